This is an optimization exercise on Yosys and OpenROAD, whose aim is a short achievable clock period and few clock cycles, not a production implementation. The RTL was checked by simulation tests, not by an equivalence proof against the original design. The runs stand in the order in which they began. Some may have run side by side, so a run need not build on the results above it, and the first need not be the original design. Some runs may be left out. An edit can pass the tests and still lose a function that they never use. Power is estimated from default activity; no workload was simulated.

[flow/design.v]
module ccsds_tc_codec (
    input  wire        clk,
    input  wire        rst,
    input  wire        reg_wr,
    input  wire [3:0]  reg_addr,
    input  wire [31:0] reg_wdata,
    output reg  [31:0] reg_rdata,
    output wire        busy,
    output reg         mem_en,
    output reg         mem_we,
    output reg  [15:0] mem_addr,
    output reg  [7:0]  mem_wdata,
    input  wire [7:0]  mem_rdata
);
    localparam [33:0] DMEM_BYTES = 34'd65536;
    localparam [3:0] A_CMD = 4'h0, A_STATUS = 4'h1, A_RESULT = 4'h2, A_PKT = 4'h3,
                     A_CAP = 4'h4, A_PLADDR = 4'h5, A_PLLEN = 4'h6, A_APID = 4'h7,
                     A_SEQ = 4'h8, A_FUNC = 4'h9, A_DAPID = 4'hA, A_DSEQ = 4'hB,
                     A_DLEN = 4'hC, A_DFUNC = 4'hD;
    localparam [7:0] OP_CLEAR = 8'h01, OP_CSCOMP = 8'h30, OP_CSLOAD = 8'h31,
                     OP_CSVAL = 8'h32, OP_BUILD = 8'h40, OP_DECODE = 8'h41;
    localparam [3:0] E_NULL = 4'd1, E_SMALL = 4'd2, E_OVF = 4'd3, E_CSUM = 4'd4,
                     E_ACCESS = 4'd5, E_ILLEGAL = 4'd6;
    localparam [3:0] S_IDLE  = 4'd0,  S_EXEC  = 4'd1,  S_FRD  = 4'd2,  S_FRDW = 4'd3,
                     S_FEXEC = 4'd4,  S_FWR   = 4'd5,  S_XRD  = 4'd6,  S_XRDW = 4'd7,
                     S_XEND  = 4'd8,  S_BRD   = 4'd9,  S_BRDW = 4'd10, S_BWR  = 4'd11,
                     S_BHDR  = 4'd12;
    reg [3:0]  st_err;
    reg        st_valid;
    reg [16:0] result;
    reg [31:0] pkt, cap, pladdr, pllen, arg_apid, arg_seq, arg_func;
    reg [10:0] dec_apid;
    reg [13:0] dec_seq;
    reg [16:0] dec_len;
    reg [6:0]  dec_func;
    reg [3:0]  state;
    reg [7:0]  op;
    reg        rsvc_nz;
    reg [15:0] val;
    reg [63:0] hdr;       
    reg [16:0] idx;       
    reg [2:0]  span_hi;   
    reg [16:0] tlen;      
    reg [7:0]  acc;       
    reg [15:0] src, dst;  
    reg [15:0] cnt;       
    reg        bwd;       
    reg [7:0]  bbuf;      
    assign busy = (state != S_IDLE);
    wire [3:0] fld    = op[3:0];
    wire       is_set = (op[7:4] == 4'h1) && (op[3:0] <= 4'd9);
    wire       is_get = (op[7:4] == 4'h2) && (op[3:0] <= 4'd9);
    wire       is_cs  = (op == OP_CSCOMP) || (op == OP_CSLOAD) || (op == OP_CSVAL) ||
                        (op == OP_DECODE);
    wire       legal  = is_set || is_get || is_cs || (op == OP_CLEAR) || (op == OP_BUILD);
    wire       illegal = !legal || rsvc_nz || (!is_set && (val != 16'd0));
    wire [7:0] h0 = hdr[7:0],   h1 = hdr[15:8],  h2 = hdr[23:16], h3 = hdr[31:24];
    wire [7:0] h4 = hdr[39:32], h5 = hdr[47:40], h6 = hdr[55:48], h7 = hdr[63:56];
    reg [2:0] f_lo, f_hi;
    always @(*) begin
        case (fld)
            4'd0, 4'd1, 4'd2: begin f_lo = 3'd0; f_hi = 3'd0; end
            4'd3:             begin f_lo = 3'd0; f_hi = 3'd1; end
            4'd4:             begin f_lo = 3'd2; f_hi = 3'd2; end
            4'd5:             begin f_lo = 3'd2; f_hi = 3'd3; end
            4'd6:             begin f_lo = 3'd4; f_hi = 3'd5; end
            4'd7, 4'd8:       begin f_lo = 3'd6; f_hi = 3'd6; end
            default:          begin f_lo = 3'd7; f_hi = 3'd7; end
        endcase
    end
    reg [16:0] getf;
    always @(*) begin
        case (fld)
            4'd0:    getf = {14'd0, h0[7:5]};
            4'd1:    getf = {16'd0, h0[4]};
            4'd2:    getf = {16'd0, h0[3]};
            4'd3:    getf = {6'd0, h0[2:0], h1};
            4'd4:    getf = {15'd0, h2[7:6]};
            4'd5:    getf = {3'd0, h2[5:0], h3};
            4'd6:    getf = {1'b0, h4, h5} + 17'd7;
            4'd7:    getf = {16'd0, h6[7]};
            4'd8:    getf = {10'd0, h6[6:0]};
            default: getf = {9'd0, h7};
        endcase
    end
    wire [15:0] len_store = val - 16'd7;
    reg  [63:0] setf;
    always @(*) begin
        setf = hdr;
        case (fld)
            4'd0:    setf[7:5]   = val[2:0];
            4'd1:    setf[4]     = val[0];
            4'd2:    setf[3]     = val[0];
            4'd3:    begin setf[2:0] = val[10:8]; setf[15:8] = val[7:0]; end
            4'd4:    setf[23:22] = val[1:0];
            4'd5:    begin setf[21:16] = val[13:8]; setf[31:24] = val[7:0]; end
            4'd6:    begin setf[39:32] = len_store[15:8]; setf[47:40] = len_store[7:0]; end
            4'd7:    setf[55]    = val[0];
            4'd8:    setf[54:48] = val[6:0];
            default: setf[63:56] = val[7:0];
        endcase
    end
    wire [33:0] pkt_end_field = {2'b0, pkt} + {31'd0, f_hi} + 34'd1;
    wire        pkt_hdr_ok    = ({2'b0, pkt} + 34'd6) <= DMEM_BYTES;
    wire [16:0] hdr_tlen      = {1'b0, h4, h5} + 17'd7;
    wire [16:0] cs_need       = ((op == OP_CSLOAD) && (hdr_tlen < 17'd8)) ? 17'd8 : hdr_tlen;
    wire        cs_range_ok   = ({2'b0, pkt} + {17'd0, cs_need}) <= DMEM_BYTES;
    wire [32:0] b_tlen   = {1'b0, pllen} + 33'd8;
    wire        b_small  = b_tlen > {1'b0, cap};
    wire        b_ovf    = b_tlen > 33'd65535;
    wire        b_plnull = (pllen != 32'd0) && (pladdr == 32'd0);
    wire        b_dst_ok = ({2'b0, pkt} + {1'b0, b_tlen}) <= DMEM_BYTES;
    wire        b_src_ok = (pllen == 32'd0) || (({2'b0, pladdr} + {2'b0, pllen}) <= DMEM_BYTES);
    wire        b_bwd    = {1'b0, pladdr} < ({1'b0, pkt} + 33'd8);
    wire [15:0] b_len    = pllen[15:0] + 16'd1;
    wire [63:0] b_hdr    = {8'h00, 1'b0, arg_func[6:0], b_len[7:0], b_len[15:8],
                            arg_seq[7:0], 2'b11, arg_seq[13:8],
                            arg_apid[7:0], 5'b00011, arg_apid[10:8]};
    wire [7:0] hdr_xor   = h0 ^ h1 ^ h2 ^ h3 ^ h4 ^ h5 ^ h6;
    always @(*) begin
        mem_en    = 1'b0;
        mem_we    = 1'b0;
        mem_addr  = pkt[15:0] + idx[15:0];
        mem_wdata = hdr[{idx[2:0], 3'b000} +: 8];
        case (state)
            S_FRD, S_XRD: mem_en = 1'b1;
            S_FWR: begin
                mem_en = 1'b1;
                mem_we = 1'b1;
            end
            S_XEND: begin
                mem_en    = (op == OP_CSLOAD);
                mem_we    = (op == OP_CSLOAD);
                mem_addr  = pkt[15:0] + 16'd7;
                mem_wdata = acc;
            end
            S_BRD: begin
                mem_en   = 1'b1;
                mem_addr = src;
            end
            S_BWR: begin
                mem_en    = 1'b1;
                mem_we    = 1'b1;
                mem_addr  = dst;
                mem_wdata = bbuf;
            end
            S_BHDR: begin
                mem_en = 1'b1;
                mem_we = 1'b1;
                if (idx[2:0] == 3'd7)
                    mem_wdata = acc ^ hdr_xor;
            end
            default: ;
        endcase
    end
    always @(*) begin
        case (reg_addr)
            A_STATUS: reg_rdata = {27'd0, st_valid, st_err};
            A_RESULT: reg_rdata = {15'd0, result};
            A_PKT:    reg_rdata = pkt;
            A_CAP:    reg_rdata = cap;
            A_PLADDR: reg_rdata = pladdr;
            A_PLLEN:  reg_rdata = pllen;
            A_APID:   reg_rdata = arg_apid;
            A_SEQ:    reg_rdata = arg_seq;
            A_FUNC:   reg_rdata = arg_func;
            A_DAPID:  reg_rdata = {21'd0, dec_apid};
            A_DSEQ:   reg_rdata = {18'd0, dec_seq};
            A_DLEN:   reg_rdata = {15'd0, dec_len};
            A_DFUNC:  reg_rdata = {25'd0, dec_func};
            default:  reg_rdata = 32'd0;
        endcase
    end
    always @(posedge clk) begin
        if (rst) begin
            state    <= S_IDLE;
            st_err   <= 4'd0;
            st_valid <= 1'b0;
            result   <= 17'd0;
            pkt      <= 32'd0;
            cap      <= 32'd0;
            pladdr   <= 32'd0;
            pllen    <= 32'd0;
            arg_apid <= 32'd0;
            arg_seq  <= 32'd0;
            arg_func <= 32'd0;
            dec_apid <= 11'd0;
            dec_seq  <= 14'd0;
            dec_len  <= 17'd0;
            dec_func <= 7'd0;
        end else begin
            case (state)
                S_IDLE: begin
                    if (reg_wr) begin
                        case (reg_addr)
                            A_CMD: begin
                                op      <= reg_wdata[31:24];
                                rsvc_nz <= (reg_wdata[23:16] != 8'd0);
                                val     <= reg_wdata[15:0];
                                state   <= S_EXEC;
                            end
                            A_PKT:    pkt      <= reg_wdata;
                            A_CAP:    cap      <= reg_wdata;
                            A_PLADDR: pladdr   <= reg_wdata;
                            A_PLLEN:  pllen    <= reg_wdata;
                            A_APID:   arg_apid <= reg_wdata;
                            A_SEQ:    arg_seq  <= reg_wdata;
                            A_FUNC:   arg_func <= reg_wdata;
                            default: ;
                        endcase
                    end
                end
                S_EXEC: begin
                    if (illegal) begin
                        st_err   <= E_ILLEGAL;
                        st_valid <= 1'b0;
                        result   <= 17'd0;
                        state    <= S_IDLE;
                    end else if (pkt == 32'd0) begin
                        st_err   <= E_NULL;
                        st_valid <= 1'b0;
                        result   <= 17'd0;
                        state    <= S_IDLE;
                        if (op == OP_DECODE) begin
                            dec_apid <= 11'd0;
                            dec_seq  <= 14'd0;
                            dec_len  <= 17'd0;
                            dec_func <= 7'd0;
                        end
                    end else if (is_set || is_get) begin
                        if (pkt_end_field > DMEM_BYTES) begin
                            st_err   <= E_ACCESS;
                            st_valid <= 1'b0;
                            result   <= 17'd0;
                            state    <= S_IDLE;
                        end else begin
                            idx     <= {14'd0, f_lo};
                            span_hi <= f_hi;
                            state   <= S_FRD;
                        end
                    end else if (op == OP_CLEAR) begin
                        if (({2'b0, pkt} + 34'd8) > DMEM_BYTES) begin
                            st_err   <= E_ACCESS;
                            st_valid <= 1'b0;
                            result   <= 17'd0;
                            state    <= S_IDLE;
                        end else begin
                            hdr     <= 64'h0000_0000_00C0_0000;
                            idx     <= 17'd0;
                            span_hi <= 3'd7;
                            state   <= S_FWR;
                        end
                    end else if (is_cs) begin
                        if (!pkt_hdr_ok) begin
                            st_err   <= E_ACCESS;
                            st_valid <= 1'b0;
                            result   <= 17'd0;
                            state    <= S_IDLE;
                            if (op == OP_DECODE) begin
                                dec_apid <= 11'd0;
                                dec_seq  <= 14'd0;
                                dec_len  <= 17'd0;
                                dec_func <= 7'd0;
                            end
                        end else begin
                            idx     <= 17'd4;
                            span_hi <= 3'd5;
                            state   <= S_FRD;
                        end
                    end else begin
                        if (b_small || b_ovf || b_plnull || !b_dst_ok || !b_src_ok) begin
                            st_err   <= b_small ? E_SMALL : b_ovf ? E_OVF :
                                        b_plnull ? E_NULL : E_ACCESS;
                            st_valid <= 1'b0;
                            result   <= 17'd0;
                            state    <= S_IDLE;
                        end else begin
                            hdr  <= b_hdr;
                            tlen <= b_tlen[16:0];
                            acc  <= 8'hFF;
                            cnt  <= pllen[15:0];
                            bwd  <= b_bwd;
                            idx  <= 17'd0;
                            if (b_bwd) begin
                                src <= pladdr[15:0] + pllen[15:0] - 16'd1;
                                dst <= pkt[15:0] + 16'd7 + pllen[15:0];
                            end else begin
                                src <= pladdr[15:0];
                                dst <= pkt[15:0] + 16'd8;
                            end
                            state <= (pllen == 32'd0) ? S_BHDR : S_BRD;
                        end
                    end
                end
                S_FRD: state <= S_FRDW;
                S_FRDW: begin
                    hdr[{idx[2:0], 3'b000} +: 8] <= mem_rdata;
                    if (idx[2:0] == span_hi)
                        state <= S_FEXEC;
                    else begin
                        idx   <= idx + 17'd1;
                        state <= S_FRD;
                    end
                end
                S_FEXEC: begin
                    if (is_cs) begin
                        if (!cs_range_ok) begin
                            st_err   <= E_ACCESS;
                            st_valid <= 1'b0;
                            result   <= 17'd0;
                            state    <= S_IDLE;
                            if (op == OP_DECODE) begin
                                dec_apid <= 11'd0;
                                dec_seq  <= 14'd0;
                                dec_len  <= 17'd0;
                                dec_func <= 7'd0;
                            end
                        end else begin
                            tlen  <= hdr_tlen;
                            acc   <= 8'hFF;
                            idx   <= 17'd0;
                            state <= S_XRD;
                        end
                    end else if (is_get) begin
                        st_err   <= 4'd0;
                        st_valid <= 1'b0;
                        result   <= getf;
                        state    <= S_IDLE;
                    end else begin
                        hdr   <= setf;
                        idx   <= {14'd0, f_lo};
                        state <= S_FWR;
                    end
                end
                S_FWR: begin
                    if (idx[2:0] == span_hi) begin
                        st_err   <= 4'd0;
                        st_valid <= 1'b0;
                        result   <= 17'd0;
                        state    <= S_IDLE;
                    end else
                        idx <= idx + 17'd1;
                end
                S_XRD: state <= S_XRDW;
                S_XRDW: begin
                    if (!((op == OP_CSLOAD) && (idx == 17'd7)))
                        acc <= acc ^ mem_rdata;
                    if (idx < 17'd8)
                        hdr[{idx[2:0], 3'b000} +: 8] <= mem_rdata;
                    if (idx == tlen - 17'd1)
                        state <= S_XEND;
                    else begin
                        idx   <= idx + 17'd1;
                        state <= S_XRD;
                    end
                end
                S_XEND: begin
                    state <= S_IDLE;
                    case (op)
                        OP_CSCOMP, OP_CSLOAD: begin
                            st_err   <= 4'd0;
                            st_valid <= 1'b0;
                            result   <= {9'd0, acc};
                        end
                        default: begin
                            if (acc == 8'd0) begin
                                st_err   <= 4'd0;
                                st_valid <= 1'b1;
                                result   <= 17'd1;
                            end else begin
                                st_err   <= E_CSUM;
                                st_valid <= 1'b0;
                                result   <= 17'd0;
                            end
                            if (op == OP_DECODE) begin
                                dec_apid <= (acc == 8'd0) ? {h0[2:0], h1} : 11'd0;
                                dec_seq  <= (acc == 8'd0) ? {h2[5:0], h3} : 14'd0;
                                dec_len  <= (acc == 8'd0) ? tlen : 17'd0;
                                dec_func <= (acc == 8'd0) ? h6[6:0] : 7'd0;
                            end
                        end
                    endcase
                end
                S_BRD: state <= S_BRDW;
                S_BRDW: begin
                    bbuf  <= mem_rdata;
                    acc   <= acc ^ mem_rdata;
                    state <= S_BWR;
                end
                S_BWR: begin
                    cnt <= cnt - 16'd1;
                    if (bwd) begin
                        src <= src - 16'd1;
                        dst <= dst - 16'd1;
                    end else begin
                        src <= src + 16'd1;
                        dst <= dst + 16'd1;
                    end
                    state <= (cnt == 16'd1) ? S_BHDR : S_BRD;
                end
                S_BHDR: begin
                    if (idx[2:0] == 3'd7) begin
                        st_err   <= 4'd0;
                        st_valid <= 1'b0;
                        result   <= tlen;
                        state    <= S_IDLE;
                    end else
                        idx <= idx + 17'd1;
                end
                default: state <= S_IDLE;
            endcase
        end
    end
endmodule
[flow/run.sh]
#!/bin/bash
# synth_recipe.tcl (not shown) runs the flow's synth.tcl, then flattens the netlist and writes it again
# the make line also repeats each setting of config.mk as NAME=value (left out here)
make -C /OpenROAD-flow-scripts/flow DESIGN_CONFIG=/design/flow/config.mk WORK_HOME=/design/flow/orfs CLKGATE_MAP_FILE= SYNTH_SCRIPT=/design/flow/synth_recipe.tcl finish
[flow/config.mk]
export PLATFORM = sky130hd
export DESIGN_NAME = ccsds_tc_codec
export DESIGN_NICKNAME = ccsds_tc_codec
export VERILOG_FILES = /design/flow/design.v
export SDC_FILE = /design/flow/constraint.sdc
export NUM_CORES = 4
export LEC_CHECK = 0
export CAP_MARGIN = 20
export CORE_MARGIN = 2
export CORE_UTILIZATION = 30
export SLEW_MARGIN = 20
[flow/constraint.sdc]
create_clock -name core_clock -period 9.0 [get_ports {clk}]
set_input_delay 1.8000 -clock core_clock [delete_from_list [all_inputs] [get_ports {clk}]]
set_output_delay 1.8000 -clock core_clock [all_outputs]
set_load 0.01 [all_outputs]
==> metrics.md, run 1 <==
| Metric | Value |
|---|---|
| Clock Pin Slew Worst Setup and Hold Paths | roughly 0.06 ns |
| Port Buffer Count | 105 |
| Initial antenna violation count | 12 |
| Net Sw Frac | 28.1% |
| ANT nets after route | 0 |
| Cell Pwr Density | between 100 and 150 nW/um2 |
| Combinational power share | 11.0% |
| Period utilization | between 90 and 100% |
| Worst EP arrival | about 8.7 ns |
| Design area | approximately 45000 um2 |
| IO Count | approximately 110 |
| Grt ovf | 0 |
| Largest stage delay on the critical path | about 0.84 ns |
| Max Fclk | about 120 MHz |
| Count of cell types in the netlist | approximately 100 |
| Clock Path Buffers | 3 |
| Crit. End Element | flip-flop |
| Final setup violation count | 0 |
| # Max-Cap Violations | 0 |
| Area grow syn2layout | 12.4% |
| Syn Inst Count | ~5000 |
| Post-DP Area | around 43000 um2 |
| CTS tree | built |
| # resized after CTS | 0 |
| Skew-Pair Late Insertion Delay | just over 0.7 ns |
| Worst Skew | about 0.070 ns |
| Leakage | roughly 16 nW |
| Syn Area/Cell | 7.90 um2 |
| Largest net degree at the start of global routing | 99 |
| Die X | about 370 um |
| Top FF cell, synth | dfxtp_1 |
| Worst Hold Class | flip-flop to flip-flop |
| Drt initial violations | approximately 6800 |
| Share of post-route cells with drive strength above 1 | between 7 and 8% |
| Max layer used | met5 |
| Total Power | roughly 5.4 mW |
| Status | timing/DRC/antenna clean |
| Main combinational cell family by area after synthesis | compound AO/OA/AOI/OAI gates |
| Worst EP required | between 9 and 10 ns |
| Critical path's slowest cell | nor2_1 |
| H-Tree Level Count | 2 |
| Met3 WL | between 20 and 25 mm |
| RD Place Congestion | 1.05 |
| Synthesized flop and latch total | ~490 |
| Switching power | 1.52 mW |
| Kind of critical path | flip-flop to flip-flop |
| Via/cell ratio | ~6.1 |
| Cell row count | around 130 |
| Clock share of power | approximately 45% |
| Hold Violations, Final | 0 |
| Starting Density | a little under a third |
| Synth Cell Area | just under 40000 um2 |
| Slew margin rel. | roughly 16% |
| Detailed-route wire length per cell | between 20 and 30 um |
| Final Critical Period | about 8.4 ns |
| Post-synth EDFFs | 191 |
| Ys async rst share | 0% |
| Compound-gate portion of the synthesized area | between 20% and 30% |
| GRT Total Usage | between 20% and 30% |
| Mux share of post-synthesis cell area | between 4 and 5% |
| Peak supply drop | between 100 and 150 uV |
| Clock sinks | between 400 and 500 |
| Unrepaired setup endpoints after global routing | false |
| Simple-Gate Fraction of Synth Area | around 22% |
| Hold buffer count at cts | 0 |
| Crit path cell chain | ha_1 > nand4_2 > nor3_2 > and3_1 > xor2_1 > ha_1 > a21oi_1 > o21ai_0 > a21o_1 > nor3b_1 > a2111oi_1 > o221ai_1 > xor2_1 > nor4_1 > nand4_1 > a211oi_1 > o21ai_1 > buf_4 > nor2_1 |
| CTS Buf Count | between 50 and 60 |
| Setup_tns | 0 ns |
| Seq pwr share | 43.7% |
| Final nets | approximately 5300 |
| Crit start category | flip-flop |
| First-pass GRT wire length | about 280 mm |
| Pint | a little under 4 mW |
| Syn Nets | 5348 |
| Drt pass-1 iters | 8 |
| CTS root buffer | clkbuf_16 |
| Hold WS | roughly 0.45 ns |
| Fin. max-slew vios | 0 |
| Wire length on met1 | between 70 and 80 mm |
| DRC viols | 0 |
| Synthesized-area fraction occupied by adder cells | 8.61% |
| YS warnings | 1 |
| Min setup slack post-route | roughly 0.62 ns |
| Place WS | about 0.82 ns |
| Seq/Total Area, Yosys | about 30% |
| Total Wirelength | 195 mm |
| WL met2 | approximately 80 mm |
| Hpwl dp | 148 mm |
| Die Y | between 300 and 400 um |
| Core area | 131000 um2 |
| Worst Tran Pin Value | around 1.2 ns |
| Via count | roughly 41000 |
| Vias in the first global route | 37900 |
| Die area | about 140000 um2 |
| CP max FO | 13 |
| Setup bufs post-CTS | 0 |
| XOR/XNOR Fraction of Synth Area | a little over 7% |
-- synth_stat cells (27+ instances only) --
cell | instances | area, um2
nand4_1 | 73 | 457
xnor2_1 | 225 | 1970
mux2i_1 | 113 | 1130
nor3_1 | 104 | 521
nand2_1 | 872 | 3270
edfxtp_1 | 191 | 5740
o21a_1 | 30 | 225
nand3_1 | 153 | 766
buf_1 | 27 | 101
buf_2 | 30 | 150
nor2b_1 | 47 | 294
nand2b_1 | 47 | 294
a31oi_1 | 44 | 275
xor2_1 | 102 | 893
clkbuf_1 | 263 | 987
o21ai_0 | 200 | 1000
a21oi_1 | 471 | 2360
a221oi_1 | 35 | 307
a222oi_1 | 44 | 440
nor4_1 | 69 | 432
inv_1 | 212 | 796
a211oi_1 | 38 | 285
ha_1 | 259 | 3240
dfxtp_1 | 302 | 6050
a22oi_1 | 150 | 1130
and3_1 | 39 | 244
o211ai_1 | 44 | 330
nor2_1 | 292 | 1100
a21o_1 | 55 | 413
-- layer usage --
layer | global-route usage, % | up-vias
li1 | - | 18217
met1 | 37.2 | 19962
met2 | 39.7 | 2757
met3 | 7.81 | 536
met4 | 14.1 | 10
met5 | 0 | -
-- kinds of logic after synthesis --
family                   count (synthesis)
flip-flops                             493
buffers and inverters                  548
adder cells (fa/ha/maj)                268
AO/OA/AOI/OAI                         1380
AND/OR/NAND/NOR                       1862
multiplexers                           155
XOR/XNOR                               327
-- layout make-up --
type	instances	area (um2)
diodes	4	10.0
clock buffers	82	1610
clock inverters	25	305
fillers	13872	86800
inverters	215	807
multi-input cells	3992	26000
flip-flops and latches	493	11800
well taps	1755	2200
repair buffers	232	2010
-- layout by cell type, fill, tap and decap left out, types with 47 or more instances in the layout --
cell type | Yosys | routed
nand3_1 | 153 | 153
nand2_1 | 872 | 870
a21oi_1 | 471 | 470
edfxtp_1 | 191 | 191
inv_1 | 212 | 212
nor3_1 | 104 | 90
nor2b_1 | 47 | 47
nand2b_1 | 47 | 47
nor2_1 | 292 | 287
buf_4 | 7 | 127
a22oi_1 | 150 | 150
o21ai_0 | 200 | 200
xor2_1 | 102 | 102
xnor2_1 | 225 | 225
nor4_1 | 69 | 65
a21o_1 | 55 | 55
ha_1 | 259 | 259
clkbuf_16 | 0 | 57
clkdlybuf4s50_1 | 0 | 104
mux2i_1 | 113 | 113
dfxtp_1 | 302 | 302
nand4_1 | 73 | 73
-- state kept, by name, indices dropped and copies added, names as in the netlist, 11 cells and up --
signal and flops:
dst 16, cnt 16, result 17, src 16, hdr 64, pllen 32
dec_apid 11, pladdr 32, pkt 32, dec_len 17, arg_apid 32, val 16
arg_seq 32, cap 32, tlen 17, dec_seq 14, idx 17, arg_func 32
-- worst max-delay path: cells and delay by family, from the launching register on --
family                     cells  cell delay (ns)
AOI/OAI and AO/OA              7             2.49
xor gates and xnor gates       2             0.99
adders and majority gates      2             0.87
buffers and inverters          1             0.23
DFF                            1             0.75
and+or+nand+nor                7             2.62
-- final timing paths --
kind | from | to | slack (ns) | depth (start not counted)
worst max register to register | pllen[3] | hdr[10] | 0.62 | 19
worst min register to register | arg_func[13] | arg_func[13] | 0.45 | 2
worst max-delay path | pllen[3] | hdr[10] | 0.62 | 19
worst min-delay path | arg_func[13] | arg_func[13] | 0.45 | 2
-- power groups by stage --
stage / registers, mW / clock network (mW) / logic (mW)
6_report: 2.37 / 2.45 / 0.597
3_3_place_gp: 2.42 / 0 / 0.569
5_1_grt: 2.37 / 2.54 / 0.622
3_5_place_dp: 2.42 / 0 / 0.570
2_1_floorplan: 2.40 / 0 / 0.331
4_1_cts: 2.37 / 2.46 / 0.573
-- per-stage QoR --
step           cells  util [%]
6_report        6798      34.0
2_1_floorplan   5033         -
4_1_cts         6794      34.0
3_5_place_dp    6687      32.5
5_1_grt         6794      34.0
3_3_place_gp    6687      32.5
Testbench counts, summed over its fixed seeds: cycles 597,651.
==> run 2, diff against run 1 <==
==> flow/design.v (replaced) <==
module ccsds_tc_codec (
    input  wire        clk,
    input  wire        rst,
    input  wire        reg_wr,
    input  wire [3:0]  reg_addr,
    input  wire [31:0] reg_wdata,
    output reg  [31:0] reg_rdata,
    output wire        busy,
    output wire        mem_en,
    output wire        mem_we,
    output wire [15:0] mem_addr,
    output wire [7:0]  mem_wdata,
    input  wire [7:0]  mem_rdata
);
    localparam [3:0] A_CMD = 4'h0, A_STATUS = 4'h1, A_RESULT = 4'h2, A_PKT = 4'h3,
                     A_CAP = 4'h4, A_PLADDR = 4'h5, A_PLLEN = 4'h6, A_APID = 4'h7,
                     A_SEQ = 4'h8, A_FUNC = 4'h9, A_DAPID = 4'hA, A_DSEQ = 4'hB,
                     A_DLEN = 4'hC, A_DFUNC = 4'hD;
    localparam [3:0] E_NULL = 4'd1, E_SMALL = 4'd2, E_OVF = 4'd3, E_CSUM = 4'd4,
                     E_ACCESS = 4'd5, E_ILLEGAL = 4'd6;
    reg [3:0]  st_err;
    reg        st_valid;
    reg [16:0] result;
    reg [31:0] pkt, cap, pladdr, pllen, arg_apid, arg_seq, arg_func;
    reg [10:0] dec_apid;
    reg [13:0] dec_seq;
    reg [16:0] dec_len;
    reg [6:0]  dec_func;
    reg [15:0] pk2, pk4, pk5, pk6, pk7;
    reg        busy_q;
    reg        c_cs, c_get, c_set, c_clr, c_bld;   
    reg        c_load, c_val, c_dec;               
    reg        c_ill;                              
    reg [3:0]  fld;
    reg [15:0] val;
    reg [3:0]  ph;         
    reg        en_q, we_q;
    reg [15:0] addr_q;
    reg [7:0]  wa_q, wx_q;
    reg        rd_pend;    
    reg [7:0]  hd0, hd1, hd2, hd3, hd4, hd6;
    reg [15:0] lfield;     
    reg [16:0] rem;        
    reg [16:0] tlen;
    reg [16:0] rsum;       
    reg        rng_bad;
    reg        b_ok_q, b_bwd_q, b_hdr;
    reg [3:0]  b_err_q;
    reg [15:0] srcp, dstp, bcnt;
    reg [2:0]  hidx;
    reg [7:0]  bacc;
    reg [7:0]  gl_lo;      
    reg        gl_c;       
    assign busy = busy_q;
    wire cmd_wr = reg_wr && !busy_q && (reg_addr == A_CMD);
    wire [7:0] w_op = reg_wdata[31:24];
    reg  [15:0] a0;        
    always @(*) begin
        if (w_op[6])
            a0 = w_op[0] ? pk4 : pladdr[15:0];
        else if (w_op[5] && w_op[4])
            a0 = pk4;
        else case (w_op[3:0])
            4'd4, 4'd5: a0 = pk2;
            4'd6:       a0 = pk5;
            4'd7, 4'd8: a0 = pk6;
            4'd9:       a0 = pk7;
            default:    a0 = pkt[15:0];
        endcase
    end
    assign mem_en    = busy_q ? en_q : cmd_wr;
    assign mem_we    = busy_q & we_q;
    assign mem_addr  = busy_q ? addr_q : a0;
    assign mem_wdata = (mem_rdata & wa_q) ^ wx_q;
    always @(*) begin
        case (reg_addr)
            A_STATUS: reg_rdata = {27'd0, st_valid, st_err};
            A_RESULT: reg_rdata = {15'd0, result};
            A_PKT:    reg_rdata = pkt;
            A_CAP:    reg_rdata = cap;
            A_PLADDR: reg_rdata = pladdr;
            A_PLLEN:  reg_rdata = pllen;
            A_APID:   reg_rdata = arg_apid;
            A_SEQ:    reg_rdata = arg_seq;
            A_FUNC:   reg_rdata = arg_func;
            A_DAPID:  reg_rdata = {21'd0, dec_apid};
            A_DSEQ:   reg_rdata = {18'd0, dec_seq};
            A_DLEN:   reg_rdata = {15'd0, dec_len};
            A_DFUNC:  reg_rdata = {25'd0, dec_func};
            default:  reg_rdata = 32'd0;
        endcase
    end
    wire pkt0 = (pkt == 32'd0);
    wire pkt_hi0 = (pkt[31:16] == 16'd0);
    function automatic rng_ok(input [31:0] p, input [3:0] k);
        rng_ok = (p[31:16] == 16'd0) && ({1'b0, p[15:0]} <= (17'd65536 - {13'd0, k}));
    endfunction
    reg [3:0] f_end;
    always @(*) begin
        case (fld)
            4'd0, 4'd1, 4'd2: f_end = 4'd1;
            4'd3:             f_end = 4'd2;
            4'd4:             f_end = 4'd3;
            4'd5:             f_end = 4'd4;
            4'd6:             f_end = 4'd6;
            4'd7, 4'd8:       f_end = 4'd7;
            default:          f_end = 4'd8;
        endcase
    end
    wire fld_ok = rng_ok(pkt, f_end);
    wire [3:0] w_f     = w_op[3:0];
    wire       w_f9    = (w_f <= 4'd9);
    wire       w_set   = (w_op[7:4] == 4'h1) && w_f9;
    wire       w_get   = (w_op[7:4] == 4'h2) && w_f9;
    wire       w_cs    = (w_op == 8'h30) || (w_op == 8'h31) || (w_op == 8'h32) || (w_op == 8'h41);
    wire       w_clr   = (w_op == 8'h01);
    wire       w_bld   = (w_op == 8'h40);
    wire       w_ill   = !(w_set || w_get || w_cs || w_clr || w_bld) ||
                         (reg_wdata[23:16] != 8'd0) ||
                         (!w_set && (reg_wdata[15:0] != 16'd0));
    reg  [3:0] w_end;
    always @(*) begin
        case (w_f)
            4'd0, 4'd1, 4'd2: w_end = 4'd1;
            4'd3:             w_end = 4'd2;
            4'd4:             w_end = 4'd3;
            4'd5:             w_end = 4'd4;
            4'd6:             w_end = 4'd6;
            4'd7, 4'd8:       w_end = 4'd7;
            default:          w_end = 4'd8;
        endcase
    end
    wire w_set_ok = w_set && !w_ill && !pkt0 && rng_ok(pkt, w_end);
    wire w_clr_ok = w_clr && !w_ill && !pkt0 && rng_ok(pkt, 4'd8);
    wire [32:0] b_tlen   = {1'b0, pllen} + 33'd8;
    wire        b_small  = b_tlen > {1'b0, cap};
    wire        b_ovf    = (pllen > 32'd65527);
    wire        b_plnull = (pllen != 32'd0) && (pladdr == 32'd0);
    wire [16:0] b_dsum   = {1'b0, pkt[15:0]} + {1'b0, pllen[15:0]};
    wire        b_dst_ok = pkt_hi0 && (b_dsum <= 17'd65528);
    wire [16:0] b_ssum   = {1'b0, pladdr[15:0]} + {1'b0, pllen[15:0]};
    wire        b_src_ok = (pllen == 32'd0) || ((pladdr[31:16] == 16'd0) && (b_ssum <= 17'd65536));
    wire        b_bwd    = {1'b0, pladdr[15:0]} < ({1'b0, pkt[15:0]} + 17'd8);
    wire        b_fail   = b_small || b_ovf || b_plnull || !b_dst_ok || !b_src_ok;
    wire [3:0]  b_err    = b_small ? E_SMALL : b_ovf ? E_OVF : b_plnull ? E_NULL : E_ACCESS;
    wire        w_bld_ok = w_bld && !w_ill && !pkt0 && !b_fail;
    wire [15:0] b_n      = pllen[15:0];
    wire [15:0] b_len = b_n + 16'd1;
    wire [7:0]  hb0 = {5'b00011, arg_apid[10:8]};
    wire [7:0]  hb1 = arg_apid[7:0];
    wire [7:0]  hb2 = {2'b11, arg_seq[13:8]};
    wire [7:0]  hb3 = arg_seq[7:0];
    wire [7:0]  hb4 = b_len[15:8];
    wire [7:0]  hb5 = b_len[7:0];
    wire [7:0]  hb6 = {1'b0, arg_func[6:0]};
    wire [7:0]  hbx = hb0 ^ hb1 ^ hb2 ^ hb3 ^ hb4 ^ hb5 ^ hb6;
    reg  [7:0]  hbn;       
    always @(*) begin
        case (hidx)
            3'd0: hbn = hb0;
            3'd1: hbn = hb1;
            3'd2: hbn = hb2;
            3'd3: hbn = hb3;
            3'd4: hbn = hb4;
            3'd5: hbn = hb5;
            3'd6: hbn = hb6;
            default: hbn = hbx ^ bacc;
        endcase
    end
    reg [7:0] s_a, s_x;
    wire [15:0] w_val = reg_wdata[15:0];
    wire [7:0]  w_ls  = w_val[7:0] - 8'd7;
    always @(*) begin
        case (w_f)
            4'd0:    begin s_a = 8'h1F; s_x = {w_val[2:0], 5'd0}; end
            4'd1:    begin s_a = 8'hEF; s_x = {3'd0, w_val[0], 4'd0}; end
            4'd2:    begin s_a = 8'hF7; s_x = {4'd0, w_val[0], 3'd0}; end
            4'd3:    begin s_a = 8'hF8; s_x = {5'd0, w_val[10:8]}; end
            4'd4:    begin s_a = 8'h3F; s_x = {w_val[1:0], 6'd0}; end
            4'd5:    begin s_a = 8'hC0; s_x = {2'd0, w_val[13:8]}; end
            4'd6:    begin s_a = 8'h00; s_x = w_ls; end
            4'd7:    begin s_a = 8'h7F; s_x = {w_val[0], 7'd0}; end
            4'd8:    begin s_a = 8'h80; s_x = {1'b0, w_val[6:0]}; end
            default: begin s_a = 8'h00; s_x = w_val[7:0]; end
        endcase
    end
    reg [16:0] get1;
    always @(*) begin
        case (fld)
            4'd0:    get1 = {14'd0, mem_rdata[7:5]};
            4'd1:    get1 = {16'd0, mem_rdata[4]};
            4'd2:    get1 = {16'd0, mem_rdata[3]};
            4'd4:    get1 = {15'd0, mem_rdata[7:6]};
            4'd7:    get1 = {16'd0, mem_rdata[7]};
            4'd8:    get1 = {10'd0, mem_rdata[6:0]};
            default: get1 = {9'd0, mem_rdata};
        endcase
    end
    wire f2 = (fld == 4'd3) || (fld == 4'd5) || (fld == 4'd6);    
    wire [7:0] csum = wx_q ^ mem_rdata;
    wire [15:0] cs_len = {hd4, mem_rdata};
    task automatic finish(input [3:0] e, input v, input [16:0] r);
        begin
            st_err   <= e;
            st_valid <= v;
            result   <= r;
            busy_q   <= 1'b0;
            en_q     <= 1'b0;
            we_q     <= 1'b0;
        end
    endtask
    task automatic dec_clear;
        begin
            dec_apid <= 11'd0;
            dec_seq  <= 14'd0;
            dec_len  <= 17'd0;
            dec_func <= 7'd0;
        end
    endtask
    always @(posedge clk) begin
        rd_pend <= busy_q ? (en_q & ~we_q) : cmd_wr;
        if (rst) begin
            busy_q   <= 1'b0;
            en_q     <= 1'b0;
            we_q     <= 1'b0;
            st_err   <= 4'd0;
            st_valid <= 1'b0;
            result   <= 17'd0;
            pkt      <= 32'd0;
            pk2      <= 16'd2;
            pk4      <= 16'd4;
            pk5      <= 16'd5;
            pk6      <= 16'd6;
            pk7      <= 16'd7;
            cap      <= 32'd0;
            pladdr   <= 32'd0;
            pllen    <= 32'd0;
            arg_apid <= 32'd0;
            arg_seq  <= 32'd0;
            arg_func <= 32'd0;
            dec_apid <= 11'd0;
            dec_seq  <= 14'd0;
            dec_len  <= 17'd0;
            dec_func <= 7'd0;
        end else if (!busy_q) begin
            if (reg_wr) begin
                case (reg_addr)
                    A_PKT: begin
                        pkt <= reg_wdata;
                        pk2 <= reg_wdata[15:0] + 16'd2;
                        pk4 <= reg_wdata[15:0] + 16'd4;
                        pk5 <= reg_wdata[15:0] + 16'd5;
                        pk6 <= reg_wdata[15:0] + 16'd6;
                        pk7 <= reg_wdata[15:0] + 16'd7;
                    end
                    A_CAP:    cap      <= reg_wdata;
                    A_PLADDR: pladdr   <= reg_wdata;
                    A_PLLEN:  pllen    <= reg_wdata;
                    A_APID:   arg_apid <= reg_wdata;
                    A_SEQ:    arg_seq  <= reg_wdata;
                    A_FUNC:   arg_func <= reg_wdata;
                    default: ;
                endcase
            end
            if (cmd_wr) begin
                busy_q <= 1'b1;
                ph     <= 4'd1;
                c_cs   <= w_cs;
                c_get  <= w_get;
                c_set  <= w_set;
                c_clr  <= w_clr;
                c_bld  <= w_bld;
                c_load <= (w_op == 8'h31);
                c_val  <= (w_op == 8'h32);
                c_dec  <= (w_op == 8'h41);
                c_ill  <= w_ill;
                fld    <= w_f;
                val    <= w_val;
                wx_q   <= 8'h00;
                wa_q   <= 8'hFF;
                en_q   <= 1'b0;
                we_q   <= 1'b0;
                if (w_cs) begin
                    en_q   <= 1'b1;
                    addr_q <= pk5;
                    wx_q   <= 8'hFF;       
                end else if (w_get) begin
                    en_q   <= (w_f == 4'd3) || (w_f == 4'd5) || (w_f == 4'd6);
                    addr_q <= (w_f == 4'd6) ? pk4 : (w_f == 4'd5) ? pk2 + 16'd1 : pkt[15:0] + 16'd1;
                end else if (w_set) begin
                    en_q   <= w_set_ok;
                    we_q   <= w_set_ok;
                    addr_q <= (w_f == 4'd6) ? pk5 : a0;
                    wa_q   <= s_a;
                    wx_q   <= s_x;
                end else if (w_clr) begin
                    en_q   <= w_clr_ok;
                    we_q   <= w_clr_ok;
                    addr_q <= pkt[15:0];
                    wa_q   <= 8'h00;
                end else begin
                    b_ok_q  <= !b_fail;
                    b_err_q <= b_err;
                    b_bwd_q <= b_bwd;
                    bacc    <= 8'hFF;
                    bcnt    <= b_n;
                    hidx    <= 3'd0;
                    b_hdr   <= 1'b0;
                    if (b_n == 16'd0) begin
                        en_q   <= w_bld_ok;
                        we_q   <= w_bld_ok;
                        addr_q <= pkt[15:0];
                        wa_q   <= 8'h00;
                        wx_q   <= hb0;
                        hidx   <= 3'd1;
                        b_hdr  <= 1'b1;
                    end else if (!b_bwd) begin
                        en_q   <= w_bld_ok;
                        we_q   <= w_bld_ok;
                        addr_q <= pkt[15:0] + 16'd8;
                        srcp   <= pladdr[15:0] + 16'd1;
                        dstp   <= pkt[15:0] + 16'd9;
                    end else begin
                        en_q   <= w_bld_ok;
                        addr_q <= pladdr[15:0] + b_n - 16'd1;
                        srcp   <= pladdr[15:0] + b_n - 16'd2;
                        dstp   <= pkt[15:0] + 16'd7 + b_n;
                    end
                end
            end
        end else begin
            if (ph != 4'd8)
                ph <= ph + 4'd1;
            if (!(c_cs || c_get || c_set || c_clr || c_bld))
                finish(E_ILLEGAL, 1'b0, 17'd0);
            if (c_cs) begin
                if (rd_pend)
                    wx_q <= csum;
                case (ph)
                    4'd1: hd4 <= mem_rdata;
                    4'd3: hd0 <= mem_rdata;
                    4'd4: hd1 <= mem_rdata;
                    4'd5: hd2 <= mem_rdata;
                    4'd6: hd3 <= mem_rdata;
                    4'd7: hd6 <= mem_rdata;
                    default: ;
                endcase
                case (ph)
                    4'd1: begin
                        addr_q <= pkt[15:0];
                        if (c_ill)
                            finish(E_ILLEGAL, 1'b0, 17'd0);
                        else if (pkt0 || !rng_ok(pkt, 4'd6)) begin
                            finish(pkt0 ? E_NULL : E_ACCESS, 1'b0, 17'd0);
                            if (c_dec) dec_clear;
                        end
                    end
                    4'd2: begin
                        lfield <= cs_len;
                        addr_q <= pkt[15:0] + 16'd1;
                    end
                    4'd3: begin
                        tlen   <= {1'b0, lfield} + 17'd7;
                        rsum   <= {1'b0, pkt[15:0]} + {1'b0, lfield};
                        rem    <= (c_load && lfield != 16'd0) ? {1'b0, lfield} - 17'd1
                                                              : {1'b0, lfield};
                        addr_q <= pk2;
                    end
                    4'd4: begin
                        rng_bad <= !pkt_hi0 ||
                                   (rsum > ((c_load && tlen == 17'd7) ? 17'd65528 : 17'd65529));
                        addr_q  <= pkt[15:0] + 16'd3;
                    end
                    4'd5: begin
                        addr_q <= pk6;
                        if (rng_bad) begin
                            finish(E_ACCESS, 1'b0, 17'd0);
                            if (c_dec) dec_clear;
                        end
                    end
                    4'd6: begin
                        if (rem == 17'd0) begin
                            en_q   <= c_load;
                            we_q   <= c_load;
                            addr_q <= pk7;
                        end else
                            addr_q <= c_load ? pk7 + 16'd1 : pk7;
                    end
                    default: begin
                        if (en_q && !we_q) begin
                            rem <= rem - 17'd1;
                            if (rem == 17'd1) begin
                                en_q   <= c_load;
                                we_q   <= c_load;
                                addr_q <= pk7;
                            end else
                                addr_q <= addr_q + 16'd1;
                        end else begin
                            if (c_load || !c_val && !c_dec)
                                finish(4'd0, 1'b0, {9'd0, csum});
                            else if (csum == 8'd0)
                                finish(4'd0, 1'b1, 17'd1);
                            else
                                finish(E_CSUM, 1'b0, 17'd0);
                            if (c_dec) begin
                                if (csum == 8'd0) begin
                                    dec_apid <= {hd0[2:0], hd1};
                                    dec_seq  <= {hd2[5:0], hd3};
                                    dec_len  <= tlen;
                                    dec_func <= (ph == 4'd7) ? mem_rdata[6:0] : hd6[6:0];
                                end else
                                    dec_clear;
                            end
                        end
                    end
                endcase
            end
            if (c_get) begin
                if (ph == 4'd1) begin
                    gl_lo <= mem_rdata + 8'd7;
                    gl_c  <= (mem_rdata > 8'd248);
                    if (fld == 4'd3 || fld == 4'd5)
                        gl_lo <= mem_rdata;
                    en_q <= 1'b0;
                    if (c_ill)
                        finish(E_ILLEGAL, 1'b0, 17'd0);
                    else if (pkt0)
                        finish(E_NULL, 1'b0, 17'd0);
                    else if (!fld_ok)
                        finish(E_ACCESS, 1'b0, 17'd0);
                    else if (!f2)
                        finish(4'd0, 1'b0, get1);
                end else begin
                    case (fld)
                        4'd3:    finish(4'd0, 1'b0, {6'd0, gl_lo[2:0], mem_rdata});
                        4'd5:    finish(4'd0, 1'b0, {3'd0, gl_lo[5:0], mem_rdata});
                        default: finish(4'd0, 1'b0, {{1'b0, mem_rdata} + {8'd0, gl_c}, gl_lo});
                    endcase
                end
            end
            if (c_set) begin
                if (ph == 4'd1) begin
                    wa_q <= 8'h00;
                    case (fld)
                        4'd3:    begin addr_q <= pkt[15:0] + 16'd1; wx_q <= val[7:0]; end
                        4'd5:    begin addr_q <= pkt[15:0] + 16'd3; wx_q <= val[7:0]; end
                        default: begin addr_q <= pk4; wx_q <= val[15:8] - {7'd0, val[7:0] < 8'd7}; end
                    endcase
                    if (c_ill)
                        finish(E_ILLEGAL, 1'b0, 17'd0);
                    else if (pkt0)
                        finish(E_NULL, 1'b0, 17'd0);
                    else if (!fld_ok)
                        finish(E_ACCESS, 1'b0, 17'd0);
                    else if (!f2)
                        finish(4'd0, 1'b0, 17'd0);
                end else
                    finish(4'd0, 1'b0, 17'd0);
            end
            if (c_clr) begin
                addr_q <= addr_q + 16'd1;
                wx_q   <= (ph == 4'd2) ? 8'hC0 : 8'h00;
                if (ph == 4'd1) begin
                    if (c_ill)
                        finish(E_ILLEGAL, 1'b0, 17'd0);
                    else if (pkt0)
                        finish(E_NULL, 1'b0, 17'd0);
                    else if (!rng_ok(pkt, 4'd8))
                        finish(E_ACCESS, 1'b0, 17'd0);
                end else if (ph == 4'd8)
                    finish(4'd0, 1'b0, 17'd0);
            end
            if (c_bld) begin
                if (ph == 4'd1 && (c_ill || pkt0 || !b_ok_q)) begin
                    if (c_ill)
                        finish(E_ILLEGAL, 1'b0, 17'd0);
                    else if (pkt0)
                        finish(E_NULL, 1'b0, 17'd0);
                    else
                        finish(b_err_q, 1'b0, 17'd0);
                end else if (b_hdr) begin
                    if (hidx == 3'd0)
                        finish(4'd0, 1'b0, {1'b0, b_n} + 17'd8);
                    else begin
                        addr_q <= addr_q + 16'd1;
                        wx_q   <= hbn;
                        hidx   <= hidx + 3'd1;
                    end
                end else if (we_q) begin
                    bacc <= bacc ^ mem_rdata;
                    bcnt <= bcnt - 16'd1;
                    if (bcnt == 16'd1) begin
                        b_hdr  <= 1'b1;
                        addr_q <= pkt[15:0];
                        wa_q   <= 8'h00;
                        wx_q   <= hb0;
                        hidx   <= 3'd1;
                    end else begin
                        we_q   <= 1'b0;
                        addr_q <= srcp;
                        srcp   <= b_bwd_q ? srcp - 16'd1 : srcp + 16'd1;
                    end
                end else begin
                    we_q   <= 1'b1;
                    addr_q <= dstp;
                    dstp   <= b_bwd_q ? dstp - 16'd1 : dstp + 16'd1;
                end
            end
        end
    end
endmodule
==> metrics.md, run 2 <==
| Metric | Value |
|---|---|
| Sequential Area | 15000 um2 (+27%) |
| Max Fclk | 130 MHz (+8.7%) |
| # Max-Cap Violations | 0 (unchanged) |
| Worst Hold Class | flip-flop to flip-flop |
| Drt initial violations | 6707 (-0.96%) |
| Worst EP required | 7.20 ns (-2.10 ns) |
| Clock Pin Slew Worst Setup and Hold Paths | 0.06 ns (about the same) |
| Syn Nets | 5972 (+12%) |
| Total Wirelength | 221 mm (+13%) |
| Critical path's slowest cell | clkdlybuf4s50_1 |
| Detailed-route wire length per cell | 29.3 um (+1.8%) |
| CTS Buf Count | 71 (+25%) |
| Leakage | 17.3 nW (+7.1%) |
| GRT Total Usage | 28.0% (+0.44 points) |
| Synth Cell Area | 44600 um2 (+12%) |
| DP Cell Count | 7419 (+11%) |
| Largest area contributor in the netlist | dfxtp_1 |
| Kind of critical path | primary input to primary output |
| Top FF cell, synth | dfxtp_1 |
| Die X | 390 um (+5.9%) |
| Initial antenna violation count | 16 (+4) |
| Clock Path Buffers | 3 (unchanged) |
| Largest stage delay on the critical path | 0.66 ns (-0.18 ns) |
| Count of cell types in the netlist | 107 (+4.9%) |
| Most common cell after layout, fill and taps aside | nand2_1 |
| Hold wc startpoint | hd4[0] |
| Drt pass-1 iters | 9 (+1) |
| First-pass GRT wire length | 311 mm (+13%) |
| Worst Tran Pin Value | 1.56 ns (+0.314 ns) |
| Slew margin rel. | -3.70% (-20 points) |
| Fin. max-slew vios | 67 (+67) |
| YS warnings | 1 (unchanged) |
| DRC viols | 0 (unchanged) |
| Post-synth EDFFs | 247 (+29%) |
| Area grow syn2layout | 12.2% |
| Fill cells | 15373 (+11%) |
| Setup_tns | 0 ns (unchanged) |
| Share of post-route cells with drive strength above 1 | 6.39% (-0.64 points) |
| Via/cell ratio | 6.09 (-0.18%) |
| Grt ovf | 0 (unchanged) |
| Synthesized flop and latch total | 624 (+27%) |
| Non-Filler Instances | 7559 (+11%) |
| Seq/Total Area, Yosys | 33.5% (+3.9 points) |
| Vias in the first global route | 42081 (+11%) |
| Reg2reg start | pllen[7] |
| Via count | 46043 (+11%) |
| Highest-count cells in the layout ignoring fill and taps | nand2_1 (984), a21oi_1 (579), nor2_1 (420) |
| Status | finished with violations |
| Setup bufs post-CTS | 0 (unchanged) |
| Die Y | 390 um (+5.9%) |
| Clock sinks | 624 (+27%) |
| Final Critical Period | 7.71 ns (-0.673 ns) |
| Crit path cell chain | clkdlybuf4s50_1 > ha_1 > and3b_2 > buf_4 > a222oi_1 > nand3_1 > o21ai_0 > o21ai_0 > o21ai_0 > o21ai_0 > clkdlybuf4s50_1 |
| List of most frequent post-synthesis cells | nand2_1 (988), a21oi_1 (581), nor2_1 (428) |
| Largest net degree at the start of global routing | 234 (+140%) |
| Synth area leaders | dfxtp_1 (17%), edfxtp_1 (17%), nand2_1 (8.3%), a21oi_1 (6.5%), ha_1 (6.5%) |
| Final setup violation count | 0 (unchanged) |
| Die area | 152000 um2 (+12%) |
| H-Tree Level Count | 3 (+1) |
| Skew-Pair Late Insertion Delay | 0.71 ns (about the same) |
| Cell row count | 141 (+6.0%) |
| Share of the synthesized area in the top cell type | 16.9% (+1.7 points) |
| Port Buffer Count | 105 (unchanged) |
| Crit start category | primary input |
| Peak supply drop | 146 uV (+6.5%) |
| RD Place Congestion | 1.02 (-2.8%) |
| Crit path top cell by count | o21ai_0 |
| Syn Area/Cell | 7.87 um2 (-0.40%) |
| # resized after CTS | 0 (unchanged) |
| Hold Violations, Final | 0 (unchanged) |
| Hold buffer count at cts | 0 (unchanged) |
| Starting Density | 30.2% (about the same) |
| Top-count cell post-synth | nand2_1 |
| Multi-input logic area | 27500 um2 (+6.0%) |
| Hpwl dp | 161 mm (+9.3%) |
| Core area | 148000 um2 (+12%) |
| Syn Inst Count | 5676 (+13%) |
| Ys async rst share | 0% (unchanged) |
| Worst Skew | 0.0420 ns (-0.0279 ns) |
| IO Count | 106 (unchanged) |
| CTS tree | built |
| ANT nets after route | 0 (unchanged) |
| Unrepaired setup endpoints after global routing | false |
| CP max FO | 28 (+15) |
| Setup crit start | reg_wdata[25] |
| Cell Pwr Density | 138 nW/um2 (+14%) |
| CTS root buffer | clkbuf_16 |
| Final nets | 5859 (+10%) |
| Blocking Checks | max-slew violations |
| Period utilization | 85.6% (-7.5 points) |
| Crit. End Element | primary output |
| Worst EP arrival | 5.91 ns (-2.77 ns) |
run 2: changes by cell type after synthesis, moves of 75 or more:
| cell | before | now |
|---|---|---|
| mux2i_1 | 113 | 29 |
| clkbuf_1 | 263 | 386 |
| dfxtp_1 | 302 | 377 |
| nor2_1 | 292 | 428 |
| a21oi_1 | 471 | 581 |
| nand2_1 | 872 | 988 |
run 2: cell families (layout without fill, tap and decap cells):
kind of cell | Yosys count | count (layout) | synth area share, %
fa+ha+maj | 250 | 250 | 7.30
xor+xnor | 455 | 455 | 9.01
buf+inv | 604 | 548 | 5.14
flops | 624 | 624 | 33.5
other cells | 0 | 9 | 0
compound gates | 1587 | 1587 | 22.9
simple gates | 2117 | 2117 | 21.3
mux | 39 | 39 | 0.902
run 2: power breakdown:
group / internal, mW / total, mW / switching (mW)
clock network: 1.67 / 3.00 / 1.32
registers: 2.97 / 3.02 / 0.0485
logic: 0.269 / 0.884 / 0.614
run 2: layer usage:
| layer | GRT usage [%] | part of all wire (%) | vias up |
|---|---|---|---|
| met5 | 0 | 0.033 | - |
| met4 | 17.7 | 7.3 | 10 |
| met3 | 6.37 | 11 | 716 |
| met2 | 42.1 | 43 | 2982 |
| met1 | 36.1 | 40 | 22099 |
| li1 | - | - | 20236 |
run 2: worst paths after layout:
path | to | slack (ns) | cells after the start
max | mem_addr[4] | 1.29 | 11
min reg2reg | lfield[8] | 0.42 | 0
min | lfield[8] | 0.42 | 0
max reg2reg | en_q | 2.80 | 22
run 2: through the flow:
step           area, um2  worst slack [ns]  power (mW)  utilization, %  hold WS (ns)
3_3_place_gp       47700              1.53        3.92            32.3         0.404
4_1_cts            50000              1.54        6.89            33.9         0.420
2_1_floorplan      44600              1.58        3.55               -         0.400
5_1_grt            50000              1.25        7.06            33.9         0.434
3_5_place_dp       47700              1.55        3.93            32.3         0.406
6_report           50100              1.29        6.90            33.9         0.418
run 2: layout make-up:
cell class | count | share of cell area (%)
timing repair buffer | 256 | 4.40
clock inverter | 35 | 0.710
multi-input combinational | 4448 | 55.0
inverter | 162 | 1.21
antenna | 9 | 0.0450
tap | 1930 | 4.82
sequential | 624 | 29.9
clock buffer | 95 | 3.93
run 2: worst max-delay path, delay by kind of cell:
family | cells | cell delay [ns]
compound gates | 5 | 1.24
fa+ha+maj | 1 | 0.47
simple gates | 2 | 0.67
buf+inv | 3 | 1.70
Testbench counts for the RTL of run 2, summed over its fixed seeds: cycles 339,224.
==> run 3, diff against run 2 <==
--- a/flow/design.v
+++ b/flow/design.v
@@ -26,7 +26,8 @@
     reg [13:0] dec_seq;
     reg [16:0] dec_len;
     reg [6:0]  dec_func;
-    reg [15:0] pk2, pk4, pk5, pk6, pk7;
+    reg [15:0] pk1, pk2, pk3, pk4, pk5, pk6, pk7;
+    reg [16:0] pk8;
     reg        busy_q;
     reg        c_cs, c_get, c_set, c_clr, c_bld;   
     reg        c_load, c_val, c_dec;               
@@ -44,8 +45,9 @@
     reg [16:0] tlen;
     reg [16:0] rsum;       
     reg        rng_bad;
-    reg        b_ok_q, b_bwd_q, b_hdr;
-    reg [3:0]  b_err_q;
+    reg        b_bwd, b_hdr, b_ovf, b_plnull, b_pl0, b_plhi0;
+    reg [32:0] b_tlen;
+    reg [16:0] b_dsum, b_ssum;
     reg [15:0] srcp, dstp, bcnt;
     reg [2:0]  hidx;
     reg [7:0]  bacc;
@@ -53,14 +55,10 @@
     reg        gl_c;       
     assign busy = busy_q;
     wire cmd_wr = reg_wr && !busy_q && (reg_addr == A_CMD);
-    wire [7:0] w_op = reg_wdata[31:24];
-    reg  [15:0] a0;        
+    wire [3:0] w_f = reg_wdata[27:24];
+    reg  [15:0] a0;
     always @(*) begin
-        if (w_op[6])
-            a0 = w_op[0] ? pk4 : pladdr[15:0];
-        else if (w_op[5] && w_op[4])
-            a0 = pk4;
-        else case (w_op[3:0])
+        case (w_f)
             4'd4, 4'd5: a0 = pk2;
             4'd6:       a0 = pk5;
             4'd7, 4'd8: a0 = pk6;
@@ -90,25 +88,37 @@
             default:  reg_rdata = 32'd0;
         endcase
     end
-    wire pkt0 = (pkt == 32'd0);
+    wire pkt0    = (pkt == 32'd0);
     wire pkt_hi0 = (pkt[31:16] == 16'd0);
-    function automatic rng_ok(input [31:0] p, input [3:0] k);
-        rng_ok = (p[31:16] == 16'd0) && ({1'b0, p[15:0]} <= (17'd65536 - {13'd0, k}));
-    endfunction
-    reg [3:0] f_end;
+    wire [8:1] rng;
+    genvar gk;
+    generate
+        for (gk = 1; gk <= 8; gk = gk + 1) begin : g_rng
+            assign rng[gk] = pkt_hi0 && ({1'b0, pkt[15:0]} <= (17'd65536 - gk));
+        end
+    endgenerate
+    reg fld_ok, w_rng;
     always @(*) begin
         case (fld)
-            4'd0, 4'd1, 4'd2: f_end = 4'd1;
-            4'd3:             f_end = 4'd2;
-            4'd4:             f_end = 4'd3;
-            4'd5:             f_end = 4'd4;
-            4'd6:             f_end = 4'd6;
-            4'd7, 4'd8:       f_end = 4'd7;
-            default:          f_end = 4'd8;
+            4'd0, 4'd1, 4'd2: fld_ok = rng[1];
+            4'd3:             fld_ok = rng[2];
+            4'd4:             fld_ok = rng[3];
+            4'd5:             fld_ok = rng[4];
+            4'd6:             fld_ok = rng[6];
+            4'd7, 4'd8:       fld_ok = rng[7];
+            default:          fld_ok = rng[8];
+        endcase
+        case (w_f)
+            4'd0, 4'd1, 4'd2: w_rng = rng[1];
+            4'd3:             w_rng = rng[2];
+            4'd4:             w_rng = rng[3];
+            4'd5:             w_rng = rng[4];
+            4'd6:             w_rng = rng[6];
+            4'd7, 4'd8:       w_rng = rng[7];
+            default:          w_rng = rng[8];
         endcase
     end
-    wire fld_ok = rng_ok(pkt, f_end);
-    wire [3:0] w_f     = w_op[3:0];
+    wire [7:0] w_op    = reg_wdata[31:24];
     wire       w_f9    = (w_f <= 4'd9);
     wire       w_set   = (w_op[7:4] == 4'h1) && w_f9;
     wire       w_get   = (w_op[7:4] == 4'h2) && w_f9;
@@ -118,32 +128,13 @@
     wire       w_ill   = !(w_set || w_get || w_cs || w_clr || w_bld) ||
                          (reg_wdata[23:16] != 8'd0) ||
                          (!w_set && (reg_wdata[15:0] != 16'd0));
-    reg  [3:0] w_end;
-    always @(*) begin
-        case (w_f)
-            4'd0, 4'd1, 4'd2: w_end = 4'd1;
-            4'd3:             w_end = 4'd2;
-            4'd4:             w_end = 4'd3;
-            4'd5:             w_end = 4'd4;
-            4'd6:             w_end = 4'd6;
-            4'd7, 4'd8:       w_end = 4'd7;
-            default:          w_end = 4'd8;
-        endcase
-    end
-    wire w_set_ok = w_set && !w_ill && !pkt0 && rng_ok(pkt, w_end);
-    wire w_clr_ok = w_clr && !w_ill && !pkt0 && rng_ok(pkt, 4'd8);
-    wire [32:0] b_tlen   = {1'b0, pllen} + 33'd8;
+    wire w_set_ok = w_set && (reg_wdata[23:16] == 8'd0) && !pkt0 && w_rng;
+    wire w_clr_ok = w_clr && !w_ill && !pkt0 && rng[8];
     wire        b_small  = b_tlen > {1'b0, cap};
-    wire        b_ovf    = (pllen > 32'd65527);
-    wire        b_plnull = (pllen != 32'd0) && (pladdr == 32'd0);
-    wire [16:0] b_dsum   = {1'b0, pkt[15:0]} + {1'b0, pllen[15:0]};
     wire        b_dst_ok = pkt_hi0 && (b_dsum <= 17'd65528);
-    wire [16:0] b_ssum   = {1'b0, pladdr[15:0]} + {1'b0, pllen[15:0]};
-    wire        b_src_ok = (pllen == 32'd0) || ((pladdr[31:16] == 16'd0) && (b_ssum <= 17'd65536));
-    wire        b_bwd    = {1'b0, pladdr[15:0]} < ({1'b0, pkt[15:0]} + 17'd8);
+    wire        b_src_ok = b_pl0 || (b_plhi0 && (b_ssum <= 17'd65536));
     wire        b_fail   = b_small || b_ovf || b_plnull || !b_dst_ok || !b_src_ok;
     wire [3:0]  b_err    = b_small ? E_SMALL : b_ovf ? E_OVF : b_plnull ? E_NULL : E_ACCESS;
-    wire        w_bld_ok = w_bld && !w_ill && !pkt0 && !b_fail;
     wire [15:0] b_n      = pllen[15:0];
     wire [15:0] b_len = b_n + 16'd1;
     wire [7:0]  hb0 = {5'b00011, arg_apid[10:8]};
@@ -198,7 +189,6 @@
     end
     wire f2 = (fld == 4'd3) || (fld == 4'd5) || (fld == 4'd6);    
     wire [7:0] csum = wx_q ^ mem_rdata;
-    wire [15:0] cs_len = {hd4, mem_rdata};
     task automatic finish(input [3:0] e, input v, input [16:0] r);
         begin
             st_err   <= e;
@@ -227,11 +217,14 @@
             st_valid <= 1'b0;
             result   <= 17'd0;
             pkt      <= 32'd0;
+            pk1      <= 16'd1;
             pk2      <= 16'd2;
+            pk3      <= 16'd3;
             pk4      <= 16'd4;
             pk5      <= 16'd5;
             pk6      <= 16'd6;
             pk7      <= 16'd7;
+            pk8      <= 17'd8;
             cap      <= 32'd0;
             pladdr   <= 32'd0;
             pllen    <= 32'd0;
@@ -247,11 +240,14 @@
                 case (reg_addr)
                     A_PKT: begin
                         pkt <= reg_wdata;
+                        pk1 <= reg_wdata[15:0] + 16'd1;
                         pk2 <= reg_wdata[15:0] + 16'd2;
+                        pk3 <= reg_wdata[15:0] + 16'd3;
                         pk4 <= reg_wdata[15:0] + 16'd4;
                         pk5 <= reg_wdata[15:0] + 16'd5;
                         pk6 <= reg_wdata[15:0] + 16'd6;
                         pk7 <= reg_wdata[15:0] + 16'd7;
+                        pk8 <= {1'b0, reg_wdata[15:0]} + 17'd8;
                     end
                     A_CAP:    cap      <= reg_wdata;
                     A_PLADDR: pladdr   <= reg_wdata;
@@ -276,57 +272,43 @@
                 c_ill  <= w_ill;
                 fld    <= w_f;
                 val    <= w_val;
-                wx_q   <= 8'h00;
                 wa_q   <= 8'hFF;
-                en_q   <= 1'b0;
-                we_q   <= 1'b0;
-                if (w_cs) begin
-                    en_q   <= 1'b1;
-                    addr_q <= pk5;
-                    wx_q   <= 8'hFF;       
-                end else if (w_get) begin
-                    en_q   <= (w_f == 4'd3) || (w_f == 4'd5) || (w_f == 4'd6);
-                    addr_q <= (w_f == 4'd6) ? pk4 : (w_f == 4'd5) ? pk2 + 16'd1 : pkt[15:0] + 16'd1;
-                end else if (w_set) begin
-                    en_q   <= w_set_ok;
-                    we_q   <= w_set_ok;
-                    addr_q <= (w_f == 4'd6) ? pk5 : a0;
+                wx_q   <= w_cs ? 8'hFF : 8'h00;    
+                en_q   <= w_cs || w_get && (w_f == 4'd3 || w_f == 4'd5 || w_f == 4'd6) ||
+                          w_set_ok || w_clr_ok || w_bld;
+                we_q   <= w_set_ok || w_clr_ok;
+                case (w_f)
+                    4'd3:    addr_q <= pk1;
+                    4'd5:    addr_q <= pk3;
+                    default: addr_q <= pk4;
+                endcase
+                if (w_cs)
+                    addr_q <= pk4;
+                if (w_set) begin
+                    addr_q <= a0;
                     wa_q   <= s_a;
                     wx_q   <= s_x;
-                end else if (w_clr) begin
-                    en_q   <= w_clr_ok;
-                    we_q   <= w_clr_ok;
+                end
+                if (w_clr) begin
                     addr_q <= pkt[15:0];
                     wa_q   <= 8'h00;
-                end else begin
-                    b_ok_q  <= !b_fail;
-                    b_err_q <= b_err;
-                    b_bwd_q <= b_bwd;
-                    bacc    <= 8'hFF;
-                    bcnt    <= b_n;
-                    hidx    <= 3'd0;
-                    b_hdr   <= 1'b0;
-                    if (b_n == 16'd0) begin
-                        en_q   <= w_bld_ok;
-                        we_q   <= w_bld_ok;
-                        addr_q <= pkt[15:0];
-                        wa_q   <= 8'h00;
-                        wx_q   <= hb0;
-                        hidx   <= 3'd1;
-                        b_hdr  <= 1'b1;
-                    end else if (!b_bwd) begin
-                        en_q   <= w_bld_ok;
-                        we_q   <= w_bld_ok;
-                        addr_q <= pkt[15:0] + 16'd8;
-                        srcp   <= pladdr[15:0] + 16'd1;
-                        dstp   <= pkt[15:0] + 16'd9;
-                    end else begin
-                        en_q   <= w_bld_ok;
-                        addr_q <= pladdr[15:0] + b_n - 16'd1;
-                        srcp   <= pladdr[15:0] + b_n - 16'd2;
-                        dstp   <= pkt[15:0] + 16'd7 + b_n;
-                    end
                 end
+                if (w_bld)
+                    addr_q <= pladdr[15:0];    
+                b_tlen   <= {1'b0, pllen} + 33'd8;
+                b_ovf    <= (pllen > 32'd65527);
+                b_plnull <= (pllen != 32'd0) && (pladdr == 32'd0);
+                b_pl0    <= (pllen == 32'd0);
+                b_plhi0  <= (pladdr[31:16] == 16'd0);
+                b_dsum   <= {1'b0, pkt[15:0]} + {1'b0, pllen[15:0]};
+                b_ssum   <= {1'b0, pladdr[15:0]} + {1'b0, pllen[15:0]};
+                b_bwd    <= ({1'b0, pladdr[15:0]} < pk8);
+                srcp     <= pladdr[15:0] + 16'd1;
+                dstp     <= pk8[15:0] + 16'd1;
+                bacc     <= 8'hFF;
+                bcnt     <= b_n;
+                hidx     <= 3'd1;
+                b_hdr    <= 1'b0;
             end
         end else begin
             if (ph != 4'd8)
@@ -337,8 +319,8 @@
                 if (rd_pend)
                     wx_q <= csum;
                 case (ph)
-                    4'd1: hd4 <= mem_rdata;
-                    4'd3: hd0 <= mem_rdata;
+                    4'd1: hd0 <= mem_rdata;
+                    4'd2: hd4 <= mem_rdata;
                     4'd4: hd1 <= mem_rdata;
                     4'd5: hd2 <= mem_rdata;
                     4'd6: hd3 <= mem_rdata;
@@ -347,36 +329,30 @@
                 endcase
                 case (ph)
                     4'd1: begin
-                        addr_q <= pkt[15:0];
+                        addr_q <= pk5;
                         if (c_ill)
                             finish(E_ILLEGAL, 1'b0, 17'd0);
-                        else if (pkt0 || !rng_ok(pkt, 4'd6)) begin
+                        else if (pkt0 || !rng[6]) begin
                             finish(pkt0 ? E_NULL : E_ACCESS, 1'b0, 17'd0);
                             if (c_dec) dec_clear;
                         end
                     end
-                    4'd2: begin
-                        lfield <= cs_len;
-                        addr_q <= pkt[15:0] + 16'd1;
-                    end
+                    4'd2: addr_q <= pk1;
                     4'd3: begin
+                        lfield <= {hd4, mem_rdata};
+                        addr_q <= pk2;
+                    end
+                    4'd4: begin
                         tlen   <= {1'b0, lfield} + 17'd7;
                         rsum   <= {1'b0, pkt[15:0]} + {1'b0, lfield};
                         rem    <= (c_load && lfield != 16'd0) ? {1'b0, lfield} - 17'd1
                                                               : {1'b0, lfield};
-                        addr_q <= pk2;
+                        addr_q <= pk3;
                     end
-                    4'd4: begin
+                    4'd5: begin
                         rng_bad <= !pkt_hi0 ||
                                    (rsum > ((c_load && tlen == 17'd7) ? 17'd65528 : 17'd65529));
-                        addr_q  <= pkt[15:0] + 16'd3;
-                    end
-                    4'd5: begin
-                        addr_q <= pk6;
-                        if (rng_bad) begin
-                            finish(E_ACCESS, 1'b0, 17'd0);
-                            if (c_dec) dec_clear;
-                        end
+                        addr_q  <= pk6;
                     end
                     4'd6: begin
                         if (rem == 17'd0) begin
@@ -384,7 +360,11 @@
                             we_q   <= c_load;
                             addr_q <= pk7;
                         end else
-                            addr_q <= c_load ? pk7 + 16'd1 : pk7;
+                            addr_q <= c_load ? pk8[15:0] : pk7;
+                        if (rng_bad) begin
+                            finish(E_ACCESS, 1'b0, 17'd0);
+                            if (c_dec) dec_clear;
+                        end
                     end
                     default: begin
                         if (en_q && !we_q) begin
@@ -442,8 +422,8 @@
                 if (ph == 4'd1) begin
                     wa_q <= 8'h00;
                     case (fld)
-                        4'd3:    begin addr_q <= pkt[15:0] + 16'd1; wx_q <= val[7:0]; end
-                        4'd5:    begin addr_q <= pkt[15:0] + 16'd3; wx_q <= val[7:0]; end
+                        4'd3:    begin addr_q <= pk1; wx_q <= val[7:0]; end
+                        4'd5:    begin addr_q <= pk3; wx_q <= val[7:0]; end
                         default: begin addr_q <= pk4; wx_q <= val[15:8] - {7'd0, val[7:0] < 8'd7}; end
                     endcase
                     if (c_ill)
@@ -465,22 +445,36 @@
                         finish(E_ILLEGAL, 1'b0, 17'd0);
                     else if (pkt0)
                         finish(E_NULL, 1'b0, 17'd0);
-                    else if (!rng_ok(pkt, 4'd8))
+                    else if (!rng[8])
                         finish(E_ACCESS, 1'b0, 17'd0);
                 end else if (ph == 4'd8)
                     finish(4'd0, 1'b0, 17'd0);
             end
             if (c_bld) begin
-                if (ph == 4'd1 && (c_ill || pkt0 || !b_ok_q)) begin
+                if (ph == 4'd1) begin
                     if (c_ill)
                         finish(E_ILLEGAL, 1'b0, 17'd0);
                     else if (pkt0)
                         finish(E_NULL, 1'b0, 17'd0);
-                    else
-                        finish(b_err_q, 1'b0, 17'd0);
+                    else if (b_fail)
+                        finish(b_err, 1'b0, 17'd0);
+                    else if (b_pl0) begin
+                        we_q   <= 1'b1;
+                        addr_q <= pkt[15:0];
+                        wa_q   <= 8'h00;
+                        wx_q   <= hb0;
+                        b_hdr  <= 1'b1;
+                    end else if (!b_bwd) begin
+                        we_q   <= 1'b1;
+                        addr_q <= pk8[15:0];
+                    end else begin
+                        addr_q <= pladdr[15:0] + b_n - 16'd1;
+                        srcp   <= pladdr[15:0] + b_n - 16'd2;
+                        dstp   <= b_dsum[15:0] + 16'd7;
+                    end
                 end else if (b_hdr) begin
                     if (hidx == 3'd0)
-                        finish(4'd0, 1'b0, {1'b0, b_n} + 17'd8);
+                        finish(4'd0, 1'b0, b_tlen[16:0]);
                     else begin
                         addr_q <= addr_q + 16'd1;
                         wx_q   <= hbn;
@@ -494,16 +488,15 @@
                         addr_q <= pkt[15:0];
                         wa_q   <= 8'h00;
                         wx_q   <= hb0;
-                        hidx   <= 3'd1;
                     end else begin
                         we_q   <= 1'b0;
                         addr_q <= srcp;
-                        srcp   <= b_bwd_q ? srcp - 16'd1 : srcp + 16'd1;
+                        srcp   <= b_bwd ? srcp - 16'd1 : srcp + 16'd1;
                     end
                 end else begin
                     we_q   <= 1'b1;
                     addr_q <= dstp;
-                    dstp   <= b_bwd_q ? dstp - 16'd1 : dstp + 16'd1;
+                    dstp   <= b_bwd ? dstp - 16'd1 : dstp + 16'd1;
                 end
             end
         end
--- a/flow/config.mk
+++ b/flow/config.mk
@@ -5,7 +5,9 @@
 export SDC_FILE = /design/flow/constraint.sdc
 export NUM_CORES = 4
 export LEC_CHECK = 0
-export CAP_MARGIN = 20
+export ABC_CLOCK_PERIOD_IN_PS = 4500
+export CAP_MARGIN = 30
 export CORE_MARGIN = 2
-export CORE_UTILIZATION = 30
-export SLEW_MARGIN = 20
+export CORE_UTILIZATION = 55
+export SETUP_SLACK_MARGIN = 4.0
+export SLEW_MARGIN = 40
==> metrics.md, run 3 <==
| Metric | Value |
|---|---|
| Combinational power share | 9.6% (-3.2 points) |
| Kind of critical path | primary input to primary output |
| Pint | 5.99 mW (+22%) |
| Status | timing/DRC/antenna clean |
| Synth Cell Area | 46500 um2 (+4.1%) |
| Grt ovf | 0 (unchanged) |
| Worst Skew | 0.0335 ns (-0.00847 ns) |
| ANT nets after route | 0 (unchanged) |
| Initial antenna violation count | 13 (-3) |
| Switching power | 2.12 mW (+6.8%) |
| Via/cell ratio | 7.07 (+16%) |
| Share of the synthesized area in the top cell type | 20.3% (+3.4 points) |
| Core area | 83700 um2 (-43%) |
| Net Sw Frac | 26.2% (-2.6 points) |
| Fill cells | 7232 (-53%) |
| Hpwl dp | 150 mm (-7.2%) |
| Syn Nets | 5840 (-2.2%) |
| Reg2reg start | ph[1] |
| Cell Pwr Density | 150 nW/um2 (+9.0%) |
| Drt initial violations | 8610 (+28%) |
| Drt pass-1 iters | 12 (+3) |
| Peak supply drop | 164 uV (+12%) |
| Reg2reg path depth | 9 (-59%) |
| Hold wc startpoint | hd4[6] |
| Highest-count cells in the layout ignoring fill and taps | nand2_1 (893), a21oi_1 (544), nor2_1 (418) |
| Worst Tran Pin Value | 1.00 ns (-0.554 ns) |
| Max Fclk | 190 MHz (+46%) |
| Vias in the first global route | 43267 (+2.8%) |
| Period utilization | 58.5% (-27 points) |
| Via count | 48519 (+5.4%) |
| CP max FO | 6 (-79%) |
| GRT Total Usage | 48.6% (+21 points) |
| Non-Filler Instances | 6863 (-9.2%) |
| Slew margin rel. | 33.1% (+37 points) |
| Fin. max-slew vios | 0 (-100%) |
| Largest register FFs | 33 |
| Die area | 86800 um2 (-43%) |
| Seq/Total Area, Yosys | 38.2% (+4.7 points) |
| CTS Buf Count | 83 (+17%) |
| Clock Pin Slew Worst Setup and Hold Paths | 0.06 ns (about the same) |
| List of most frequent post-synthesis cells | nand2_1 (904), a21oi_1 (547), nor2_1 (441) |
| Final Critical Period | 5.26 ns (-2.44 ns) |
| Setup_tns | 0 ns (unchanged) |
| Total Wirelength | 219 mm (-0.87%) |
| Die X | 295 um (-24%) |
| Ys async rst share | 0% (unchanged) |
| Port Buffer Count | 105 (unchanged) |
| DP Cell Count | 6568 (-11%) |
| H-Tree Level Count | 3 (unchanged) |
| Hold buffer count at cts | 0 (unchanged) |
| Hold Violations, Final | 0 (unchanged) |
| Leakage | 19.2 nW (+11%) |
| Largest net degree at the start of global routing | 142 (-39%) |
| Synthesized flop and latch total | 729 (+17%) |
| Biggest register | b_tlen |
| CTS tree | built |
| RD Place Congestion | 1.09 (+6.3%) |
| # Max-Cap Violations | 0 (unchanged) |
| Clock share of power | 47.1% (+3.7 points) |
| Seq pwr share | 43.3% (-0.5 points) |
| Skew-Pair Late Insertion Delay | 0.68 ns (-0.03 ns) |
| Starting Density | 55.5% (+25 points) |
| Die Y | 295 um (-24%) |
| Count of cell types in the netlist | 100 (-6.5%) |
| Clock Path Buffers | 3 (unchanged) |
| DRC viols | 0 (unchanged) |
| Unrepaired setup endpoints after global routing | true |
| IO Count | 106 (unchanged) |
| CTS root buffer | clkbuf_16 |
| Clock sinks | 729 (+17%) |
| Final setup violation count | 0 (unchanged) |
| Top-count cell post-synth | nand2_1 |
| Worst Hold Class | flip-flop to flip-flop |
| Most common cell after layout, fill and taps aside | nand2_1 |
| Final nets | 5875 (+0.27%) |
| Syn Inst Count | 5615 (-1.1%) |
| Largest area contributor in the netlist | edfxtp_1 |
| Worst Hold Path Cells | 0 (unchanged) |
| Post-synth EDFFs | 314 (+27%) |
| Synth area leaders | edfxtp_1 (20%), dfxtp_1 (18%), nand2_1 (7.3%), a21oi_1 (5.9%), xnor2_1 (5.1%) |
| Crit start category | primary input |
| Area grow syn2layout | 16.3% |
| Detailed-route wire length per cell | 32.0 um (+9.2%) |
| Worst EP required | 7.20 ns (about the same) |
| YS warnings | 1 (unchanged) |
| Syn Area/Cell | 8.27 um2 (+5.2%) |
| Cell row count | 106 (-25%) |
| First-pass GRT wire length | 306 mm (-1.4%) |
| Worst EP arrival | 3.46 ns (-2.45 ns) |
| Top FF cell, synth | dfxtp_1 |
| Crit. End Element | primary output |
| Share of post-route cells with drive strength above 1 | 11.9% (+5.5 points) |
| Setup crit start | reg_wdata[24] |
## run 3: cell count changes after synthesis, sizes merged, moves of 27 or more
cell,before,now
edfxtp,247,314
a22oi,96,123
o21ai,272,209
a211oi,106,139
nand2,989,905
ha,231,173
buf,56,93
a21oi,583,547
clkbuf,386,350
dfxtp,377,415
## run 3: logic make-up after synthesis
group,synth area share [%]
AO/OA/AOI/OAI,22.7
XOR/XNOR,7.85
adder cells (fa/ha/maj),4.87
buffers and inverters,4.99
flip-flops,38.2
multiplexers,1.38
AND/OR/NAND/NOR,20.1
## run 3: layout make-up
cell class                      count  area [um2]  area share (%)
Multi-Input combinational cell   4299       27300            50.5
Antenna cell                        9        22.5          0.0417
Timing Repair Buffer              387        3930            7.27
Inverter                          150         567            1.05
Tap cell                         1134        1420            2.63
Clock inverter                     40         573            1.06
Sequential cell                   729       17700            32.8
Clock buffer                      115        2490            4.61
## run 3: final timing paths
| path | endpoint | slack [ns] |
|---|---|---|
| max reg2reg | wa_q[5] | 3.85 |
| min | lfield[14] | 0.41 |
| max | mem_addr[6] | 3.74 |
| min reg2reg | lfield[14] | 0.41 |
## run 3: timing repair
action / 4_1_cts / 5_1_grt
resized for setup: 376 / 79
endpoints found under the hold margin: 0 / 0
setup buffers: 80 / 29
setup endpoints to repair: 57 / 60
cloned: 15 / 5
pin swaps: 72 / 55
## run 3: through the flow
step | util [%] | area [um2] | total power, mW | hold slack, ns | worst slack, ns
after detailed placement | 58.2 | 48700 | 4.21 | 0.405 | 2.46
after global placement | 58.0 | 48600 | 4.20 | 0.401 | 2.17
after floorplan | - | 46500 | 3.94 | 0.400 | 3.92
after global routing | 64.5 | 54000 | 8.23 | 0.390 | 3.73
final | 64.5 | 54000 | 8.11 | 0.406 | 3.74
after CTS | 63.9 | 53500 | 8.02 | 0.395 | 3.78
## run 3: worst max-delay path, cell delays in order
cell,delay (ns)
buf_8,0.10
buf_12,0.13
nor2b_4,0.15
and2_4,0.18
buf_6,0.13
a222oi_1,0.34
a31oi_1,0.21
mux2_4,0.30
buf_6,0.12
## run 3: power by group through the flow
stage	Combinational (mW)	Sequential, mW	Clock (mW)
floorplan	0.382	3.55	0
CTS	0.718	3.50	3.80
global placement	0.630	3.57	0
finish	0.781	3.51	3.82
global route	0.799	3.51	3.93
detailed placement	0.638	3.57	0
## run 3: per-layer routing
layer / GRT usage (%) / share of wire (%) / up-vias
li1: - / - / 20534
met3: 20.8 / 17 / 1000
met1: 63.0 / 36 / 22831
met5: 0 / 0.032 / -
met2: 66.9 / 39 / 4142
met4: 28.5 / 7.6 / 12
Testbench counts for the RTL of run 3, summed over its fixed seeds: cycles 339,891.
==> run 4, diff against run 3 <==
--- a/flow/design.v
+++ b/flow/design.v
@@ -39,6 +39,7 @@
     reg [15:0] addr_q;
     reg [7:0]  wa_q, wx_q;
     reg        rd_pend;    
+    reg        we_pend;    
     reg [7:0]  hd0, hd1, hd2, hd3, hd4, hd6;
     reg [15:0] lfield;     
     reg [16:0] rem;        
@@ -66,9 +67,9 @@
             default:    a0 = pkt[15:0];
         endcase
     end
-    assign mem_en    = busy_q ? en_q : cmd_wr;
-    assign mem_we    = busy_q & we_q;
-    assign mem_addr  = busy_q ? addr_q : a0;
+    assign mem_en    = en_q | cmd_wr;
+    assign mem_we    = we_q;
+    assign mem_addr  = addr_q;
     assign mem_wdata = (mem_rdata & wa_q) ^ wx_q;
     always @(*) begin
         case (reg_addr)
@@ -88,13 +89,14 @@
             default:  reg_rdata = 32'd0;
         endcase
     end
-    wire pkt0    = (pkt == 32'd0);
-    wire pkt_hi0 = (pkt[31:16] == 16'd0);
-    wire [8:1] rng;
+    reg       pkt0, pkt_hi0;
+    reg [8:1] rng;
+    wire       w_hi0 = (reg_wdata[31:16] == 16'd0);
+    wire [8:1] w_rngv;
     genvar gk;
     generate
         for (gk = 1; gk <= 8; gk = gk + 1) begin : g_rng
-            assign rng[gk] = pkt_hi0 && ({1'b0, pkt[15:0]} <= (17'd65536 - gk));
+            assign w_rngv[gk] = w_hi0 && ({1'b0, reg_wdata[15:0]} <= (17'd65536 - gk));
         end
     endgenerate
     reg fld_ok, w_rng;
@@ -197,6 +199,7 @@
             busy_q   <= 1'b0;
             en_q     <= 1'b0;
             we_q     <= 1'b0;
+            addr_q   <= pkt[15:0];
         end
     endtask
     task automatic dec_clear;
@@ -213,10 +216,14 @@
             busy_q   <= 1'b0;
             en_q     <= 1'b0;
             we_q     <= 1'b0;
+            addr_q   <= 16'd0;
             st_err   <= 4'd0;
             st_valid <= 1'b0;
             result   <= 17'd0;
             pkt      <= 32'd0;
+            pkt0     <= 1'b1;
+            pkt_hi0  <= 1'b1;
+            rng      <= 8'hFF;
             pk1      <= 16'd1;
             pk2      <= 16'd2;
             pk3      <= 16'd3;
@@ -240,6 +247,10 @@
                 case (reg_addr)
                     A_PKT: begin
                         pkt <= reg_wdata;
+                        addr_q  <= reg_wdata[15:0];
+                        pkt0    <= (reg_wdata == 32'd0);
+                        pkt_hi0 <= w_hi0;
+                        rng     <= w_rngv;
                         pk1 <= reg_wdata[15:0] + 16'd1;
                         pk2 <= reg_wdata[15:0] + 16'd2;
                         pk3 <= reg_wdata[15:0] + 16'd3;
@@ -260,7 +271,9 @@
             end
             if (cmd_wr) begin
                 busy_q <= 1'b1;
-                ph     <= 4'd1;
+                ph     <= ((w_get && w_f >= 4'd4) ||
+                           (w_set && (w_f == 4'd4 || w_f == 4'd5 || w_f == 4'd7 || w_f == 4'd8)))
+                          ? 4'd0 : 4'd1;
                 c_cs   <= w_cs;
                 c_get  <= w_get;
                 c_set  <= w_set;
@@ -272,16 +285,15 @@
                 c_ill  <= w_ill;
                 fld    <= w_f;
                 val    <= w_val;
+                we_pend <= w_set_ok;
                 wa_q   <= 8'hFF;
                 wx_q   <= w_cs ? 8'hFF : 8'h00;    
-                en_q   <= w_cs || w_get && (w_f == 4'd3 || w_f == 4'd5 || w_f == 4'd6) ||
-                          w_set_ok || w_clr_ok || w_bld;
-                we_q   <= w_set_ok || w_clr_ok;
-                case (w_f)
-                    4'd3:    addr_q <= pk1;
-                    4'd5:    addr_q <= pk3;
-                    default: addr_q <= pk4;
-                endcase
+                en_q   <= w_cs || w_bld || w_get && (w_f >= 4'd3) || w_set_ok || w_clr_ok;
+                we_q   <= (w_set_ok && !(w_f == 4'd4 || w_f == 4'd5 || w_f == 4'd7 || w_f == 4'd8)) ||
+                          w_clr_ok;
+                addr_q <= a0;
+                if (w_f == 4'd3)
+                    addr_q <= pk1;
                 if (w_cs)
                     addr_q <= pk4;
                 if (w_set) begin
@@ -396,7 +408,10 @@
                 endcase
             end
             if (c_get) begin
-                if (ph == 4'd1) begin
+                if (ph == 4'd0) begin
+                    en_q   <= (fld == 4'd5) || (fld == 4'd6);
+                    addr_q <= (fld == 4'd5) ? pk3 : pk4;
+                end else if (ph == 4'd1) begin
                     gl_lo <= mem_rdata + 8'd7;
                     gl_c  <= (mem_rdata > 8'd248);
                     if (fld == 4'd3 || fld == 4'd5)
@@ -419,7 +434,10 @@
                 end
             end
             if (c_set) begin
-                if (ph == 4'd1) begin
+                if (ph == 4'd0) begin
+                    en_q <= we_pend;
+                    we_q <= we_pend;
+                end else if (ph == 4'd1) begin
                     wa_q <= 8'h00;
                     case (fld)
                         4'd3:    begin addr_q <= pk1; wx_q <= val[7:0]; end
==> flow/config.mk (replaced) <==
export PLATFORM = sky130hd
export DESIGN_NAME = ccsds_tc_codec
export DESIGN_NICKNAME = ccsds_tc_codec
export VERILOG_FILES = /design/flow/design.v
export SDC_FILE = /design/flow/constraint.sdc
export NUM_CORES = 4
export LEC_CHECK = 0
export ABC_CLOCK_PERIOD_IN_PS = 4000
export CAP_MARGIN = 30
export CORE_MARGIN = 2
export CORE_UTILIZATION = 35
export SETUP_SLACK_MARGIN = 4.5
export SLEW_MARGIN = 40
==> metrics.md, run 4 <==
| Metric | Value |
|---|---|
| Status | timing/DRC/antenna clean |
| Leakage | 18.9 nW (-1.4%) |
| GRT Total Usage | 33.4% (-15 points) |
| Hpwl dp | 166 mm (+11%) |
| Reg2reg start | b_tlen[12] |
| Met2 usage | 48.6% (-18 points) |
| Reg2reg setup slack | 4.60 ns (+0.75 ns) |
| Total Wirelength | 236 mm (+7.8%) |
| Largest net degree at the start of global routing | 185 (+30%) |
| GR Util met1 | 42.3% (-21 points) |
| Hold endpoint | lfield[9] |
| Final nets | 5958 (+1.4%) |
| Multi-input logic area | 27700 um2 (+1.4%) |
| Largest register FFs | 33 (unchanged) |
| Grt ovf | 0 (unchanged) |
| Mux share of post-synthesis cell area | 0.961% (-0.42 points) |
| Simple-Gate Fraction of Synth Area | 20.2% (+0.14 points) |
| Final setup violation count | 0 (unchanged) |
| Synthesized-area fraction occupied by adder cells | 4.81% (-0.061 points) |
| Fin. max-slew vios | 0 (unchanged) |
| Hold WS | 0.425 ns (+0.0191 ns) |
| Die Y | 369 um (+25%) |
| CTS Buf Count | 84 (+1.2%) |
| DRC viols | 0 (unchanged) |
| Skew-Pair Late Insertion Delay | 0.74 ns (+0.06 ns) |
| Worst Tran Pin Value | 0.989 ns (-0.0128 ns) |
| Ys async rst share | 0% (unchanged) |
| Unrepaired setup endpoints after global routing | true |
| Peak supply drop | 154 uV (-6.2%) |
| Largest area contributor in the netlist | edfxtp_1 |
| Crit start category | primary input |
| Fill cells | 13231 (+83%) |
| Total Power | 7.97 mW (-1.8%) |
| List of most frequent post-synthesis cells | nand2_1 (916), nor2_1 (529), a21oi_1 (495) |
| Detailed-route wire length per cell | 31.2 um (-2.5%) |
| Worst EP arrival | 3.39 ns (-0.07 ns) |
| Die X | 369 um (+25%) |
| Worst EP required | 7.20 ns (about the same) |
| Port Buffer Count | 105 (unchanged) |
| Count of cell types in the netlist | 99 (-1.0%) |
| Period utilization | 57.7% (-0.82 points) |
| Reg2reg path depth | 10 (+1) |
| CTS tree | built |
| Via/cell ratio | 6.36 (-10%) |
| Drt initial violations | 7584 (-12%) |
| Top-count cell post-synth | nand2_1 |
| Initial antenna violation count | 17 (+4) |
| Synthesized flop and latch total | 738 (+1.2%) |
| Core area | 133000 um2 (+59%) |
| Min setup slack post-route | 3.81 ns (+0.0738 ns) |
| YS warnings | 1 (unchanged) |
| XOR/XNOR Fraction of Synth Area | 8.00% (+0.15 points) |
| Share of the synthesized area in the top cell type | 19.2% (-1.1 points) |
| ANT nets after route | 0 (unchanged) |
| Place WS | 2.39 ns (-0.0712 ns) |
| Area grow syn2layout | 17.1% |
| H-Tree Level Count | 3 (unchanged) |
| Setup_tns | 0 ns (unchanged) |
| Drt pass-1 iters | 9 (-3) |
| IO Count | 106 (unchanged) |
| Clock Path Buffers | 3 (unchanged) |
| R2r endpoint | wx_q[6] |
| Biggest register | b_tlen |
| Worst Skew | 0.0355 ns (+0.00201 ns) |
| Synth Cell Area | 46700 um2 (+0.59%) |
| Slew margin rel. | 33.6% (+0.47 points) |
| Worst Hold Class | flip-flop to flip-flop |
| Cell Pwr Density | 146 nW/um2 (-3.0%) |
| Seq/Total Area, Yosys | 38.0% (-0.16 points) |
| Cell row count | 134 (+26%) |
| Hold wc startpoint | hd4[1] |
| First-pass GRT wire length | 330 mm (+7.8%) |
| Design area | 54700 um2 (+1.3%) |
| Sequential Area | 17800 um2 (+0.16%) |
| Worst Hold Path Cells | 0 (unchanged) |
| Syn Area/Cell | 8.19 um2 (-1.0%) |
| Max Fclk | 193 MHz (+1.4%) |
| Syn Inst Count | 5706 (+1.6%) |
| Clock Pin Slew Worst Setup and Hold Paths | 0.06 ns (about the same) |
| CTS root buffer | clkbuf_16 |
| Top FF cell, synth | dfxtp_1 |
| Hold Violations, Final | 0 (unchanged) |
| # Max-Cap Violations | 0 (unchanged) |
| Vias in the first global route | 44421 (+2.7%) |
| Syn Nets | 5929 (+1.5%) |
| Final Critical Period | 5.19 ns (-0.0738 ns) |
| Main combinational cell family by area after synthesis | compound AO/OA/AOI/OAI gates |
| Highest-count cells in the layout ignoring fill and taps | nand2_1 (902), nor2_1 (508), a21oi_1 (494) |
| Crit. End Element | primary output |
| Share of post-route cells with drive strength above 1 | 11.6% (-0.28 points) |
| Die area | 136000 um2 (+57%) |
| Clock sinks | 738 (+1.2%) |
| Met3 Use GR | 10.8% (-10 points) |
| Via count | 48218 (-0.62%) |
| Post-DP Area | 50400 um2 (+3.4%) |
| Kind of critical path | primary input to primary output |
| Busiest grt layer | met2 |
| Synth area leaders | edfxtp_1 (19%), dfxtp_1 (19%), nand2_1 (7.4%), xnor2_1 (5.4%), a21oi_1 (5.3%) |
| RD Place Congestion | 1.02 (-6.4%) |
| Post-synth EDFFs | 299 (-4.8%) |
| Compound-gate portion of the synthesized area | 23.2% (+0.55 points) |
| Starting Density | 35.1% (-20 points) |
| CP max FO | 9 (+3) |
| Most common cell after layout, fill and taps aside | nand2_1 |
run 4: changes by cell type after synthesis, sizes merged, moves of 18 or more:
cell,previous run,this run
a22oi,123,177
a21o,42,24
dfxtp,415,439
buf,93,50
nand3,183,137
nor2,441,529
nor3,106,124
a21oi,547,495
a222oi,59,41
clkbuf,350,398
o21ai,209,239
run 4: worst max-delay path, stage by stage:
cell      delay (ns)
buf_12          0.10
nand2b_4        0.16
buf_6           0.12
nor2_4          0.05
buf_16          0.15
a222oi_1        0.30
o21a_1          0.19
nand4_1         0.26
buf_2           0.25
run 4: cells by family (layout without fill, tap and decap cells):
group / after synthesis / after routing
and+or+nand+nor: 2107 / 2107
AOI/OAI and AO/OA: 1629 / 1629
DFF: 738 / 738
buffers and inverters: 587 / 688
xor gates and xnor gates: 425 / 425
adders and majority gates: 177 / 177
muxes: 43 / 43
other: 0 / 11
run 4: power by group:
group | leakage, nW | total, mW | switching, mW | internal [mW]
Clock | 1.38 | 3.55 | 1.58 | 1.97
Combinational | 11.4 | 0.821 | 0.554 | 0.267
Sequential | 6.15 | 3.59 | 0.0772 | 3.51
Total | 18.9 | 7.97 | 2.21 | 5.76
run 4: final cells by class:
class | instances | share of cell area [%]
repair buffers | 391 | 6.80
inverters | 139 | 0.954
diodes | 11 | 0.0503
flip-flops and latches | 738 | 32.5
multi-input cells | 4381 | 50.6
clock inverters | 40 | 0.640
clock buffers | 118 | 4.46
well taps | 1768 | 4.04
run 4: how the worst max path moves through the flow:
stage	end	slack, ns	cells past startpoint	start
2_1_floorplan	reg_rdata[0]	4.17	8	reg_addr[0]
3_3_place_gp	reg_rdata[7]	2.12	7	reg_addr[0]
3_5_place_dp	reg_rdata[3]	2.39	8	reg_addr[3]
4_1_cts	reg_rdata[3]	3.85	9	reg_addr[1]
5_1_grt	reg_rdata[3]	3.78	9	reg_addr[1]
6_report	reg_rdata[3]	3.81	9	reg_addr[1]
run 4: metal layers:
metal / share of wire [%] / vias up
met5: 0.015 / -
met3: 13 / 761
met2: 42 / 3225
met1: 38 / 23398
li1: - / 20828
met4: 7.4 / 6
run 4: timing repair:
action	CTS	global route
setup buffers	85	18
cloned	3	1
endpoints found under the setup margin	164	108
gates resized for setup	329	52
hold endpoints to repair	0	0
pin swaps	63	35
hold buffers	0	0
run 4: per-stage QoR:
stage	instances	utilization (%)
2_1_floorplan	5706	-
3_3_place_gp	7295	37.6
3_5_place_dp	7309	37.9
4_1_cts	7555	40.8
5_1_grt	7577	41.1
6_report	7586	41.1
Testbench counts for the RTL of run 4, summed over its fixed seeds: cycles 341,306.
==> run 5, diff against run 4 <==
--- a/flow/design.v
+++ b/flow/design.v
@@ -34,7 +34,7 @@
     reg        c_ill;                              
     reg [3:0]  fld;
     reg [15:0] val;
-    reg [3:0]  ph;         
+    reg [8:0]  ph;         
     reg        en_q, we_q;
     reg [15:0] addr_q;
     reg [7:0]  wa_q, wx_q;
@@ -273,7 +273,7 @@
                 busy_q <= 1'b1;
                 ph     <= ((w_get && w_f >= 4'd4) ||
                            (w_set && (w_f == 4'd4 || w_f == 4'd5 || w_f == 4'd7 || w_f == 4'd8)))
-                          ? 4'd0 : 4'd1;
+                          ? 9'd1 : 9'd2;
                 c_cs   <= w_cs;
                 c_get  <= w_get;
                 c_set  <= w_set;
@@ -323,24 +323,23 @@
                 b_hdr    <= 1'b0;
             end
         end else begin
-            if (ph != 4'd8)
-                ph <= ph + 4'd1;
+            ph <= {ph[8] | ph[7], ph[6:0], 1'b0};
             if (!(c_cs || c_get || c_set || c_clr || c_bld))
                 finish(E_ILLEGAL, 1'b0, 17'd0);
             if (c_cs) begin
                 if (rd_pend)
                     wx_q <= csum;
-                case (ph)
-                    4'd1: hd0 <= mem_rdata;
-                    4'd2: hd4 <= mem_rdata;
-                    4'd4: hd1 <= mem_rdata;
-                    4'd5: hd2 <= mem_rdata;
-                    4'd6: hd3 <= mem_rdata;
-                    4'd7: hd6 <= mem_rdata;
+                case (1'b1)
+                    ph[1]: hd0 <= mem_rdata;
+                    ph[2]: hd4 <= mem_rdata;
+                    ph[4]: hd1 <= mem_rdata;
+                    ph[5]: hd2 <= mem_rdata;
+                    ph[6]: hd3 <= mem_rdata;
+                    ph[7]: hd6 <= mem_rdata;
                     default: ;
                 endcase
-                case (ph)
-                    4'd1: begin
+                case (1'b1)
+                    ph[1]: begin
                         addr_q <= pk5;
                         if (c_ill)
                             finish(E_ILLEGAL, 1'b0, 17'd0);
@@ -349,24 +348,24 @@
                             if (c_dec) dec_clear;
                         end
                     end
-                    4'd2: addr_q <= pk1;
-                    4'd3: begin
+                    ph[2]: addr_q <= pk1;
+                    ph[3]: begin
                         lfield <= {hd4, mem_rdata};
                         addr_q <= pk2;
                     end
-                    4'd4: begin
+                    ph[4]: begin
                         tlen   <= {1'b0, lfield} + 17'd7;
                         rsum   <= {1'b0, pkt[15:0]} + {1'b0, lfield};
                         rem    <= (c_load && lfield != 16'd0) ? {1'b0, lfield} - 17'd1
                                                               : {1'b0, lfield};
                         addr_q <= pk3;
                     end
-                    4'd5: begin
+                    ph[5]: begin
                         rng_bad <= !pkt_hi0 ||
                                    (rsum > ((c_load && tlen == 17'd7) ? 17'd65528 : 17'd65529));
                         addr_q  <= pk6;
                     end
-                    4'd6: begin
+                    ph[6]: begin
                         if (rem == 17'd0) begin
                             en_q   <= c_load;
                             we_q   <= c_load;
@@ -399,7 +398,7 @@
                                     dec_apid <= {hd0[2:0], hd1};
                                     dec_seq  <= {hd2[5:0], hd3};
                                     dec_len  <= tlen;
-                                    dec_func <= (ph == 4'd7) ? mem_rdata[6:0] : hd6[6:0];
+                                    dec_func <= (ph[7]) ? mem_rdata[6:0] : hd6[6:0];
                                 end else
                                     dec_clear;
                             end
@@ -408,10 +407,10 @@
                 endcase
             end
             if (c_get) begin
-                if (ph == 4'd0) begin
+                if (ph[0]) begin
                     en_q   <= (fld == 4'd5) || (fld == 4'd6);
                     addr_q <= (fld == 4'd5) ? pk3 : pk4;
-                end else if (ph == 4'd1) begin
+                end else if (ph[1]) begin
                     gl_lo <= mem_rdata + 8'd7;
                     gl_c  <= (mem_rdata > 8'd248);
                     if (fld == 4'd3 || fld == 4'd5)
@@ -434,10 +433,10 @@
                 end
             end
             if (c_set) begin
-                if (ph == 4'd0) begin
+                if (ph[0]) begin
                     en_q <= we_pend;
                     we_q <= we_pend;
-                end else if (ph == 4'd1) begin
+                end else if (ph[1]) begin
                     wa_q <= 8'h00;
                     case (fld)
                         4'd3:    begin addr_q <= pk1; wx_q <= val[7:0]; end
@@ -457,19 +456,19 @@
             end
             if (c_clr) begin
                 addr_q <= addr_q + 16'd1;
-                wx_q   <= (ph == 4'd2) ? 8'hC0 : 8'h00;
-                if (ph == 4'd1) begin
+                wx_q   <= (ph[2]) ? 8'hC0 : 8'h00;
+                if (ph[1]) begin
                     if (c_ill)
                         finish(E_ILLEGAL, 1'b0, 17'd0);
                     else if (pkt0)
                         finish(E_NULL, 1'b0, 17'd0);
                     else if (!rng[8])
                         finish(E_ACCESS, 1'b0, 17'd0);
-                end else if (ph == 4'd8)
+                end else if (ph[8])
                     finish(4'd0, 1'b0, 17'd0);
             end
             if (c_bld) begin
-                if (ph == 4'd1) begin
+                if (ph[1]) begin
                     if (c_ill)
                         finish(E_ILLEGAL, 1'b0, 17'd0);
                     else if (pkt0)
--- a/flow/config.mk
+++ b/flow/config.mk
@@ -5,9 +5,10 @@
 export SDC_FILE = /design/flow/constraint.sdc
 export NUM_CORES = 4
 export LEC_CHECK = 0
-export ABC_CLOCK_PERIOD_IN_PS = 4000
+export ABC_CLOCK_PERIOD_IN_PS = 1000
 export CAP_MARGIN = 30
 export CORE_MARGIN = 2
 export CORE_UTILIZATION = 35
-export SETUP_SLACK_MARGIN = 4.5
+export SETUP_SLACK_MARGIN = 5.0
 export SLEW_MARGIN = 40
+export TNS_END_PERCENT = 100
==> metrics.md, run 5 <==
| Metric | Value |
|---|---|
| Leakage | 19.3 nW (+1.9%) |
| Syn Nets | 5887 (-0.71%) |
| Switching power | 2.15 mW (-2.7%) |
| Wire length on met1 | 87.0 mm (-4.3%) |
| Sequential Area | 17900 um2 (+0.92%) |
| Initial antenna violation count | 11 (-6) |
| WL met2 | 95.0 mm (-3.3%) |
| Biggest register | b_tlen |
| Seq/Total Area, Yosys | 38.3% (+0.24 points) |
| Die area | 137000 um2 (+0.20%) |
| Met3 WL | 26.2 mm (-12%) |
| List of most frequent post-synthesis cells | nand2_1 (878), nor2_1 (517), a21oi_1 (494) |
| Critical path's slowest cell | a22o_1 |
| Hold buffer count at cts | 0 (unchanged) |
| Top FF cell, synth | dfxtp_1 |
| Final core utilization | 41.7% (+0.56 points) |
| Synth area leaders | edfxtp_1 (19%), dfxtp_1 (19%), nand2_1 (7.0%), xnor2_1 (5.3%), a21oi_1 (5.3%) |
| Post-synth EDFFs | 304 (+1.7%) |
| Hpwl dp | 157 mm (-5.7%) |
| CP max FO | 6 (-3) |
| Peak supply drop | 138 uV (-11%) |
| Syn Inst Count | 5668 (-0.67%) |
| CTS tree | built |
| Area grow syn2layout | 18.6% |
| Final Critical Period | 5.10 ns (-0.0927 ns) |
| Via count | 48072 (-0.30%) |
| Reg2reg setup slack | 5.02 ns (+0.42 ns) |
| Main combinational cell family by area after synthesis | compound AO/OA/AOI/OAI gates |
| RD Place Congestion | 1.03 (+1.7%) |
| Skew-Pair Late Insertion Delay | 0.74 ns (about the same) |
| Net Sw Frac | 27.0% (-0.78 points) |
| Cell row count | 134 (unchanged) |
| Highest-count cells in the layout ignoring fill and taps | nand2_1 (859), nor2_1 (498), a21oi_1 (489) |
| Status | timing/DRC/antenna clean |
| Share of post-route cells with drive strength above 1 | 13.0% (+1.4 points) |
| Drt initial violations | 7728 (+1.9%) |
| Total Wirelength | 225 mm (-4.9%) |
| IO Count | 106 (unchanged) |
| Vias in the first global route | 43598 (-1.9%) |
| Combinational power share | 9.4% (-0.9 points) |
| Fin. max-slew vios | 0 (unchanged) |
| Top-count cell post-synth | nand2_1 |
| ANT nets after route | 0 (unchanged) |
| Grt ovf | 0 (unchanged) |
| Setup_tns | 0 ns (unchanged) |
| Mux share of post-synthesis cell area | 1.29% (+0.32 points) |
| Largest stage delay on the critical path | 0.24 ns (-0.06 ns) |
| Synthesized flop and latch total | 743 (+0.68%) |
| Pint | 5.82 mW (+1.2%) |
| Max layer used | met5 |
| Compound-gate portion of the synthesized area | 23.6% (+0.42 points) |
| Crit start category | primary input |
| Die Y | 370 um (about the same) |
| Starting Density | 35.2% (about the same) |
| Synthesized-area fraction occupied by adder cells | 4.68% (-0.14 points) |
| Largest net degree at the start of global routing | 121 (-35%) |
| Clock sinks | 743 (+0.68%) |
| Worst Hold Path Cells | 0 (unchanged) |
| Worst EP arrival | 3.30 ns (-0.09 ns) |
| WP buf/inv | 4 (unchanged) |
| GRT Total Usage | 31.4% (-2.0 points) |
| Port Buffer Count | 105 (unchanged) |
| Cell Pwr Density | 144 nW/um2 (-1.4%) |
| Fill cells | 13258 (+0.20%) |
| Die X | 370 um (about the same) |
| Largest area contributor in the netlist | edfxtp_1 |
| Worst Hold Class | flip-flop to flip-flop |
| Final setup violation count | 0 (unchanged) |
| Detailed-route wire length per cell | 29.8 um (-4.5%) |
| Hold Violations, Final | 0 (unchanged) |
| Drt pass-1 iters | 10 (+1) |
| Delay-heaviest family, CP | buffers and inverters |
| Crit. End Element | primary output |
| H-Tree Level Count | 3 (unchanged) |
| Clock Path Buffers | 3 (unchanged) |
| DRC viols | 0 (unchanged) |
| Multi-input logic area | 28000 um2 (+1.1%) |
| Worst Skew | 0.0637 ns (+0.0281 ns) |
| XOR/XNOR Fraction of Synth Area | 7.56% (-0.44 points) |
| Max Fclk | 196 MHz (+1.8%) |
| Clock Pin Slew Worst Setup and Hold Paths | 0.05 ns (about the same) |
| Slew margin rel. | 39.8% (+6.2 points) |
| Syn Area/Cell | 8.26 um2 (+0.87%) |
| Synth Cell Area | 46800 um2 (+0.20%) |
| Share of the synthesized area in the top cell type | 19.5% (+0.28 points) |
| CTS Buf Count | 86 (+2.4%) |
| # Max-Cap Violations | 0 (unchanged) |
| Core area | 133000 um2 (+0.13%) |
| Via/cell ratio | 6.37 (+0.15%) |
| Crit path cell chain | buf_12 > nand2_2 > nor3_4 > buf_6 > buf_4 > a22o_1 > a221oi_2 > and3_4 > nand2_2 > buf_6 |
| First-pass GRT wire length | 315 mm (-4.5%) |
| Most common cell after layout, fill and taps aside | nand2_1 |
| Critical path depth | 10 (+1) |
| Unrepaired setup endpoints after global routing | true |
| Simple-Gate Fraction of Synth Area | 19.8% (-0.40 points) |
| Count of cell types in the netlist | 96 (-3.0%) |
| Ys async rst share | 0% (unchanged) |
| YS warnings | 1 (unchanged) |
| Period utilization | 56.6% (-1.0 points) |
| Seq pwr share | 45.0% (about the same) |
| CTS root buffer | clkbuf_16 |
| Final nets | 5928 (-0.50%) |
| Reg2reg path depth | 8 (-2) |
| Clock share of power | 45.6% (+1.0 points) |
| Kind of critical path | primary input to primary output |
| Largest register FFs | 33 (unchanged) |
| Worst Tran Pin Value | 0.904 ns (-0.0854 ns) |
| Worst EP required | 7.20 ns (about the same) |
-- run 5: cell types whose count changed after synthesis, moves of 24 or more --
cell | before | now
o21ai_0 | 217 | 242
or3_1 | 25 | 52
a211oi_1 | 154 | 122
nand2_1 | 916 | 878
nor3_1 | 124 | 92
a311oi_1 | 18 | 42
-- run 5: cell type report --
type,instances,area share [%]
inverter,144,1.01
multi-input combinational,4332,50.4
sequential,743,32.3
timing repair inverter,1,0.0135
timing repair buffer,401,7.13
clock buffer,113,4.26
clock inverter,45,0.888
tap,1768,3.98
antenna,5,0.0225
-- run 5: layer usage --
layer / up-vias / GRT usage, %
met5: - / 0.874
met4: 12 / 19.1
met3: 701 / 7.62
met2: 3214 / 46.8
met1: 23324 / 41.0
li1: 20821 / -
-- run 5: final timing paths --
kind          startpoint      endpoint
min               hd4[1]     lfield[9]
max reg2reg      bcnt[7]       wx_q[4]
max          reg_addr[3]  reg_rdata[9]
min reg2reg       hd4[1]     lfield[9]
-- run 5: power groups by stage --
stage / registers (mW) / clock network (mW) / logic, mW
2_1_floorplan: 3.63 / 0 / 0.386
3_3_place_gp: 3.66 / 0 / 0.624
3_5_place_dp: 3.66 / 0 / 0.637
4_1_cts: 3.58 / 3.67 / 0.698
5_1_grt: 3.59 / 3.80 / 0.777
6_report: 3.59 / 3.64 / 0.749
-- run 5: timing repair --
| item | CTS | global route |
|---|---|---|
| cloned | 7 | 4 |
| pin swaps | 77 | 56 |
| setup buffers | 85 | 40 |
| resized for setup | 429 | 103 |
| setup endpoints to repair | 521 | 158 |
-- run 5: stage by stage --
stage / setup slack [ns] / area (um2) / cells / power (mW) / hold slack, ns
2_1_floorplan: 4.14 / 47300 / 5668 / 4.01 / 0.400
3_3_place_gp: 2.15 / 49800 / 7241 / 4.28 / 0.401
3_5_place_dp: 2.20 / 50200 / 7253 / 4.29 / 0.405
4_1_cts: 3.91 / 54600 / 7503 / 7.95 / 0.419
5_1_grt: 3.83 / 55500 / 7547 / 8.16 / 0.421
6_report: 3.90 / 55500 / 7552 / 7.97 / 0.418
-- run 5: cell families after synthesis --
kind of cell / Yosys count
DFF: 743
muxes: 58
AOI/OAI and AO/OA: 1644
adders and majority gates: 172
buffers and inverters: 594
and+or+nand+nor: 2056
xor gates and xnor gates: 401
Testbench counts for the RTL of run 5, summed over its fixed seeds: cycles 341,306.
==> run 6, diff against run 5 <==
--- a/flow/design.v
+++ b/flow/design.v
@@ -71,23 +71,27 @@
     assign mem_we    = we_q;
     assign mem_addr  = addr_q;
     assign mem_wdata = (mem_rdata & wa_q) ^ wx_q;
+    wire [15:0] rsel;
+    genvar gs;
+    generate
+        for (gs = 0; gs < 16; gs = gs + 1) begin : g_rsel
+            assign rsel[gs] = (reg_addr == gs);
+        end
+    endgenerate
     always @(*) begin
-        case (reg_addr)
-            A_STATUS: reg_rdata = {27'd0, st_valid, st_err};
-            A_RESULT: reg_rdata = {15'd0, result};
-            A_PKT:    reg_rdata = pkt;
-            A_CAP:    reg_rdata = cap;
-            A_PLADDR: reg_rdata = pladdr;
-            A_PLLEN:  reg_rdata = pllen;
-            A_APID:   reg_rdata = arg_apid;
-            A_SEQ:    reg_rdata = arg_seq;
-            A_FUNC:   reg_rdata = arg_func;
-            A_DAPID:  reg_rdata = {21'd0, dec_apid};
-            A_DSEQ:   reg_rdata = {18'd0, dec_seq};
-            A_DLEN:   reg_rdata = {15'd0, dec_len};
-            A_DFUNC:  reg_rdata = {25'd0, dec_func};
-            default:  reg_rdata = 32'd0;
-        endcase
+        reg_rdata = ({32{rsel[A_STATUS]}} & {27'd0, st_valid, st_err}) |
+                    ({32{rsel[A_RESULT]}} & {15'd0, result}) |
+                    ({32{rsel[A_PKT]}}    & pkt) |
+                    ({32{rsel[A_CAP]}}    & cap) |
+                    ({32{rsel[A_PLADDR]}} & pladdr) |
+                    ({32{rsel[A_PLLEN]}}  & pllen) |
+                    ({32{rsel[A_APID]}}   & arg_apid) |
+                    ({32{rsel[A_SEQ]}}    & arg_seq) |
+                    ({32{rsel[A_FUNC]}}   & arg_func) |
+                    ({32{rsel[A_DAPID]}}  & {21'd0, dec_apid}) |
+                    ({32{rsel[A_DSEQ]}}   & {18'd0, dec_seq}) |
+                    ({32{rsel[A_DLEN]}}   & {15'd0, dec_len}) |
+                    ({32{rsel[A_DFUNC]}}  & {25'd0, dec_func});
     end
     reg       pkt0, pkt_hi0;
     reg [8:1] rng;
==> metrics.md, run 6 <==
| Metric | Value |
|---|---|
| Status | timing/DRC/antenna clean |
| DRC viols | 0 (unchanged) |
| Via/cell ratio | 6.40 (+0.48%) |
| Post-synth EDFFs | 304 (unchanged) |
| Hold wc startpoint | hd4[1] |
| CTS tree | built |
| Die area | 137000 um2 (+0.14%) |
| Combinational power share | 9.6% (+0.2 points) |
| Largest stage delay on the critical path | 0.54 ns (+0.30 ns) |
| Die X | 370 um (about the same) |
| Hold buffer count at cts | 0 (unchanged) |
| Max Fclk | 195 MHz (-0.77%) |
| Ys async rst share | 0% (unchanged) |
| Leakage | 19.3 nW (+0.29%) |
| YS warnings | 1 (unchanged) |
| Pint | 5.95 mW (+2.2%) |
| Kind of critical path | primary input to primary output |
| # Max-Cap Violations | 0 (unchanged) |
| Biggest register | b_tlen |
| Area grow syn2layout | 19.4% |
| Worst EP required | 7.20 ns (about the same) |
| H-Tree Level Count | 3 (unchanged) |
| Worst EP arrival | 3.34 ns (+0.04 ns) |
| Most common cell after layout, fill and taps aside | nand2_1 |
| Largest register FFs | 33 (unchanged) |
| Syn Area/Cell | 8.24 um2 (-0.30%) |
| Slew margin rel. | 34.6% (-5.2 points) |
| CTS Buf Count | 86 (unchanged) |
| Share of the synthesized area in the top cell type | 19.5% (-0.028 points) |
| Total Wirelength | 234 mm (+3.9%) |
| Drt initial violations | 6824 (-12%) |
| CTS root buffer | clkbuf_16 |
| Top FF cell, synth | dfxtp_1 |
| Final nets | 5977 (+0.83%) |
| Final setup violation count | 0 (unchanged) |
| Syn Nets | 5912 (+0.42%) |
| Via count | 48649 (+1.2%) |
| Reg2reg start | fld[3] |
| Worst Skew | 0.0527 ns (-0.0110 ns) |
| Switching power | 2.21 mW (+2.8%) |
| Starting Density | 35.2% (about the same) |
| Clock sinks | 743 (unchanged) |
| Clock Pin Slew Worst Setup and Hold Paths | 0.06 ns (about the same) |
| Synth Cell Area | 46900 um2 (+0.14%) |
| Drt pass-1 iters | 10 (unchanged) |
| Hold Violations, Final | 0 (unchanged) |
| Setup_tns | 0 ns (unchanged) |
| Synthesized flop and latch total | 743 (unchanged) |
| Seq/Total Area, Yosys | 38.2% (-0.055 points) |
| Critical path depth | 5 (-5) |
| Largest area contributor in the netlist | edfxtp_1 |
| Period utilization | 57.1% (+0.44 points) |
| First-pass GRT wire length | 326 mm (+3.3%) |
| Reg2reg path depth | 9 (+1) |
| Detailed-route wire length per cell | 30.7 um (+3.2%) |
| Setup crit start | reg_addr[2] |
| Cell row count | 134 (unchanged) |
| Syn Inst Count | 5693 (+0.44%) |
| Port Buffer Count | 105 (unchanged) |
| Vias in the first global route | 44243 (+1.5%) |
| Clock share of power | 46.4% (+0.8 points) |
| Critical path's slowest cell | clkdlybuf4s50_1 |
| List of most frequent post-synthesis cells | nand2_1 (914), nor2_1 (505), a21oi_1 (503) |
| CP max FO | 6 (unchanged) |
| ANT nets after route | 0 (unchanged) |
| Crit start category | primary input |
| Delay-heaviest family, CP | simple AND/OR/NAND/NOR gates |
| Die Y | 370 um (about the same) |
| RD Place Congestion | 1.01 (-1.9%) |
| Unrepaired setup endpoints after global routing | true |
| Final Critical Period | 5.14 ns (+0.0393 ns) |
| Largest net degree at the start of global routing | 198 (+64%) |
| Top-count cell post-synth | nand2_1 |
| IO Count | 106 (unchanged) |
| Share of post-route cells with drive strength above 1 | 13.5% (+0.49 points) |
| Worst Hold Class | flip-flop to flip-flop |
| Worst Tran Pin Value | 0.972 ns (+0.0683 ns) |
| Hpwl dp | 162 mm (+2.9%) |
| Synth area leaders | edfxtp_1 (19%), dfxtp_1 (19%), nand2_1 (7.3%), a21oi_1 (5.4%), xnor2_1 (5.1%) |
| Net Sw Frac | 27.1% (+0.11 points) |
| Crit path cell chain | buf_12 > nor2_1 > nand3_4 > nand2b_4 > clkdlybuf4s50_1 |
| Crit. End Element | primary output |
| Core area | 133000 um2 (+0.13%) |
| Seq pwr share | 44.0% (-1.0 points) |
| Skew-Pair Late Insertion Delay | 0.75 ns (about the same) |
| Non-Filler Instances | 7606 (+0.72%) |
| Count of cell types in the netlist | 101 (+5.2%) |
| Worst Hold Path Cells | 0 (unchanged) |
| DP Cell Count | 7292 (+0.54%) |
| Clock Path Buffers | 3 (unchanged) |
| Fin. max-slew vios | 0 (unchanged) |
| GRT Total Usage | 32.6% (+1.1 points) |
| WP buf/inv | 2 (-2) |
| Highest-count cells in the layout ignoring fill and taps | nand2_1 (897), a21oi_1 (497), nor2_1 (488) |
| Cell Pwr Density | 146 nW/um2 (+1.5%) |
| Peak supply drop | 154 uV (+11%) |
| Initial antenna violation count | 6 (-5) |
| Grt ovf | 0 (unchanged) |
-- run 6: logic make-up (layout without fill, tap and decap cells) --
logic type | count (synthesis) | after routing | synth area share (%)
and+or+nand+nor | 2105 | 2106 | 20.3
AOI/OAI and AO/OA | 1646 | 1646 | 23.6
DFF | 743 | 743 | 38.2
buffers and inverters | 593 | 729 | 4.88
xor gates and xnor gates | 389 | 389 | 7.28
adders and majority gates | 172 | 172 | 4.67
muxes | 45 | 45 | 1.02
other | 0 | 8 | 0
-- run 6: power by group through the flow --
stage | Combinational, mW | Clock (mW) | Sequential, mW
2_1_floorplan | 0.399 | 0 | 3.63
3_3_place_gp | 0.644 | 0 | 3.66
3_5_place_dp | 0.656 | 0 | 3.66
4_1_cts | 0.726 | 3.80 | 3.59
5_1_grt | 0.810 | 3.93 | 3.59
6_report | 0.784 | 3.79 | 3.59
-- run 6: final timing paths --
path / endpoint / slack, ns
min reg2reg: lfield[9] / 0.42
max: mem_en / 3.86
max reg2reg: wx_q[1] / 4.97
min: lfield[9] / 0.42
-- run 6: per-stage QoR --
stage          util, %  hold slack, ns  worst slack [ns]  power [mW]  instance area [um2]
2_1_floorplan        -           0.400              4.28        4.02                47500
3_3_place_gp      37.5           0.401              2.31        4.30                50000
3_5_place_dp      37.8           0.407              2.39        4.32                50400
4_1_cts           41.4           0.421              3.89        8.12                55100
5_1_grt           42.0           0.423              3.79        8.33                55900
6_report          42.0           0.420              3.86        8.16                56000
-- run 6: repair_timing --
action,CTS,global route
setup buffers,100,33
endpoints found under the setup margin,430,132
resized for setup,443,105
cloned,6,6
pin swaps,58,59
-- run 6: layer usage --
layer	vias to the layer above	wire length, um	GRT usage [%]	share of wire (%)
li1	20960	-	-	-
met3	713	28100	8.44	12
met5	-	11	0	0.0047
met4	2	16700	20.5	7.1
met1	23564	90600	42.3	39
met2	3410	98100	48.0	42
-- run 6: final cells by class --
class,instances,area (um2)
antenna,8,20.0
clock buffer,124,2580
clock inverter,36,419
fill,13208,77300
inverter,149,591
multi-input combinational,4358,27900
sequential,743,17900
tap,1768,2210
timing repair buffer,420,4280
Testbench counts for the RTL of run 6, summed over its fixed seeds: cycles 341,306.
==> run 7, diff against run 6 <==
--- a/flow/design.v
+++ b/flow/design.v
@@ -71,27 +71,20 @@
     assign mem_we    = we_q;
     assign mem_addr  = addr_q;
     assign mem_wdata = (mem_rdata & wa_q) ^ wx_q;
-    wire [15:0] rsel;
-    genvar gs;
-    generate
-        for (gs = 0; gs < 16; gs = gs + 1) begin : g_rsel
-            assign rsel[gs] = (reg_addr == gs);
-        end
-    endgenerate
+    reg [31:0] rg0, rg1, rg2, rg3;
     always @(*) begin
-        reg_rdata = ({32{rsel[A_STATUS]}} & {27'd0, st_valid, st_err}) |
-                    ({32{rsel[A_RESULT]}} & {15'd0, result}) |
-                    ({32{rsel[A_PKT]}}    & pkt) |
-                    ({32{rsel[A_CAP]}}    & cap) |
-                    ({32{rsel[A_PLADDR]}} & pladdr) |
-                    ({32{rsel[A_PLLEN]}}  & pllen) |
-                    ({32{rsel[A_APID]}}   & arg_apid) |
-                    ({32{rsel[A_SEQ]}}    & arg_seq) |
-                    ({32{rsel[A_FUNC]}}   & arg_func) |
-                    ({32{rsel[A_DAPID]}}  & {21'd0, dec_apid}) |
-                    ({32{rsel[A_DSEQ]}}   & {18'd0, dec_seq}) |
-                    ({32{rsel[A_DLEN]}}   & {15'd0, dec_len}) |
-                    ({32{rsel[A_DFUNC]}}  & {25'd0, dec_func});
+        case (reg_addr[1:0])
+            2'd0: begin rg0 = 32'd0;                     rg1 = cap;      rg2 = arg_seq;            rg3 = {15'd0, dec_len}; end
+            2'd1: begin rg0 = {27'd0, st_valid, st_err}; rg1 = pladdr;   rg2 = arg_func;           rg3 = {25'd0, dec_func}; end
+            2'd2: begin rg0 = {15'd0, result};           rg1 = pllen;    rg2 = {21'd0, dec_apid};  rg3 = 32'd0; end
+            default: begin rg0 = pkt;                    rg1 = arg_apid; rg2 = {18'd0, dec_seq};   rg3 = 32'd0; end
+        endcase
+        case (reg_addr[3:2])
+            2'd0:    reg_rdata = rg0;
+            2'd1:    reg_rdata = rg1;
+            2'd2:    reg_rdata = rg2;
+            default: reg_rdata = rg3;
+        endcase
     end
     reg       pkt0, pkt_hi0;
     reg [8:1] rng;
==> metrics.md, run 7 <==
| Metric | Value |
|---|---|
| Status | timing/DRC/antenna clean |
| Via count | 49270 (+1.3%) |
| Clock sinks | 743 (unchanged) |
| Worst Tran Pin Value | 0.907 ns (-0.0653 ns) |
| Starting Density | 35.3% (+0.094 points) |
| Period utilization | 56.6% (-0.50 points) |
| Clock share of power | 44.5% (-1.9 points) |
| Reg2reg start | cap[11] |
| GRT Total Usage | 32.4% (-0.20 points) |
| Seq pwr share | 44.2% (+0.2 points) |
| Delay-heaviest family, CP | multiplexers |
| Hold wc startpoint | hd4[1] |
| CTS root buffer | clkbuf_16 |
| Drt initial violations | 7591 (+11%) |
| Port Buffer Count | 105 (unchanged) |
| Count of cell types in the netlist | 119 (+18%) |
| Die X | 373 um (+0.94%) |
| CTS Buf Count | 85 (-1.2%) |
| Cell row count | 135 (+0.75%) |
| Skew-Pair Late Insertion Delay | 0.75 ns (about the same) |
| Synthesized flop and latch total | 743 (unchanged) |
| Pint | 5.89 mW (-1.0%) |
| Final setup violation count | 0 (unchanged) |
| Net Sw Frac | 28.0% (+0.90 points) |
| XOR/XNOR Fraction of Synth Area | 7.31% (+0.031 points) |
| Drt pass-1 iters | 11 (+1) |
| Hold endpoint | lfield[9] |
| Post-synth EDFFs | 304 (unchanged) |
| Detailed-route wire length per cell | 30.8 um (+0.37%) |
| Crit. End Element | primary output |
| Reg2reg setup slack | 5.03 ns (+0.06 ns) |
| Clock Pin Slew Worst Setup and Hold Paths | 0.06 ns (about the same) |
| CP max FO | 6 (unchanged) |
| Hpwl dp | 163 mm (+0.84%) |
| Largest stage delay on the critical path | 0.55 ns (about the same) |
| Main combinational cell family by area after synthesis | compound AO/OA/AOI/OAI gates |
| Total Power | 8.18 mW (+0.23%) |
| Initial antenna violation count | 15 (+9) |
| Simple-Gate Fraction of Synth Area | 20.1% (-0.22 points) |
| Grt ovf | 0 (unchanged) |
| Worst Skew | 0.0400 ns (-0.0127 ns) |
| Setup_tns | 0 ns (unchanged) |
| Final Critical Period | 5.09 ns (-0.0454 ns) |
| Worst Hold Class | flip-flop to flip-flop |
| Biggest register | b_tlen |
| R2r endpoint | addr_q[3] |
| Seq/Total Area, Yosys | 37.5% (-0.71 points) |
| Syn Nets | 5965 (+0.90%) |
| Unrepaired setup endpoints after global routing | true |
| Critical path's slowest cell | mux4_2 |
| Peak supply drop | 132 uV (-14%) |
| Ys async rst share | 0% (unchanged) |
| Synth Cell Area | 47800 um2 (+1.9%) |
| Slew margin rel. | 39.3% (+4.7 points) |
| Crit path cell chain | buf_16 > buf_6 > mux4_2 > mux4_2 > buf_6 |
| H-Tree Level Count | 3 (unchanged) |
| Syn Inst Count | 5746 (+0.93%) |
| Largest register FFs | 33 (unchanged) |
| Share of post-route cells with drive strength above 1 | 14.2% (+0.72 points) |
| RD Place Congestion | 1.05 (+3.7%) |
| Worst EP required | 7.20 ns (about the same) |
| Final nets | 6026 (+0.82%) |
| Core area | 135000 um2 (+1.6%) |
| CTS tree | built |
| Fin. max-slew vios | 0 (unchanged) |
| Kind of critical path | primary input to primary output |
| First-pass GRT wire length | 332 mm (+1.9%) |
| Area grow syn2layout | 18.4% |
| Hold Violations, Final | 0 (unchanged) |
| ANT nets after route | 0 (unchanged) |
| YS warnings | 1 (unchanged) |
| Cell Pwr Density | 145 nW/um2 (-0.88%) |
| Die Y | 373 um (+0.94%) |
| List of most frequent post-synthesis cells | nand2_1 (944), a21oi_1 (523), nor2_1 (507) |
| Syn Area/Cell | 8.32 um2 (+0.97%) |
| Synth area leaders | edfxtp_1 (19%), dfxtp_1 (18%), nand2_1 (7.4%), a21oi_1 (5.5%), xnor2_1 (5.1%) |
| Worst EP arrival | 3.29 ns (-0.05 ns) |
| Largest net degree at the start of global routing | 135 (-32%) |
| Highest-count cells in the layout ignoring fill and taps | nand2_1 (928), a21oi_1 (510), nor2_1 (488) |
| Worst Hold Path Cells | 0 (unchanged) |
| Top FF cell, synth | dfxtp_1 |
| Combinational power share | 11.3% (+1.7 points) |
| Clock Path Buffers | 3 (unchanged) |
| Die area | 139000 um2 (+1.9%) |
| Vias in the first global route | 44921 (+1.5%) |
| # Max-Cap Violations | 0 (unchanged) |
| Max Fclk | 196 MHz (+0.89%) |
| Crit start category | primary input |
| WP buf/inv | 3 (+1) |
| Via/cell ratio | 6.42 (+0.39%) |
| Reg2reg path depth | 13 (+4) |
| Switching power | 2.29 mW (+3.5%) |
| Share of the synthesized area in the top cell type | 19.1% (-0.36 points) |
| Mux share of post-synthesis cell area | 3.47% (+2.5 points) |
| DRC viols | 0 (unchanged) |
| Leakage | 19.5 nW (+0.69%) |
| Compound-gate portion of the synthesized area | 22.0% (-1.6 points) |
| Synthesized-area fraction occupied by adder cells | 4.58% (-0.087 points) |
| Total Wirelength | 237 mm (+1.3%) |
| Largest area contributor in the netlist | edfxtp_1 |
| Top-count cell post-synth | nand2_1 |
| Most common cell after layout, fill and taps aside | nand2_1 |
| IO Count | 106 (unchanged) |
[run 7: final cells by class]
type                    instances  area, um2
clock inverters                44        422
flip-flops and latches        743      17900
clock buffers                 114       2420
multi-input cells            4403      28700
fillers                     13470      78900
repair buffers                424       4240
diodes                         14       35.0
inverters                     150        586
well taps                    1781       2230
[run 7: what timing repair did]
action,CTS,global route
setup buffers,89,53
hold buffers,0,0
endpoints found under the setup margin,326,194
gates resized for setup,438,122
gates cloned,12,5
pin swaps,53,51
[run 7: per-stage QoR]
stage / util (%) / instances / hold WS, ns / area, um2 / setup slack (ns)
5_1_grt: 41.8 / 7661 / 0.432 / 56600 / 3.90
3_5_place_dp: 37.6 / 7342 / 0.405 / 50900 / 2.37
4_1_cts: 41.1 / 7601 / 0.419 / 55600 / 3.92
6_report: 41.8 / 7673 / 0.418 / 56600 / 3.91
2_1_floorplan: - / 5746 / 0.400 / 48200 / 4.27
3_3_place_gp: 37.5 / 7338 / 0.402 / 50800 / 1.93
[run 7: how the worst max path moves through the flow]
stage	from	endpoint	slack, ns	cells after the start
global route	reg_addr[0]	reg_rdata[3]	3.90	10
floorplan	reg_addr[0]	reg_rdata[1]	4.27	6
CTS	reg_addr[0]	reg_rdata[0]	3.92	9
finish	reg_addr[0]	reg_rdata[1]	3.91	5
global placement	reg_addr[2]	reg_rdata[11]	1.93	8
detailed placement	reg_addr[3]	reg_rdata[11]	2.37	8
[run 7: logic make-up (layout without fill, tap and decap cells)]
group,Yosys count,in the layout
fa+ha+maj,172,172
buf+inv,602,732
simple gates,2128,2130
mux,113,113
other cells,0,14
xor+xnor,395,395
compound gates,1593,1593
flops,743,743
[run 7: power by group through the flow]
stage / clock (mW) / sequential, mW / combinational, mW
6_report: 3.64 / 3.62 / 0.926
5_1_grt: 3.78 / 3.61 / 0.956
4_1_cts: 3.65 / 3.61 / 0.856
3_5_place_dp: 0 / 3.68 / 0.763
3_3_place_gp: 0 / 3.68 / 0.756
2_1_floorplan: 0 / 3.64 / 0.473
[run 7: metal layers]
metal | vias up | wire [um] | track usage, %
met5 | - | 118 | 0
met4 | 16 | 18400 | 20.8
met3 | 826 | 28700 | 9.10
met2 | 3514 | 98400 | 47.5
met1 | 23832 | 90800 | 41.6
li1 | 21082 | - | -
Testbench counts for the RTL of run 7, summed over its fixed seeds: cycles 341,306.

==> afterwards: timing with drivers on the ports <==
Ports are ideal in the flow. The routed layouts listed here were re-timed in OpenROAD. Step 1, drivers: a clkbuf_16 drives clk and a buf_2 each remaining input, both assumed. Step 2 adds t to the input delays and takes it off the output delays; t is the mean of the earliest and latest rising clock arrival at the registers after step 1. Input paths then give back, and output paths get back, about the clock's delay inside the block. Three values: ideal, step 1, step 2; two values: the first two.
run	t, ns	setup WS [ns]	hold WS [ns]
run 1	0.759	0.620 / 0.620 / 0.620	0.455 / 0.455 / 0.455
run 2	0.754	1.292 / 1.257 / 1.257	0.418 / 0.418 / 0.418
run 3	0.734	3.737 / 3.699 / 3.393	0.406 / 0.406 / 0.406
run 4	0.796	3.811 / 3.696 / 3.696	0.425 / 0.425 / 0.425
run 5	0.786	3.904 / 3.813 / 3.813	0.418 / 0.418 / 0.418
run 6	0.800	3.864 / 3.728 / 3.728	0.420 / 0.420 / 0.420
run 7	0.803	3.910 / 3.679 / 3.679	0.418 / 0.418 / 0.418
The setup slack of run 3, which loses most, moves by -0.038 ns with the drivers and by -0.344 ns with both steps.
